This is an optimization exercise on Yosys and OpenROAD, whose aim is small area, not a production implementation. The RTL was checked by simulation tests, not by an equivalence proof against the original design. Order is by start time. A run may have started before the one above it ended, and the first run may already hold edits. Not every run is shown, and edits may drop behaviour that the tests do not exercise. Power is estimated from default activity; no workload was simulated.

**flow/constraint.sdc**
```tcl
create_clock -name core_clock -period 18.0 [get_ports {clk}]
set_input_delay 3.6000 -clock core_clock [delete_from_list [all_inputs] [get_ports {clk}]]
set_output_delay 3.6000 -clock core_clock [all_outputs]
set_load 0.01 [all_outputs]
```
**flow/design.v**
```verilog
module ibm2ieee_conv #(
    parameter SW = 32,
    parameter DW = 32
) (
    input  wire [SW-1:0] p,
    output reg  [DW-1:0] r
);
    localparam WF  = SW - 8;                
    localparam SIG = (DW == 32) ? 23 : 52;  
    localparam signed [12:0] K = (DW == 32) ? -13'sd131 : 13'sd765;
    wire          s = p[SW-1];
    wire [6:0]    E = p[SW-2:WF];
    wire [WF-1:0] F = p[WF-1:0];
    wire [DW-1:0] sgn = {s, {(DW-1){1'b0}}};
    reg [6:0] L;
    integer i;
    always @* begin
        L = 7'd0;
        for (i = 0; i < WF; i = i + 1)
            if (F[i]) L = WF[6:0] - 7'd1 - i[6:0];
    end
    wire [WF-1:0] N = F << L;
    wire signed [12:0] ex = $signed({4'b0, E, 2'b00}) - $signed({6'b0, L}) + K;
    reg  [6:0]       nsh;
    wire [WF+63:0]   sh  = {N, 64'b0} >> nsh;
    wire [WF-1:0]    q   = sh[WF+63:64];
    wire             rb  = sh[63];
    wire             tb  = |sh[62:0];
    wire [WF:0]      rnd = {1'b0, q} + {{WF{1'b0}}, rb & (q[0] | tb)};
    wire [63:0]      rnd64 = {{(63-WF){1'b0}}, rnd};
    wire [63:0]      ex64  = {{51{1'b0}}, ex};
    wire [63:0]      N64   = {{(64-WF){1'b0}}, N};
    wire [63:0]      INF   = 64'h7F800000;
    always @* begin
        nsh = 7'd1;
        r = sgn;
        if (F != 0) begin
            if (DW == 64) begin
                if (SW == 32) begin
                    r = sgn + (ex64[DW-1:0] << SIG) + (N64[DW-1:0] << 29);
                end else begin
                    nsh = 7'd3;
                    r = sgn + (ex64[DW-1:0] << SIG) + rnd64[DW-1:0];
                end
            end else begin
                if (ex >= 0 && ex < 254) begin
                    if (SW == 32) begin
                        r = sgn + (ex64[DW-1:0] << SIG) + N64[DW-1:0];
                    end else begin
                        nsh = 7'd32;
                        r = sgn + (ex64[DW-1:0] << SIG) + rnd64[DW-1:0];
                    end
                end else if (ex >= 254) begin
                    r = sgn + INF[DW-1:0];
                end else if (ex >= -32) begin
                    if (SW == 32) nsh = 7'd0 - ex[6:0];
                    else          nsh = 7'd32 - ex[6:0];
                    r = sgn + rnd64[DW-1:0];
                end else begin
                    r = sgn;                 
                end
            end
        end
    end
endmodule
module ibm2ieee (
    input  wire        clk,
    input  wire        rst,
    input  wire        in_valid,
    input  wire [1:0]  op,
    input  wire [63:0] src,
    output reg         out_valid,
    output reg  [63:0] result
);
    wire [31:0] r_32_32;
    wire [63:0] r_32_64;
    wire [31:0] r_64_32;
    wire [63:0] r_64_64;
    ibm2ieee_conv #(.SW(32), .DW(32)) u_32_32 (.p(src[31:0]), .r(r_32_32));
    ibm2ieee_conv #(.SW(32), .DW(64)) u_32_64 (.p(src[31:0]), .r(r_32_64));
    ibm2ieee_conv #(.SW(64), .DW(32)) u_64_32 (.p(src),       .r(r_64_32));
    ibm2ieee_conv #(.SW(64), .DW(64)) u_64_64 (.p(src),       .r(r_64_64));
    reg [63:0] result_d;
    always @* begin
        case (op)
            2'b00:   result_d = {32'b0, r_32_32};
            2'b01:   result_d = r_32_64;
            2'b10:   result_d = {32'b0, r_64_32};
            default: result_d = r_64_64;
        endcase
    end
    always @(posedge clk) begin
        if (rst) out_valid <= 1'b0;
        else     out_valid <= in_valid;
        if (in_valid && !rst) result <= result_d;
    end
endmodule
```
**flow/config.mk**
```make
export PLATFORM = sky130hd
export DESIGN_NAME = ibm2ieee
export DESIGN_NICKNAME = ibm2ieee
export VERILOG_FILES = /design/flow/design.v
export SDC_FILE = /design/flow/constraint.sdc
export NUM_CORES = 4
export LEC_CHECK = 0
export CAP_MARGIN = 20
export CORE_MARGIN = 2
export CORE_UTILIZATION = 40
export SLEW_MARGIN = 20
```
**flow/run.sh**
```bash
#!/bin/bash
# synth_recipe.tcl (not shown) runs the flow's synth.tcl, then flattens the netlist and writes it again
# the make line also repeats each setting of config.mk as NAME=value (left out here)
make -C /OpenROAD-flow-scripts/flow DESIGN_CONFIG=/design/flow/config.mk WORK_HOME=/design/flow/orfs CLKGATE_MAP_FILE= SYNTH_SCRIPT=/design/flow/synth_recipe.tcl finish
```
==> results.tsv, run 1 <==
metric	value	unit
Antenna Nets Post-Route	0	
non-filler instance count after layout	4185	
Filler cells	5899	
post-route DRC violation count	0	
worst slew pin tran	1.19	ns
Hold Path Class	input port to flop	
Clock Path Buffers	2	
cell repeated most along the worst path	ha_1	
CORE AREA	0.0551	mm2
crit path capture	result[30]	
clock root buffer	clkbuf_16	
Leak Pwr	0.00876	uW
crit path time final	17.04	ns
clock transition at the registers of the reported paths	0.07	ns
crit-path max cell delay	0.69	ns
WHS	3.84	ns
# rows	86	
total die area	0.0576	mm2
Post-CTS Repair Setup Buffers	0	
normalized max-slew margin	0.203	
Seq/Total Area, Yosys	0.0871	
io pins	134	
CP required	18.11	ns
Hold Vio Cnt, Final	0	
Cells after DPL	4165	
prevailing post-synth register cell	edfxtp_1	
Total GRT Usage	0.455	
top post-synthesis cells by area	edfxtp_1 (8.6%), nor2_1 (6.5%), nand2_1 (6.1%), a21oi_1 (5.3%), o21ai_0 (5.1%)	
Iteration-0 DRC Markers	5286	
WP buf/inv	7	
CP startpoint	src[8]	
port bufs	133	
share of cells above drive strength 1	0.0976	
Max Slew Vio Count	0	
CTS resizes	0	
Design Area, Final	0.0251	mm2
setup TNS	0	ns
CTS Hold Bufs	0	
post-synthesis cell area	0.0223	mm2
initial antenna violation count	2	
Yosys top cell area share	0.0862	
Worst setup SP type	input port	
most numerous cell in the Yosys netlist	nor2_1	
worst vdd ir	52.2	uV
MaxCap Viol Count	0	
total grt overflow	0	
Worst path top cell family by delay	compound AO/OA/AOI/OAI gates	
number of global-route vias before repair	27452	
commonest cells in the netlist	nor2_1 (389), nand2_1 (365), a21oi_1 (234), o21ai_0 (229)	
RSZ-0062 raised after global routing	no	
TritonCTS clock tree	built	
Post-synth EDFFs	64	
Netlist cell types	112	
Max Clk Rate	0.0587	GHz
Critical Path Fanout Max	31	
power per cell area	98.6	mW/mm2
Setup CP Type	input port to flop	
Num CTS Buffers	9	
Tcrit/Tclk final	0.947	
cell taking the most area after synthesis	edfxtp_1	
largest net degree at the start of global routing	65	
DP Worst Slack	1.10	ns
Wirelength per Cell	32.4	um
Ys Warns	5	
Total Wirelength	136000	um
Initial DRT Pass Iterations	9	
status	finished clean	
post-route setup slack	0.963	ns
initial core utilization	0.405	
Placed Area	0.0247	mm2
Die X	240	um
die height	240	um
vias per inst	7.34	
#FFs+latches synth	65	
Area growth syn-to-layout	12.4	%
H-tree depth	3	
clk sink count	65	
final setup vio count	0	
Async S/R FF share, synth	0	
HPWL Detailed	106000	um
Synth Area per Inst	6.57	um2
Critical Path Stages	56	
crit path capture type	flop	
first-pass GRT wire length	194000	um
post-synthesis cell count	3396	
DR vias	30702	
routability cong.	1.11	
slowest stage cell, crit path	clkdlybuf4s50_1	
nets	3536	
CP arrival	17.15	ns
==> where the power goes <==
group / total (uW) / switching (uW) / internal (uW) / leakage, uW
Combinational: 2090 / 1470 / 623 / 0.00804
Clock: 187 / 77.0 / 110 / 0.000149
Sequential: 197 / 6.10 / 191 / 0.000566
==> cell families after synthesis <==
group,count (synthesis),share of synthesized area
flops,65,0.0871
mux,149,0.0779
xor+xnor,167,0.0666
compound gates,1247,0.387
other cells,1,0.000168
buf+inv,322,0.0593
fa+ha+maj,39,0.0222
simple gates,1406,0.300
==> flip-flops by register name (all words and copies together), names as in the netlist <==
register and count:
out_valid 1, result 64
==> through the flow <==
| stage | power [uW] | util |
|---|---|---|
| finish | 2470 | 0.455 |
| floorplan | 1390 | - |
| detailed placement | 2150 | 0.449 |
| CTS | 2340 | 0.454 |
| global placement | 2180 | 0.449 |
| global route | 2530 | 0.455 |
==> placed cells by master (no fill, tap or decap), types with 40 or more instances in the layout <==
master / n
nand3_1: 182
a211oi_1: 56
a21oi_1: 232
mux2i_1: 91
a31oi_1: 43
nor2_1: 386
edfxtp_1: 64
a22oi_1: 77
xnor2_1: 94
o211ai_1: 67
buf_4: 148
o22ai_1: 82
mux2_2: 42
clkdlybuf4s50_1: 133
o21ai_0: 228
inv_1: 54
o221ai_1: 40
xor2_1: 70
nor3_1: 137
nand2_1: 365
nor4_1: 44
==> metal layers <==
layer,part of all wire,vias up,wire [um],GRT usage
met4,0.051,2,6970,0.176
li1,-,13135,-,-
met1,0.40,14582,54500,0.615
met3,0.14,488,19600,0.151
met5,0.000088,-,12,0
met2,0.40,2495,54500,0.663
==> area by class of cell <==
| cell class | instances | area (um2) | area share |
|---|---|---|---|
| Clock buffer | 9 | 225 | 0.00899 |
| Antenna cell | 4 | 10.0 | 0.000399 |
| Timing Repair Buffer | 283 | 2470 | 0.0984 |
| Clock inverter | 7 | 83.8 | 0.00334 |
| Sequential cell | 65 | 1940 | 0.0775 |
| Multi-Input combinational cell | 3010 | 19200 | 0.765 |
| Inverter | 59 | 221 | 0.00884 |
| Tap cell | 748 | 936 | 0.0373 |
==> worst min path at each step <==
stage / start / end / cells past startpoint
detailed placement: in_valid / out_valid / 2
floorplan: rst / out_valid / 1
finish: in_valid / out_valid / 2
CTS: in_valid / out_valid / 2
global route: in_valid / out_valid / 2
global placement: in_valid / out_valid / 2
==> run 2, diff against run 1 <==
==> flow/design.v (replaced) <==
module ibm2ieee_conv (
    input  wire [1:0]  op,
    input  wire [63:0] p,
    output wire [63:0] r
);
    wire src64 = op[1];
    wire dst64 = op[0];
    wire       s = src64 ? p[63]    : p[31];
    wire [6:0] E = src64 ? p[62:56] : p[30:24];
    wire le32 = ~E[6] & (~E[5] | (E[4:0] == 5'd0));
    wire le26 = ~E[6] & ~E[5] & ~(E[4] & E[3] & (E[2] | (E[1] & E[0])));
    wire mode = ~dst64 & le32;
    wire zap  = ~dst64 & le26;
    wire [55:0] F56 = src64 ? p[55:0] : {p[23:0], 32'b0};
    wire [55:0] X   = zap  ? 56'd0 :
                      mode ? {24'd0, F56[55:24]} : F56;
    wire        st_lo = mode & src64 & (|p[23:0]);
    wire [3:0] hi4 = mode ? (E[3:0] + 4'd5) : (E[3:0] - 4'd1);
    wire       sat = dst64 | (E > 7'd48);
    wire [5:0] lim = sat ? 6'd63 : {hi4, 2'b01};
    wire [55:0] c5 = X;
    wire        g5 = (c5[55:24] == 0) & (6'd32 <= lim);
    wire [5:0]  a5 = {g5, 5'd0};
    wire [55:0] c4 = g5 ? {c5[23:0], 32'd0} : c5;
    wire        g4 = (c4[55:40] == 0) & ((a5 | 6'd16) <= lim);
    wire [5:0]  a4 = a5 | {1'b0, g4, 4'd0};
    wire [55:0] c3 = g4 ? {c4[39:0], 16'd0} : c4;
    wire        g3 = (c3[55:48] == 0) & ((a4 | 6'd8) <= lim);
    wire [5:0]  a3 = a4 | {2'b0, g3, 3'd0};
    wire [55:0] c2 = g3 ? {c3[47:0], 8'd0} : c3;
    wire        g2 = (c2[55:52] == 0) & ((a3 | 6'd4) <= lim);
    wire [5:0]  a2 = a3 | {3'b0, g2, 2'd0};
    wire [55:0] c1 = g2 ? {c2[51:0], 4'd0} : c2;
    wire        g1 = (c1[55:54] == 0) & ((a2 | 6'd2) <= lim);
    wire [5:0]  a1 = a2 | {4'b0, g1, 1'd0};
    wire [55:0] c0 = g1 ? {c1[53:0], 2'd0} : c1;
    wire        g0 = ~c0[55] & ((a1 | 6'd1) <= lim);
    wire [5:0]  A  = a1 | {5'b0, g0};
    wire [55:0] N  = g0 ? {c0[54:0], 1'd0} : c0;
    wire [8:0]  T   = {E, 2'b00} - {3'b0, A};
    wire [10:0] e   = {2'b0, E, 2'b00} - {5'b0, A} + (dst64 ? 11'd766 : 11'd1918);
    wire        ovf = ~dst64 & N[55] & (T >= 9'd385);
    wire [10:0] ef  = N[55] ? e : 11'd0;
    wire lsb = dst64 ? N[3] : N[32];
    wire rb  = dst64 ? N[2] : N[31];
    wire st  = dst64 ? (N[1] | N[0]) : ((|N[30:0]) | st_lo);
    wire inc = rb & (lsb | st) & ~ovf;
    wire [62:0] W = dst64 ? {ef, N[54:3]} :
                    {31'd0, s, ovf ? 8'hFF : ef[7:0], ovf ? 23'd0 : N[54:32]};
    assign r = {dst64 & s, W + {62'd0, inc}};
endmodule
module ibm2ieee (
    input  wire        clk,
    input  wire        rst,
    input  wire        in_valid,
    input  wire [1:0]  op,
    input  wire [63:0] src,
    output reg         out_valid,
    output reg  [63:0] result
);
    wire [63:0] result_d;
    ibm2ieee_conv u_conv (.op(op), .p(src), .r(result_d));
    always @(posedge clk) begin
        out_valid <= in_valid & ~rst;
        result    <= result_d;
    end
endmodule
--- a/flow/config.mk
+++ b/flow/config.mk
@@ -7,2 +7,3 @@
 export LEC_CHECK = 0
+export ABC_AREA = 1
 export CAP_MARGIN = 20
==> results.tsv, run 2 <==
metric	value	unit
status	finished clean	
port bufs	133	
Clock Path Buffers	2	
top flop regs	result: 64 flops, out_valid: 1 flops	
commonest non-fill, non-tap cell in the layout	nand2_1	
Antenna Nets Post-Route	0	
power per cell area	77.6	mW/mm2
Biggest register	result	
CP required	18.24	ns
clock transition at the registers of the reported paths	0.06	ns
normalized max-slew margin	0.361	
post-synthesis cell count	1997	
share of cells above drive strength 1	0.0804	
prevailing post-synth register cell	dfxtp_1	
number of global-route vias before repair	11971	
largest net degree at the start of global routing	91	
Antenna Cells	0	
Tcrit/Tclk final	0.900	
Max Slew Vio Count	0	
#FFs+latches synth	65	
post-layout util	0.469	
Setup CP Type	input port to flop	
worst vdd ir	74.5	uV
HPWL Detailed	36200	um
CORE AREA	0.0259	mm2
Num CTS Buffers	9	
Iteration-0 DRC Markers	1043	
Synth Area per Inst	5.26	um2
top post-synthesis cells by area	nand2_1 (22%), dfxtp_1 (12%), o21ai_0 (10%), inv_1 (9.4%), nand3_1 (7.1%)	
nets	2147	
Wirelength per Cell	17.9	um
MaxCap Viol Count	0	
Die X	166	um
final setup vio count	0	
commonest cells in the netlist	nand2_1 (621), inv_1 (262), o21ai_0 (218), nor2_1 (197), nand3_1 (149)	
CTS Hold Bufs	0	
Async S/R FF share, synth	0	
RSZ-0062 raised after global routing	no	
setup TNS	0	ns
CP startpoint	op[1]	
Post-CTS Repair Setup Buffers	0	
DR vias	12770	
crit path time final	16.19	ns
Area growth syn-to-layout	15.7	%
worst slew pin tran	0.952	ns
io pins	134	
initial antenna violation count	0	
Yosys top cell area share	0.222	
routability cong.	1.00	
die height	166	um
Netlist cell types	50	
vias per inst	5.32	
Worst path top cell family by delay	simple AND/OR/NAND/NOR gates	
Seq/Total Area, Yosys	0.124	
Total GRT Usage	0.303	
slowest stage cell, crit path	nand3_4	
post-synthesis cell area	0.0105	mm2
most numerous cell in the Yosys netlist	nand2_1	
initial core utilization	0.405	
crit path capture type	flop	
Worst setup SP type	input port	
Critical Path Fanout Max	90	
clock root buffer	clkbuf_16	
Max Clk Rate	0.0618	GHz
post-route DRC violation count	0	
CP arrival	16.43	ns
Initial DRT Pass Iterations	6	
origin of the worst min-delay path	op[1]	
Hold Vio Cnt, Final	0	
total die area	0.0276	mm2
crit-path max cell delay	0.70	ns
CTS resizes	0	
clk sink count	65	
Total Wirelength	43000	um
most frequent cells in the layout	nand2_1 (620), inv_1 (262), o21ai_0 (217)	
TritonCTS clock tree	built	
Leak Pwr	0.00586	uW
first-pass GRT wire length	66100	um
total grt overflow	0	
# rows	59	
WP buf/inv	13	
Hold Path Class	input port to flop	
Post-synth EDFFs	0	
max reg flops	64	
H-tree depth	3	
Ys Warns	1	
cell taking the most area after synthesis	nand2_1	
cell repeated most along the worst path	nand2_1	
-- run 2: final cells by class --
| cell class | count | area, um2 |
|---|---|---|
| fillers | 2887 | 13800 |
| multi-input cells | 1561 | 7680 |
| repair buffers | 142 | 1390 |
| flip-flops and latches | 65 | 1300 |
| inverters | 281 | 1060 |
| well taps | 335 | 419 |
| clock buffers | 9 | 225 |
| clock inverters | 7 | 70.1 |
-- run 2: per-stage QoR --
| step | total power [uW] | instances | cell area, um2 | hold slack (ns) | setup slack [ns] |
|---|---|---|---|---|---|
| 3_3_place_gp | 762 | 2384 | 11900 | 4.09 | 1.63 |
| 2_1_floorplan | 550 | 1997 | 10500 | 3.67 | 3.52 |
| 5_1_grt | 1010 | 2400 | 12200 | 3.78 | 0.347 |
| 3_5_place_dp | 762 | 2384 | 11900 | 4.10 | 1.28 |
| 4_1_cts | 939 | 2400 | 12100 | 3.75 | 1.63 |
| 6_report | 943 | 2400 | 12200 | 3.77 | 1.81 |
-- run 2: cell families (layout without fill, tap and decap cells) --
| kind of cell | count (synthesis) | after routing | share of synthesized area |
|---|---|---|---|
| flops | 65 | 65 | 0.124 |
| simple gates | 1173 | 1173 | 0.495 |
| buf+inv | 371 | 439 | 0.146 |
| fa+ha+maj | 18 | 18 | 0.0222 |
| xor+xnor | 33 | 33 | 0.0300 |
| compound gates | 315 | 315 | 0.162 |
| mux | 22 | 22 | 0.0210 |
-- run 2: worst paths after layout --
kind    endpoint  cells after the start
min   result[63]                      3
max   result[60]                     70
-- run 2: power breakdown --
group | switching (uW) | internal [uW] | total, uW
clock | 68.5 | 107 | 176
sequential | 9.85 | 179 | 189
combinational | 377 | 202 | 579
total | 455 | 488 | 943
-- run 2: layer usage --
| layer | track usage | routed length [um] |
|---|---|---|
| met4 | 0.149 | 2190 |
| met2 | 0.548 | 21000 |
| met3 | 0.0272 | 2130 |
| met5 | 0 | 0 |
| met1 | 0.359 | 17600 |
==> run 3, diff against run 2 <==
==> flow/flow/run.sh (new file) <==
#!/bin/bash
# probe: run the standard flow unchanged, logging its output
bash standard.sh > standard.log 2>&1
==> flow/standard.sh (new file) <==
#!/bin/bash
# synth_recipe.tcl (not shown) runs the flow's synth.tcl, then flattens the netlist and writes it again
# the make line also repeats each setting of config.mk as NAME=value (left out here)
make -C /OpenROAD-flow-scripts/flow DESIGN_CONFIG=/design/flow/config.mk WORK_HOME=/design/flow/orfs CLKGATE_MAP_FILE= SYNTH_SCRIPT=/design/flow/synth_recipe.tcl "${@:-finish}"
--- a/flow/config.mk
+++ b/flow/config.mk
@@ -7,3 +7,2 @@
 export LEC_CHECK = 0
-export ABC_AREA = 1
 export CAP_MARGIN = 20
removed: flow/run.sh
==> results.tsv, run 3 <==
metric	value	unit
number of global-route vias before repair	12645	
DP Worst Slack	0.540	ns
Initial DRT Pass Iterations	6	
Hold Path Class	input port to flop	
Async S/R FF share, synth	0	
HPWL Detailed	39900	um
crit path capture	result[53]	
#FFs+latches synth	65	
routability cong.	1.07	
total die area	0.0300	mm2
CP startpoint	src[24]	
mux contribution to synthesized area	0.191	
XOR/XNOR share of the synthesized area	0.0557	
Num CTS Buffers	9	
total grt overflow	0	
clock root buffer	clkbuf_16	
commonest non-fill, non-tap cell in the layout	nand2_1	
Synth Area per Inst	7.30	um2
Leak Pwr	0.00510	uW
Placed Area	0.0129	mm2
switching fraction of total power	0.464	
setup TNS	0	ns
die height	173	um
most numerous cell in the Yosys netlist	nand2_1	
Antenna Nets Post-Route	0	
io pins	134	
Worst setup SP type	input port	
Tcrit/Tclk final	0.943	
slowest stage cell, crit path	nor4b_1	
Total GRT Usage	0.327	
simple logic cell fraction of the synthesized area	0.277	
Max Clk Rate	0.0589	GHz
Die X	173	um
clock share of power	0.180	
crit path time final	16.97	ns
commonest cells in the netlist	nand2_1 (155), mux2i_1 (146), nor2_1 (144), a21oi_1 (114), o21ai_0 (76)	
Cell Int Power	531	uW
clock transition at the registers of the reported paths	0.06	ns
Seq/Total Area, Yosys	0.114	
first-pass GRT wire length	76300	um
vias per inst	6.57	
H-tree depth	3	
Design Area, Final	0.0133	mm2
top post-synthesis cells by area	mux2i_1 (13%), dfxtp_1 (11%), nand2_1 (5.1%), a21oi_1 (5.0%), nor2_1 (4.7%)	
port bufs	133	
status	finished clean	
crit path capture type	flop	
Clock Path Buffers	2	
WHS	3.78	ns
Yosys top cell area share	0.128	
adder-cell share of the synthesized area	0.0203	
Iteration-0 DRC Markers	1791	
post-route setup slack	1.03	ns
most frequent cells in the layout	nand2_1 (155), mux2i_1 (146), nor2_1 (144)	
Netlist cell types	112	
Area growth syn-to-layout	16.0	%
Setup CP Type	input port to flop	
max reg flops	64	
cell taking the most area after synthesis	mux2i_1	
nets	1722	
worst vdd ir	40.3	uV
Psw	460	uW
complex-gate fraction of the synthesized area	0.282	
initial core utilization	0.408	
prevailing post-synth register cell	dfxtp_1	
share of cells above drive strength 1	0.112	
main combinational cell family by area after synthesis	compound AO/OA/AOI/OAI gates	
Critical Path Fanout Max	61	
post-synthesis cell count	1568	
Biggest register	result	
post-route DRC violation count	0	
cell repeated most along the worst path	ha_1	
CP arrival	17.23	ns
worst slew pin tran	1.14	ns
proportion of power drawn by combinational gates	0.632	
Hold Vio Cnt, Final	0	
post-synthesis cell area	0.0114	mm2
DR vias	13261	
initial antenna violation count	1	
normalized max-slew margin	0.234	
Sequential Power Share	0.188	
top flop regs	result: 64 flops, out_valid: 1 flops	
Ys Warns	1	
Post-synth EDFFs	0	
CORE AREA	0.0280	mm2
Max Slew Vio Count	0	
final setup vio count	0	
clk sink count	65	
# rows	61	
Total Wirelength	50600	um
MaxCap Viol Count	0	
Wirelength per Cell	25.1	um
crit-path max cell delay	0.78	ns
power per cell area	74.6	mW/mm2
TritonCTS clock tree	built	
largest net degree at the start of global routing	62	
RSZ-0062 raised after global routing	no	
CP required	18.26	ns
[run 3: cell count changes in the layout (fill, tap and decap cells not counted), sizes merged, moves of 51 or more]
cell   delta
o21ai   -155
nor2     -86
mux2i   +125
nand3   -115
inv     -245
nand2   -500
mux2     +51
a21oi    +78
[run 3: cell type report]
type / instances / area [um2]
Antenna cell: 1 / 2.50
Clock buffer: 9 / 225
Clock inverter: 7 / 76.3
Fill cell: 2874 / 14700
Inverter: 29 / 114
Multi-Input combinational cell: 1359 / 9470
Sequential cell: 65 / 1300
Tap cell: 378 / 473
Timing Repair Buffer: 171 / 1610
[run 3: worst min-delay path by stage]
| stage | from | end | slack, ns | cells past startpoint |
|---|---|---|---|---|
| after floorplan | rst | out_valid | 3.67 | 1 |
| after global placement | rst | out_valid | 4.12 | 2 |
| after detailed placement | rst | out_valid | 4.14 | 2 |
| after CTS | rst | out_valid | 3.78 | 2 |
| after global routing | rst | out_valid | 3.80 | 2 |
| final | rst | out_valid | 3.78 | 2 |
[run 3: power by group through the flow]
| stage | combinational [uW] | clock, uW | sequential (uW) |
|---|---|---|---|
| after global routing | 667 | 188 | 190 |
| after global placement | 607 | 0 | 190 |
| after detailed placement | 606 | 0 | 190 |
| after CTS | 608 | 181 | 187 |
| after floorplan | 370 | 0 | 207 |
| final | 626 | 178 | 186 |
[run 3: worst max-delay path, delay by kind of cell]
| kind | cells | cell delay, ns |
|---|---|---|
| xor gates and xnor gates | 3 | 0.62 |
| and+or+nand+nor | 17 | 4.46 |
| AOI/OAI and AO/OA | 23 | 5.33 |
| adders and majority gates | 6 | 1.52 |
| buffers and inverters | 7 | 1.66 |
[run 3: layer usage]
metal | track usage | share of wire | up-vias
li1 | - | - | 6089
met1 | 0.452 | 0.44 | 6323
met2 | 0.477 | 0.42 | 732
met3 | 0.108 | 0.12 | 115
met4 | 0.0960 | 0.029 | 2
met5 | 0.0176 | 0.00097 | -
[run 3: cells by family after synthesis]
family          Yosys count
fa+ha+maj                18
mux                     203
buf+inv                 144
flops                    65
simple gates            607
compound gates          460
xor+xnor                 71
[run 3: timing repair]
action,CTS,global route
hold buffers,0,0
setup buffers,0,3
endpoints found under the setup margin,0,16
gates resized for setup,0,2
[run 3: stage by stage]
step                       util  instances  total power, uW
after floorplan               -       1568              577
after global placement    0.462       1999              797
after detailed placement  0.462       1999              795
after CTS                 0.472       2015              976
after global routing      0.474       2019             1050
final                     0.474       2019              990
==> run 4, diff against run 3 <==
==> flow/flow/run.sh (replaced) <==
#!/bin/bash
set -euo pipefail
HERE=$(pwd)
sed "s|SYNTH_SCRIPT=[^ ]*|SYNTH_SCRIPT=$HERE/flow/my_synth.tcl|" standard.sh > my_standard.sh
export MY_ABC_SCRIPT=$HERE/flow/abc.script
[ -n "${PORT_BUF:-}" ] && export BUFFER_PORTS_ARGS="-buffer_cell $PORT_BUF"
bash my_standard.sh > flow.log 2>&1
==> flow/flow/abc.script (new file) <==
strash
dch
amap
topo
==> flow/flow/my_synth.tcl (new file) <==
# The standard flow's synthesis script with ABC's mapping script replaced by an area-oriented one
proc synth {args} { yosys synth -nofsm -noshare {*}$args }
proc abc {args} {
  set i [lsearch -exact $args -script]
  if { $i >= 0 && [info exists ::env(MY_ABC_SCRIPT)] } {
    lset args [expr {$i + 1}] $::env(MY_ABC_SCRIPT)
  }
  puts "my abc: $args"
  yosys abc {*}$args
}
source $::env(SCRIPTS_DIR)/synth.tcl
# left out here: clear keep_hierarchy, flatten, clean up, hide names made inside functions, write 1_2_yosys.v
==> results.tsv, run 4 <==
metric	value	unit
crit path capture type	flop	
Initial DRT Pass Iterations	6	
#FFs+latches synth	65	
Hold Vio Cnt, Final	0	
worst vdd ir	64.1	uV
Synth Area per Inst	6.67	um2
Biggest register	result	
share of cells above drive strength 1	0.0986	
prevailing post-synth register cell	dfxtp_1	
# rows	49	
port bufs	133	
Max Clk Rate	0.0601	GHz
top flop regs	result: 64 flops, out_valid: 1 flops	
max reg flops	64	
number of global-route vias before repair	8814	
clk sink count	65	
slowest stage cell, crit path	nor2b_4	
Post-CTS Repair Setup Buffers	0	
commonest non-fill, non-tap cell in the layout	nor2_1	
normalized max-slew margin	0.491	
proportion of power drawn by combinational gates	0.530	
Seq/Total Area, Yosys	0.178	
Area growth syn-to-layout	36.1	%
final setup vio count	0	
CP arrival	16.90	ns
CTS Hold Bufs	0	
RSZ-0062 raised after global routing	no	
initial core utilization	0.407	
post-route DRC violation count	0	
Total GRT Usage	0.314	
first-pass GRT wire length	48900	um
most numerous cell in the Yosys netlist	nor2_1	
post-synthesis cell count	1093	
CTS resizes	0	
hold path depth	2	
worst slew pin tran	0.762	ns
Critical Path Fanout Max	59	
Filler cells	1753	
CORE AREA	0.0179	mm2
routability cong.	1.02	
post-synthesis cell area	0.00729	mm2
Worst setup SP type	input port	
io pins	134	
commonest cells in the netlist	nor2_1 (184), o22ai_1 (130), o22a_1 (119), a21oi_1 (91), nand2_1 (90)	
Async S/R FF share, synth	0	
clock root buffer	clkbuf_16	
MaxCap Viol Count	0	
most frequent cells in the layout	nor2_1 (173), clkdlybuf4s50_1 (132), o22ai_1 (123)	
Total Wirelength	31200	um
largest net degree at the start of global routing	60	
Netlist cell types	44	
Sequential Power Share	0.226	
status	finished clean	
Wirelength per Cell	21.0	um
DR vias	9516	
clock share of power	0.244	
vias per inst	6.40	
total die area	0.0193	mm2
Max Slew Vio Count	0	
Die X	139	um
nets	1339	
total grt overflow	0	
clock transition at the registers of the reported paths	0.06	ns
switching fraction of total power	0.413	
Antenna Cells	0	
Worst path top cell family by delay	simple AND/OR/NAND/NOR gates	
initial antenna violation count	0	
cell taking the most area after synthesis	dfxtp_1	
Post-synth EDFFs	0	
setup TNS	0	ns
Cell Int Power	470	uW
Psw	331	uW
Iteration-0 DRC Markers	913	
HPWL Detailed	25300	um
Yosys top cell area share	0.178	
crit path time final	16.63	ns
Ys Warns	1	
Clock Path Buffers	2	
top post-synthesis cells by area	dfxtp_1 (18%), o22a_1 (14%), o22ai_1 (11%), nor2_1 (9.5%), a21oi_1 (6.2%)	
die height	139	um
crit-path max cell delay	0.51	ns
Leak Pwr	0.00318	uW
TritonCTS clock tree	built	
Tot Pwr	800	uW
Antenna Nets Post-Route	0	
Num CTS Buffers	9	
Setup CP Type	input port to flop	
power per cell area	80.7	mW/mm2
H-tree depth	3	
CP required	18.28	ns
cell repeated most along the worst path	nor2_1	
Critical Path Stages	64	
Tcrit/Tclk final	0.924	
WP buf/inv	13	
Hold Path Class	input port to flop	
run 4: worst paths after layout:
check | from | slack, ns | end
setup / recovery | op[1] | 1.37 | result[55]
hold / removal | rst | 3.79 | out_valid
run 4: power by group through the flow:
stage               logic, uW  registers (uW)  clock network, uW
finish                    424             181                195
global route              456             184                205
CTS                       416             181                198
detailed placement        412             183                  0
global placement          416             183                  0
floorplan                 238             198                  0
run 4: final cells by class:
class	instances	area, um2	area share
multi-input combinational	959	6240	0.629
timing repair buffer	148	1440	0.145
sequential	65	1300	0.131
inverter	69	328	0.0330
tap	229	287	0.0289
clock inverter	6	91.3	0.00920
clock buffer	10	239	0.0241
run 4: logic make-up (layout without fill, tap and decap cells):
kind of cell / count (synthesis) / after routing / share of synthesized area
AOI/OAI and AO/OA: 463 / 463 / 0.438
buffers and inverters: 69 / 233 / 0.0355
adders and majority gates: 18 / 18 / 0.0319
and+or+nand+nor: 475 / 475 / 0.312
xor gates and xnor gates: 3 / 3 / 0.00360
DFF: 65 / 65 / 0.178
run 4: metal layers:
metal	GRT usage	wire [um]
met1	0.435	14300
met2	0.492	13600
met3	0.0439	2040
met4	0.126	1190
met5	0	0
run 4: stage by stage:
step / util / area, um2 / hold slack, ns / setup slack, ns / instances
floorplan: - / 7860 / 3.67 / -1.03 / 1093
global placement: 0.536 / 9590 / 4.14 / 1.43 / 1470
detailed placement: 0.536 / 9590 / 4.16 / 1.17 / 1470
CTS: 0.554 / 9920 / 3.79 / 1.52 / 1486
global route: 0.554 / 9920 / 3.82 / 0.225 / 1486
finish: 0.554 / 9920 / 3.79 / 1.37 / 1486
==> run 5, diff against run 4 <==
==> flow/flow/run.sh (replaced) <==
#!/bin/bash
set -euo pipefail
HERE=$(pwd)
sed "s|SYNTH_SCRIPT=[^ ]*|SYNTH_SCRIPT=$HERE/flow/my_synth.tcl|" standard.sh > my_standard.sh
export MY_ABC_SCRIPT=$HERE/flow/abc.script
export BUFFER_PORTS_ARGS="-buffer_cell sky130_fd_sc_hd__buf_1"
bash my_standard.sh > flow.log 2>&1
==> results.tsv, run 5 <==
metric	value	unit
total grt overflow	0	
CORE AREA	0.0179	mm2
post-synthesis cell area	0.00729	mm2
Post-synth EDFFs	0	
Biggest register	result	
Max Slew Vio Count	0	
RSZ-0062 raised after global routing	no	
Total GRT Usage	0.298	
Total Wirelength	29800	um
Ys Warns	1	
status	finished clean	
main combinational cell family by area after synthesis	compound AO/OA/AOI/OAI gates	
hold path depth	2	
Placed Area	0.00876	mm2
adder-cell share of the synthesized area	0.0319	
busiest layer in global routing	met2	
H-tree depth	3	
Critical Path Stages	58	
Initial DRT Pass Iterations	5	
HPWL Detailed	24200	um
Yosys top cell area share	0.178	
most frequent cells in the layout	nor2_1 (173), buf_1 (132), o22ai_1 (123)	
CP required	18.28	ns
Design Area, Final	0.00908	mm2
DR vias	9435	
proportion of power drawn by combinational gates	0.511	
normalized max-slew margin	0.449	
clock transition at the registers of the reported paths	0.06	ns
Async S/R FF share, synth	0	
Register Area	0.00130	mm2
crit path time final	16.43	ns
worst vdd ir	62.6	uV
CTS resizes	0	
met3 GRT Util	0.0511	
worst slew pin tran	0.827	ns
Antenna Nets Post-Route	0	
Leak Pwr	0.00282	uW
Wirelength per Cell	20.0	um
Seq/Total Area, Yosys	0.178	
crit path capture type	flop	
complex-gate fraction of the synthesized area	0.438	
Hold Path Class	input port to flop	
Cell Int Power	408	uW
MaxCap Viol Count	0	
Iteration-0 DRC Markers	814	
Area growth syn-to-layout	24.5	%
Antenna Cells	0	
Die X	139	um
setup TNS	0	ns
Tot Pwr	733	uW
WP buf/inv	14	
nets	1340	
total die area	0.0193	mm2
io pins	134	
largest net degree at the start of global routing	60	
post-synthesis cell count	1093	
simple logic cell fraction of the synthesized area	0.312	
crit-path max cell delay	0.49	ns
WHS	3.40	ns
Tcrit/Tclk final	0.913	
Filler cells	1893	
top post-synthesis cells by area	dfxtp_1 (18%), o22a_1 (14%), o22ai_1 (11%), nor2_1 (9.5%), a21oi_1 (6.2%)	
commonest cells in the netlist	nor2_1 (184), o22ai_1 (130), o22a_1 (119), a21oi_1 (91), nand2_1 (90)	
top flop regs	result: 64 flops, out_valid: 1 flops	
clk sink count	65	
share of cells above drive strength 1	0.100	
CP arrival	16.71	ns
post-route DRC violation count	0	
# rows	49	
max reg flops	64	
Worst path top cell family by delay	simple AND/OR/NAND/NOR gates	
Clock Path Buffers	2	
Setup CP Type	input port to flop	
prevailing post-synth register cell	dfxtp_1	
Max Clk Rate	0.0609	GHz
CTS Hold Bufs	0	
power per cell area	80.8	mW/mm2
cell taking the most area after synthesis	dfxtp_1	
mux contribution to synthesized area	0	
most numerous cell in the Yosys netlist	nor2_1	
number of global-route vias before repair	8659	
Synth Area per Inst	6.67	um2
vias per inst	6.34	
Critical Path Fanout Max	59	
Sequential Power Share	0.246	
initial antenna violation count	0	
Worst setup SP type	input port	
Post-CTS Repair Setup Buffers	0	
clock root buffer	clkbuf_16	
first-pass GRT wire length	46700	um
footprint of the multi-input gates	0.00625	mm2
Psw	325	uW
initial core utilization	0.407	
XOR/XNOR share of the synthesized area	0.00360	
slowest stage cell, crit path	or4_4	
Cells after DPL	1469	
Hold Vio Cnt, Final	0	
routability cong.	0.959	
clock share of power	0.243	
die height	139	um
Netlist cell types	44	
#FFs+latches synth	65	
final setup vio count	0	
cell repeated most along the worst path	nor2_1	
switching fraction of total power	0.444	
TritonCTS clock tree	built	
non-filler instance count after layout	1487	
met2 Usage GRT	0.465	
commonest non-fill, non-tap cell in the layout	nor2_1	
GR Util met1	0.410	
Num CTS Buffers	9	
port bufs	133	
==> run 5: cell count changes in the layout (fill, tap and decap cells not counted), sizes merged <==
cell / change
clkdlybuf4s50: -132
buf: +130
clkinvlp: +2
inv: +2
bufinv: -1
clkinv: -1
nor2b: +1
==> run 5: worst paths after layout <==
check / start / end / slack [ns]
min: rst / out_valid / 3.40
max: op[1] / result[55] / 1.57
==> run 5: logic make-up after synthesis <==
family	count (synthesis)
compound gates	463
buf+inv	69
simple gates	475
xor+xnor	3
flops	65
fa+ha+maj	18
==> run 5: power groups by stage <==
stage | clock network (uW) | registers [uW] | logic (uW)
after floorplan | 0 | 198 | 238
after global placement | 0 | 183 | 368
after detailed placement | 0 | 183 | 365
after CTS | 182 | 181 | 367
after global routing | 191 | 183 | 407
final | 178 | 180 | 375
==> run 5: routing by layer <==
| metal | vias up | share of wire |
|---|---|---|
| li1 | 4700 | - |
| met1 | 4313 | 0.47 |
| met2 | 362 | 0.44 |
| met3 | 60 | 0.060 |
| met4 | 0 | 0.035 |
| met5 | - | 0 |
==> run 5: per-stage QoR <==
stage / worst slack (ns) / utilization
detailed placement: 0.872 / 0.489
global placement: 1.21 / 0.489
finish: 1.57 / 0.507
global route: 0.202 / 0.507
CTS: 1.25 / 0.506
floorplan: -1.03 / -
==> run 5: area by class of cell <==
class | instances | area share
Multi-Input combinational cell | 960 | 0.688
Sequential cell | 65 | 0.143
Timing Repair Buffer | 147 | 0.0667
Inverter | 69 | 0.0365
Tap cell | 229 | 0.0315
Clock buffer | 9 | 0.0248
Clock inverter | 7 | 0.00868
Timing Repair inverter | 1 | 0.000551
==> run 6, diff against run 5 <==
--- a/flow/design.v
+++ b/flow/design.v
@@ -49,3 +49,18 @@
                     {31'd0, s, ovf ? 8'hFF : ef[7:0], ovf ? 23'd0 : N[54:32]};
-    assign r = {dst64 & s, W + {62'd0, inc}};
+    wire [7:0]  bp;                  
+    wire [8:0]  bc;                  
+    wire [62:0] c;
+    assign bc[0] = inc;
+    genvar b, j;
+    generate for (b = 0; b < 8; b = b + 1) begin : blk
+        localparam LO = 8 * b;
+        localparam HI = (b == 7) ? 62 : 8 * b + 7;
+        assign bp[b] = &W[HI:LO];
+        assign bc[b+1] = bc[b] & bp[b];
+        assign c[LO] = bc[b];
+        for (j = LO + 1; j <= HI; j = j + 1) begin : bt
+            assign c[j] = c[j-1] & W[j-1];
+        end
+    end endgenerate
+    assign r = {dst64 & s, W ^ c};
 endmodule
==> results.tsv, run 6 <==
metric	value	unit
status	finished clean	
Hold Path Class	input port to flop	
Max Clk Rate	0.0610	GHz
# rows	47	
crit path time final	16.39	ns
Wirelength per Cell	19.2	um
die height	134	um
Setup CP Type	input port to flop	
Filler cells	1744	
Area growth syn-to-layout	23.7	%
Synth Area per Inst	7.34	um2
clock transition at the registers of the reported paths	0.06	ns
first-pass GRT wire length	39900	um
max reg flops	64	
setup TNS	0	ns
worst vdd ir	56.7	uV
post-layout util	0.506	
final setup vio count	0	
CTS resizes	0	
largest net degree at the start of global routing	61	
Critical Path Fanout Max	35	
Register Area	0.00130	mm2
Worst setup SP type	input port	
Placed Area	0.00806	mm2
HPWL Detailed	20300	um
clk sink count	65	
share of cells above drive strength 1	0.0749	
cell taking the most area after synthesis	dfxtp_1	
footprint of the multi-input gates	0.00556	mm2
CTS Hold Bufs	0	
CP startpoint	op[1]	
prevailing post-synth register cell	dfxtp_1	
crit path capture	result[62]	
post-route DRC violation count	0	
slowest stage cell, crit path	nor2_4	
total grt overflow	0	
DR vias	8124	
Max Slew Vio Count	0	
CORE AREA	0.0165	mm2
Iteration-0 DRC Markers	616	
port bufs	133	
Cells after DPL	1299	
io pins	134	
Seq/Total Area, Yosys	0.193	
Tot Pwr	663	uW
power per cell area	79.3	mW/mm2
number of global-route vias before repair	7481	
RSZ-0062 raised after global routing	no	
Num CTS Buffers	9	
initial core utilization	0.409	
MaxCap Viol Count	0	
Yosys top cell area share	0.193	
non-filler instance count after layout	1315	
Post-synth EDFFs	0	
most frequent cells in the layout	nor2_1 (138), buf_1 (132), o22a_1 (110)	
commonest non-fill, non-tap cell in the layout	nor2_1	
Ys Warns	1	
post-synthesis cell area	0.00675	mm2
Total GRT Usage	0.274	
top flop regs	result: 64 flops, out_valid: 1 flops	
commonest cells in the netlist	nor2_1 (141), o22ai_1 (111), o22a_1 (110), nand2_1 (73), ha_1 (69)	
Netlist cell types	39	
Die X	134	um
normalized max-slew margin	0.372	
Design Area, Final	0.00836	mm2
Biggest register	result	
Total Wirelength	25300	um
CP required	18.23	ns
H-tree depth	3	
nets	1229	
routability cong.	0.981	
CP arrival	16.61	ns
vias per inst	6.18	
Antenna Nets Post-Route	0	
initial antenna violation count	0	
crit path capture type	flop	
most numerous cell in the Yosys netlist	nor2_1	
worst slew pin tran	0.942	ns
Initial DRT Pass Iterations	5	
Hold Vio Cnt, Final	0	
top post-synthesis cells by area	dfxtp_1 (19%), o22a_1 (14%), ha_1 (13%), o22ai_1 (10%), nor2_1 (7.8%)	
Async S/R FF share, synth	0	
clock root buffer	clkbuf_16	
TritonCTS clock tree	built	
Tcrit/Tclk final	0.910	
post-synthesis cell count	920	
#FFs+latches synth	65	
Leak Pwr	0.00304	uW
Post-CTS Repair Setup Buffers	0	
Antenna Cells	0	
crit-path max cell delay	0.58	ns
total die area	0.0179	mm2
Clock Path Buffers	2	
[run 6: cell types whose count changed in the layout (fill, tap and decap cells not counted), sizes merged, moves of 15 or more]
| cell | change |
|---|---|
| clkinv | -29 |
| a21oi | -29 |
| nor3 | -21 |
| o22ai | -19 |
| or3 | -16 |
| or2 | -15 |
| ha | +52 |
| nand4 | -24 |
| nor2 | -43 |
| nand2 | -17 |
[run 6: power breakdown]
part / internal (uW) / switching [uW]
clock: 108 / 69.6
sequential: 171 / 7.22
combinational: 110 / 197
total: 389 / 274
[run 6: how the worst min path moves through the flow]
stage / start / to / slack (ns) / cells after the start
after detailed placement: rst / out_valid / 3.76 / 2
final: rst / out_valid / 3.41 / 2
after global routing: rst / out_valid / 3.41 / 2
after floorplan: rst / out_valid / 3.67 / 1
after global placement: rst / out_valid / 3.76 / 2
after CTS: rst / out_valid / 3.41 / 2
[run 6: logic make-up (layout without fill, tap and decap cells)]
| logic type | count (synthesis) | count (layout) | share of synthesized area |
|---|---|---|---|
| buf+inv | 41 | 216 | 0.0228 |
| fa+ha+maj | 70 | 70 | 0.131 |
| compound gates | 418 | 418 | 0.431 |
| flops | 65 | 65 | 0.193 |
| simple gates | 326 | 326 | 0.223 |
[run 6: stage by stage]
step | hold slack, ns | setup slack [ns]
3_5_place_dp | 3.76 | 1.35
2_1_floorplan | 3.67 | -1.44
5_1_grt | 3.41 | 0.606
4_1_cts | 3.41 | 1.67
6_report | 3.41 | 1.61
3_3_place_gp | 3.76 | 1.63
[run 6: critical path: cells and delay by family]
family | cells | cell delay (ns)
compound gates | 17 | 3.27
buf+inv | 12 | 2.08
simple gates | 25 | 5.61
fa+ha+maj | 10 | 1.99
[run 6: final cells by class]
type,count,area share
clock inverters,7,0.00913
inverters,41,0.0272
flip-flops and latches,65,0.156
repair buffers,159,0.0832
multi-input cells,814,0.665
clock buffers,9,0.0269
well taps,220,0.0329
[run 6: metal layers]
| layer | wire length [um] | up-vias | global-route usage |
|---|---|---|---|
| met2 | 11500 | 293 | 0.456 |
| met3 | 1200 | 42 | 0.0246 |
| met5 | 0 | - | 0 |
| li1 | - | 4043 | - |
| met4 | 733 | 0 | 0.0940 |
| met1 | 11800 | 3746 | 0.372 |
==> run 7, diff against run 6 <==
--- a/flow/flow/run.sh
+++ b/flow/flow/run.sh
@@ -6,2 +6,4 @@
 export BUFFER_PORTS_ARGS="-buffer_cell sky130_fd_sc_hd__buf_1"
+export REMOVE_ABC_BUFFERS=1
+if [ -f flow/cts_args ]; then export CTS_ARGS="$(cat flow/cts_args)"; fi
 bash my_standard.sh > flow.log 2>&1
==> flow/flow/abc.script (replaced) <==
strash
&get -n
&deepsyn -T 60
&put
dch -f
amap
topo
==> flow/flow/cts_args (new file) <==
-sink_clustering_enable -repair_clock_nets -dont_use_dummy_load -buf_list sky130_fd_sc_hd__clkbuf_4 -root_buf sky130_fd_sc_hd__clkbuf_4
==> results.tsv, run 7 <==
metric	value	unit
status	finished clean	
crit path time final	16.78	ns
HPWL Detailed	23500	um
nets	1213	
worst slew pin tran	0.998	ns
#FFs+latches synth	65	
Register Area	0.00130	mm2
port bufs	133	
clock share of power	0.121	
Num CTS Buffers	9	
CTS Hold Bufs	0	
top post-synthesis cells by area	dfxtp_1 (20%), ha_1 (13%), o22ai_1 (11%), nor2_1 (10%), o22a_1 (7.7%)	
switching fraction of total power	0.466	
proportion of power drawn by combinational gates	0.554	
commonest non-fill, non-tap cell in the layout	nor2_1	
slowest stage cell, crit path	o21ai_0	
largest net degree at the start of global routing	63	
Hold Vio Cnt, Final	0	
clock transition at the registers of the reported paths	0.12	ns
Clock Path Buffers	2	
Tot Pwr	559	uW
Total Wirelength	28500	um
Area growth syn-to-layout	18.2	%
post-synthesis cell area	0.00646	mm2
Die X	131	um
footprint of the multi-input gates	0.00501	mm2
commonest cells in the netlist	nor2_1 (174), o22ai_1 (109), ha_1 (69), o21ai_0 (66), dfxtp_1 (65)	
post-route setup slack	1.22	ns
Initial DRT Pass Iterations	8	
Biggest register	result	
H-tree depth	3	
RSZ-0062 raised after global routing	no	
cell taking the most area after synthesis	dfxtp_1	
cell repeated most along the worst path	ha_1	
Tcrit/Tclk final	0.932	
clock root buffer	clkbuf_4	
number of global-route vias before repair	7661	
Antenna Nets Post-Route	0	
die height	131	um
Async S/R FF share, synth	0	
final setup vio count	0	
Max Clk Rate	0.0596	GHz
Yosys top cell area share	0.201	
most frequent cells in the layout	nor2_1 (168), buf_1 (133), o22ai_1 (108)	
Hold Path Class	input port to flop	
CP arrival	17.11	ns
total grt overflow	0	
Iteration-0 DRC Markers	1084	
top flop regs	result: 64 flops, out_valid: 1 flops	
Setup CP Type	input port to flop	
post-synthesis cell count	894	
origin of the worst min-delay path	rst	
Netlist cell types	40	
Leak Pwr	0.00287	uW
vias per inst	6.38	
clk sink count	65	
CORE AREA	0.0158	mm2
DR vias	8227	
Placed Area	0.00749	mm2
crit-path max cell delay	0.62	ns
CP required	18.33	ns
Critical Path Fanout Max	62	
Post-synth EDFFs	0	
initial core utilization	0.408	
Psw	260	uW
Design Area, Final	0.00764	mm2
Worst Hold End	out_valid	
total die area	0.0172	mm2
Cell Int Power	299	uW
Synth Area per Inst	7.23	um2
Seq/Total Area, Yosys	0.201	
power per cell area	73.1	mW/mm2
first-pass GRT wire length	43600	um
Worst setup SP type	input port	
crit path capture type	flop	
routability cong.	1.01	
DP Worst Slack	-0.00440	ns
Filler cells	1705	
post-route DRC violation count	0	
hold path depth	2	
io pins	134	
share of cells above drive strength 1	0.0569	
worst vdd ir	46.9	uV
prevailing post-synth register cell	dfxtp_1	
Wirelength per Cell	22.1	um
TritonCTS clock tree	built	
max reg flops	64	
Sequential Power Share	0.324	
Total GRT Usage	0.319	
# rows	46	
initial antenna violation count	1	
normalized max-slew margin	0.329	
most numerous cell in the Yosys netlist	nor2_1	
Max Slew Vio Count	0	
Ys Warns	1	
MaxCap Viol Count	0	
## run 7: changes by cell type after synthesis, sizes merged, moves of 6 or more
cell,change
a222oi,+26
o21a,+11
o22a,-53
a211oi,+13
nand2,-26
nor2,+33
nand4,-6
a22oi,+15
nor4,-7
a221o,-24
clkinv,+15
or2,-21
nand3,+6
a21oi,-17
## run 7: worst max-delay path by stage
| stage | from | endpoint | slack [ns] | cells past startpoint |
|---|---|---|---|---|
| 2_1_floorplan | op[0] | result[55] | -12.09 | 66 |
| 3_3_place_gp | op[1] | result[55] | 0.42 | 74 |
| 3_5_place_dp | op[1] | result[55] | -0.004 | 74 |
| 4_1_cts | op[1] | result[55] | 0.41 | 73 |
| 5_1_grt | op[1] | result[55] | 0.02 | 78 |
| 6_report | op[1] | result[55] | 1.22 | 75 |
## run 7: cells by family (layout without fill, tap and decap cells)
group                    Yosys count  after routing  share of synthesized area
adder cells (fa/ha/maj)           70             70                      0.137
AND/OR/NAND/NOR                  316            316                      0.219
flip-flops                        65             65                      0.201
buffers and inverters             56            234                     0.0325
other                              0              1                          0
AO/OA/AOI/OAI                    387            387                      0.410
## run 7: layout make-up
| class | instances | share of cell area |
|---|---|---|
| flip-flops and latches | 65 | 0.170 |
| well taps | 216 | 0.0354 |
| repair inverters | 1 | 0.000655 |
| clock buffers | 9 | 0.00884 |
| diodes | 1 | 0.000327 |
| multi-input cells | 773 | 0.655 |
| inverters | 56 | 0.0285 |
| repair buffers | 168 | 0.101 |
## run 7: through the flow
stage                      util  TNS (ns)  hold WS (ns)  cells
after floorplan               -   -698.51          3.67    894
final                     0.483         0          3.31   1289
after CTS                 0.477         0          3.26   1283
after global placement    0.473         0          3.75   1274
after detailed placement  0.473  -0.00440          3.77   1274
after global routing      0.483         0          3.29   1289
## run 7: repair_timing
item	in CTS	in global routing
endpoints found under the hold margin	0	0
setup buffers	0	4
resized for setup	0	19
endpoints found under the setup margin	0	30
## run 7: power by group through the flow
stage,sequential (uW),clock [uW],combinational [uW]
after floorplan,200,0,172
after global placement,184,0,303
after detailed placement,184,0,299
after CTS,182,72.5,301
after global routing,183,76.1,336
final,181,67.8,310
## run 7: critical path: cells and delay by family
| family | cells | cell delay [ns] |
|---|---|---|
| simple gates | 33 | 5.08 |
| compound gates | 16 | 3.54 |
| buf+inv | 17 | 3.36 |
| fa+ha+maj | 9 | 1.54 |
## run 7: routing by layer
metal	vias up	global-route usage	part of all wire
li1	3932	-	-
met1	3740	0.416	0.42
met2	469	0.505	0.44
met3	86	0.0583	0.079
met4	0	0.164	0.053
met5	-	0	0
==> run 8, diff against run 7 <==
--- a/flow/design.v
+++ b/flow/design.v
@@ -13,28 +13,32 @@
     wire zap  = ~dst64 & le26;
-    wire [55:0] F56 = src64 ? p[55:0] : {p[23:0], 32'b0};
-    wire [55:0] X   = zap  ? 56'd0 :
-                      mode ? {24'd0, F56[55:24]} : F56;
-    wire        st_lo = mode & src64 & (|p[23:0]);
-    wire [3:0] hi4 = mode ? (E[3:0] + 4'd5) : (E[3:0] - 4'd1);
+    wire [3:0] hi4 = mode ? (E[3:0] + 4'd7) : (E[3:0] - 4'd1);
     wire       sat = dst64 | (E > 7'd48);
     wire [5:0] lim = sat ? 6'd63 : {hi4, 2'b01};
-    wire [55:0] c5 = X;
-    wire        g5 = (c5[55:24] == 0) & (6'd32 <= lim);
-    wire [5:0]  a5 = {g5, 5'd0};
-    wire [55:0] c4 = g5 ? {c5[23:0], 32'd0} : c5;
-    wire        g4 = (c4[55:40] == 0) & ((a5 | 6'd16) <= lim);
-    wire [5:0]  a4 = a5 | {1'b0, g4, 4'd0};
+    wire z32   = (p[55:24] == 32'd0);
+    wire take  = src64 & ~mode & z32 & lim[5];   
+    wire left  = ~zap & ~mode & (~src64 | take);
+    wire right = ~zap & mode & src64;
+    wire keep_hi = ~zap & src64 & ~mode & ~take;
+    wire keep_lo = ~zap & ~left & ~right;
+    wire [55:0] c4;
+    assign c4[55:32] = ({24{left}}  & p[23:0])  | ({24{keep_hi}} & p[55:32]);
+    assign c4[31:24] =  {8{keep_hi}} & p[31:24];
+    assign c4[23:0]  = ({24{right}} & p[55:32]) | ({24{keep_lo}} & p[23:0]);
+    wire st_lo = right & (|p[31:0]);
+    wire [4:0] lim5 = (lim[5] & ~take) ? 5'd31 : lim[4:0];
+    wire        g4 = (c4[55:40] == 0) & lim5[4];
+    wire        t3 = ~(lim5[4] & ~g4);
     wire [55:0] c3 = g4 ? {c4[39:0], 16'd0} : c4;
-    wire        g3 = (c3[55:48] == 0) & ((a4 | 6'd8) <= lim);
-    wire [5:0]  a3 = a4 | {2'b0, g3, 3'd0};
+    wire        g3 = (c3[55:48] == 0) & (~t3 | lim5[3]);
+    wire        t2 = t3 & ~(lim5[3] & ~g3);
     wire [55:0] c2 = g3 ? {c3[47:0], 8'd0} : c3;
-    wire        g2 = (c2[55:52] == 0) & ((a3 | 6'd4) <= lim);
-    wire [5:0]  a2 = a3 | {3'b0, g2, 2'd0};
+    wire        g2 = (c2[55:52] == 0) & (~t2 | lim5[2]);
+    wire        t1 = t2 & ~(lim5[2] & ~g2);
     wire [55:0] c1 = g2 ? {c2[51:0], 4'd0} : c2;
-    wire        g1 = (c1[55:54] == 0) & ((a2 | 6'd2) <= lim);
-    wire [5:0]  a1 = a2 | {4'b0, g1, 1'd0};
+    wire        g1 = (c1[55:54] == 0) & (~t1 | lim5[1]);
+    wire        t0 = t1 & ~(lim5[1] & ~g1);
     wire [55:0] c0 = g1 ? {c1[53:0], 2'd0} : c1;
-    wire        g0 = ~c0[55] & ((a1 | 6'd1) <= lim);
-    wire [5:0]  A  = a1 | {5'b0, g0};
+    wire        g0 = ~c0[55] & (~t0 | lim5[0]);
     wire [55:0] N  = g0 ? {c0[54:0], 1'd0} : c0;
+    wire [5:0]  A  = {take, g4, g3, g2, g1, g0};
     wire [8:0]  T   = {E, 2'b00} - {3'b0, A};
==> results.tsv, run 8 <==
metric	value	unit
Setup CP Type	input port to flop	
post-layout util	0.470	
max reg flops	64	
most frequent cells in the layout	o22ai_1 (259), buf_1 (133), nor2_1 (106)	
top flop regs	result: 64 flops, out_valid: 1 flops	
H-tree depth	3	
Ys Warns	1	
CTS Hold Bufs	0	
final setup vio count	0	
post-synthesis cell area	0.00583	mm2
Hold Vio Cnt, Final	0	
Worst setup SP type	input port	
Total GRT Usage	0.279	
Critical Path Fanout Max	52	
slowest stage cell, crit path	or4_1	
proportion of power drawn by combinational gates	0.549	
crit path capture type	flop	
Post-synth EDFFs	0	
routability cong.	1.02	
vias per inst	6.21	
MaxCap Viol Count	0	
nets	1109	
Sequential Power Share	0.326	
Cell Int Power	299	uW
most numerous cell in the Yosys netlist	o22ai_1	
Yosys top cell area share	0.278	
Worst path top cell family by delay	simple AND/OR/NAND/NOR gates	
status	finished clean	
power per cell area	83.7	mW/mm2
Initial DRT Pass Iterations	6	
die height	125	um
# rows	44	
total grt overflow	0	
post-route DRC violation count	0	
Async S/R FF share, synth	0	
commonest cells in the netlist	o22ai_1 (259), nor2_1 (106), clkinv_1 (82), ha_1 (66), dfxtp_1 (65)	
Seq/Total Area, Yosys	0.223	
io pins	134	
TritonCTS clock tree	built	
post-synthesis cell count	816	
CORE AREA	0.0144	mm2
prevailing post-synth register cell	dfxtp_1	
crit-path max cell delay	0.56	ns
CP startpoint	op[1]	
worst vdd ir	52.3	uV
Netlist cell types	32	
Biggest register	result	
commonest non-fill, non-tap cell in the layout	o22ai_1	
Area growth syn-to-layout	15.8	%
Critical Path Stages	54	
Filler cells	1564	
Antenna Cells	0	
initial antenna violation count	0	
Psw	266	uW
initial core utilization	0.406	
cell repeated most along the worst path	ha_1	
Antenna Nets Post-Route	0	
HPWL Detailed	18500	um
crit path capture	result[62]	
top post-synthesis cells by area	o22ai_1 (28%), dfxtp_1 (22%), ha_1 (14%), nor2_1 (6.8%), clkinv_1 (5.3%)	
normalized max-slew margin	0.482	
port bufs	133	
RSZ-0062 raised after global routing	no	
#FFs+latches synth	65	
share of cells above drive strength 1	0.0298	
Total Wirelength	22800	um
switching fraction of total power	0.471	
CP arrival	16.66	ns
Clock Path Buffers	2	
Num CTS Buffers	9	
clock share of power	0.125	
clk sink count	65	
Post-CTS Repair Setup Buffers	0	
Leak Pwr	0.00248	uW
largest net degree at the start of global routing	59	
WP buf/inv	13	
Tot Pwr	565	uW
Iteration-0 DRC Markers	652	
cell taking the most area after synthesis	o22ai_1	
CP required	18.30	ns
Max Slew Vio Count	0	
Synth Area per Inst	7.14	um2
Max Clk Rate	0.0611	GHz
clock transition at the registers of the reported paths	0.12	ns
crit path time final	16.36	ns
CTS resizes	0	
Wirelength per Cell	19.7	um
Hold Path Class	input port to flop	
total die area	0.0155	mm2
worst slew pin tran	0.774	ns
Tcrit/Tclk final	0.909	
DR vias	7184	
clock root buffer	clkbuf_4	
number of global-route vias before repair	6616	
Die X	125	um
first-pass GRT wire length	35200	um
==> run 8: cell types whose count changed after synthesis, moves of 12 or more <==
| cell | delta |
|---|---|
| clkinv_1 | +26 |
| nor2_1 | -68 |
| a221oi_1 | -12 |
| a211oi_1 | -19 |
| o22a_1 | -37 |
| o21ai_0 | -37 |
| o21a_1 | -13 |
| a222oi_1 | -26 |
| o22ai_1 | +150 |
==> run 8: worst min path at each step <==
stage,endpoint,slack [ns],startpoint,depth (start not counted)
detailed placement,out_valid,3.76,rst,2
global placement,out_valid,3.76,rst,2
CTS,out_valid,3.28,rst,2
floorplan,out_valid,3.67,rst,1
finish,out_valid,3.31,rst,2
global route,out_valid,3.30,rst,2
==> run 8: cell families (layout without fill, tap and decap cells) <==
group	after synthesis	count (layout)	share of synthesized area
and+or+nand+nor	231	231	0.185
DFF	65	65	0.223
adders and majority gates	66	66	0.142
buffers and inverters	82	238	0.0528
AOI/OAI and AO/OA	372	372	0.397
==> run 8: final cells by class <==
cell class                 count  area (um2)  area share
clock buffer                   9        67.6      0.0100
inverter                      82         312      0.0462
multi-input combinational    669        4240       0.627
sequential                    65        1300       0.193
tap                          184         230      0.0341
timing repair buffer         147         604      0.0895
==> run 8: per-layer routing <==
metal / part of all wire / GRT usage / vias to the layer above
met5: 0 / 0 / -
met1: 0.45 / 0.377 / 3190
met4: 0.047 / 0.123 / 0
met2: 0.43 / 0.433 / 355
li1: - / - / 3572
met3: 0.071 / 0.0515 / 67
==> run 8: per-stage QoR <==
stage / hold WS [ns] / instances / worst slack (ns) / area, um2 / setup TNS (ns)
detailed placement: 3.76 / 1147 / 0.991 / 6680 / 0
global route: 3.30 / 1156 / 0.122 / 6750 / 0
CTS: 3.28 / 1156 / 1.38 / 6740 / 0
floorplan: 3.67 / 816 / -12.84 / 5830 / -738.45
finish: 3.31 / 1156 / 1.64 / 6750 / 0
global placement: 3.76 / 1147 / 1.54 / 6680 / 0
==> run 8: power by group through the flow <==
stage	Sequential (uW)	Clock, uW	Combinational, uW
CTS	184	73.8	303
global placement	186	0	306
finish	184	70.5	310
detailed placement	186	0	301
floorplan	203	0	182
global route	187	79.5	337
==> run 9, diff against run 8 <==
--- a/flow/design.v
+++ b/flow/design.v
@@ -43,5 +43,5 @@
     wire [5:0]  A  = {take, g4, g3, g2, g1, g0};
-    wire [8:0]  T   = {E, 2'b00} - {3'b0, A};
-    wire [10:0] e   = {2'b0, E, 2'b00} - {5'b0, A} + (dst64 ? 11'd766 : 11'd1918);
-    wire        ovf = ~dst64 & N[55] & (T >= 9'd385);
+    wire [10:0] X   = {2'b0, E, 2'b00} - {5'b0, A} - 11'd2;
+    wire [10:0] e   = dst64 ? {X[10:8] + 3'd3, X[7:0]} : {3'b0, ~X[7], X[6:0]};
+    wire        ovf = ~dst64 & N[55] & X[8] & (X[7] | (&X[6:0]));
     wire [10:0] ef  = N[55] ? e : 11'd0;
==> results.tsv, run 9 <==
metric	value	unit
max reg flops	64	
clock root buffer	clkbuf_4	
first-pass GRT wire length	36200	um
final setup vio count	0	
HPWL Detailed	19000	um
most numerous cell in the Yosys netlist	o22ai_1	
Num CTS Buffers	9	
Biggest register	result	
initial antenna violation count	1	
Critical Path Fanout Max	49	
port bufs	133	
crit-path max cell delay	0.60	ns
worst vdd ir	57.8	uV
Max Clk Rate	0.0611	GHz
routability cong.	0.973	
Wirelength per Cell	20.5	um
crit path time final	16.37	ns
Post-CTS Repair Setup Buffers	0	
CP arrival	16.74	ns
cell taking the most area after synthesis	o22ai_1	
total die area	0.0154	mm2
status	finished clean	
vias per inst	6.31	
MaxCap Viol Count	0	
Area growth syn-to-layout	15.9	%
DR vias	7161	
Design Area, Final	0.00670	mm2
Hold Vio Cnt, Final	0	
CP required	18.37	ns
Iteration-0 DRC Markers	760	
die height	124	um
Initial DRT Pass Iterations	5	
Worst Hold End	out_valid	
number of global-route vias before repair	6707	
hold path depth	2	
origin of the worst min-delay path	rst	
top flop regs	result: 64 flops, out_valid: 1 flops	
commonest non-fill, non-tap cell in the layout	o22ai_1	
Seq/Total Area, Yosys	0.225	
commonest cells in the netlist	o22ai_1 (260), nor2_1 (98), clkinv_1 (84), dfxtp_1 (65), ha_1 (64)	
Placed Area	0.00663	mm2
Leak Pwr	0.00241	uW
Max Slew Vio Count	0	
total grt overflow	0	
Die X	124	um
RSZ-0062 raised after global routing	no	
Ys Warns	1	
Hold Path Class	input port to flop	
initial core utilization	0.413	
Total GRT Usage	0.289	
TritonCTS clock tree	built	
largest net degree at the start of global routing	57	
Cells after DPL	1125	
Filler cells	1552	
WHS	3.29	ns
Worst setup SP type	input port	
CTS resizes	0	
post-synthesis cell area	0.00578	mm2
Netlist cell types	35	
Total Wirelength	23200	um
Antenna Nets Post-Route	0	
normalized max-slew margin	0.432	
H-tree depth	3	
nets	1089	
clock transition at the registers of the reported paths	0.12	ns
Async S/R FF share, synth	0	
CTS Hold Bufs	0	
Yosys top cell area share	0.281	
#FFs+latches synth	65	
share of cells above drive strength 1	0.0262	
CORE AREA	0.0140	mm2
clk sink count	65	
Clock Path Buffers	2	
io pins	134	
Post-synth EDFFs	0	
# rows	43	
top post-synthesis cells by area	o22ai_1 (28%), dfxtp_1 (23%), ha_1 (14%), nor2_1 (6.4%), clkinv_1 (5.5%)	
most frequent cells in the layout	o22ai_1 (260), buf_1 (133), nor2_1 (97)	
power per cell area	84.0	mW/mm2
worst slew pin tran	0.852	ns
Setup CP Type	input port to flop	
crit path capture type	flop	
Synth Area per Inst	7.24	um2
slowest stage cell, crit path	nand2_1	
non-filler instance count after layout	1135	
cell repeated most along the worst path	nor2_1	
post-route DRC violation count	0	
prevailing post-synth register cell	dfxtp_1	
post-synthesis cell count	799	
Tcrit/Tclk final	0.909	
-- run 9: cell types whose count changed in the layout (fill, tap and decap cells not counted), sizes merged, moves of 4 or more --
cell	change
nor3	-8
a21oi	-7
nand2	-5
a211oi	+4
o31ai	+4
nor4	+4
nor2	-8
o22a	+6
-- run 9: logic make-up (layout without fill, tap and decap cells) --
family,count (synthesis),count (layout),synth area share
AOI/OAI and AO/OA,375,375,0.409
adders and majority gates,64,64,0.138
buffers and inverters,84,239,0.0545
DFF,65,65,0.225
other,0,1,0
and+or+nand+nor,211,211,0.173
-- run 9: area by class of cell --
cell class	count	area, um2	area share
diodes	1	2.50	0.000373
inverters	84	315	0.0470
multi-input cells	650	4190	0.626
flip-flops and latches	65	1300	0.194
well taps	180	225	0.0336
repair buffers	146	597	0.0891
clock buffers	9	67.6	0.0101
-- run 9: critical path, delay by kind of cell --
family | cells | cell delay (ns)
buffers and inverters | 11 | 2.75
adder cells (fa/ha/maj) | 8 | 1.55
AO/OA/AOI/OAI | 15 | 3.16
AND/OR/NAND/NOR | 25 | 5.63
-- run 9: metrics by stage --
step                setup slack, ns   util  total power [uW]  TNS (ns)
detailed placement             1.30  0.474               488         0
global placement               1.64  0.474               493         0
floorplan                     -8.54      -               384   -480.11
finish                         1.63  0.479               563         0
global route                  0.173  0.479               604         0
CTS                            1.75  0.479               560         0
-- run 9: report_power, final --
part           switching, uW  internal, uW  total, uW
Sequential              9.52           176        185
Clock                   44.7          23.1       67.8
Combinational            211          99.2        310
-- run 9: how the worst max path moves through the flow --
stage / start / end / depth (start not counted)
after CTS: op[1] / result[62] / 60
after global routing: op[1] / result[62] / 60
after global placement: op[1] / result[62] / 53
after detailed placement: op[1] / result[62] / 60
after floorplan: op[1] / result[62] / 52
final: op[1] / result[62] / 59
-- run 9: layer usage --
metal,vias up,GRT usage,share of wire
li1,3527,-,-
met1,3235,0.391,0.46
met2,332,0.450,0.44
met3,67,0.0503,0.061
met4,0,0.133,0.044
met5,-,0,0
==> run 10, diff against run 9 <==
--- a/flow/config.mk
+++ b/flow/config.mk
@@ -9,3 +9,4 @@
 export CORE_MARGIN = 2
-export CORE_UTILIZATION = 40
+export CORE_UTILIZATION = 65
+export PLACE_DENSITY = 0.75
 export SLEW_MARGIN = 20
==> results.tsv, run 10 <==
metric	value	unit
Die X	98.3	um
Critical Path Fanout Max	52	
Cells after DPL	1051	
CTS Hold Bufs	0	
CP arrival	17.12	ns
proportion of power drawn by combinational gates	0.546	
MaxCap Viol Count	0	
Wirelength per Cell	19.6	um
top flop regs	result: 64 flops, out_valid: 1 flops	
Tot Pwr	563	uW
Post-synth EDFFs	0	
post-synthesis cell count	799	
total grt overflow	0	
GR Util met1	0.514	
Synth Area per Inst	7.24	um2
Num CTS Buffers	9	
number of global-route vias before repair	6863	
largest net degree at the start of global routing	57	
Filler cells	718	
Leak Pwr	0.00240	uW
Max Slew Vio Count	0	
share of cells above drive strength 1	0.0325	
TritonCTS clock tree	built	
crit path capture	result[62]	
first-pass GRT wire length	32900	um
most frequent cells in the layout	o22ai_1 (260), buf_1 (133), nor2_1 (96)	
vias per inst	7.29	
Max Clk Rate	0.0596	GHz
commonest cells in the netlist	o22ai_1 (260), nor2_1 (98), clkinv_1 (84), dfxtp_1 (65), ha_1 (64)	
cell repeated most along the worst path	ha_1	
routability cong.	1.22	
Seq/Total Area, Yosys	0.225	
nets	1088	
clock transition at the registers of the reported paths	0.11	ns
cell taking the most area after synthesis	o22ai_1	
Total Wirelength	20800	um
Iteration-0 DRC Markers	1532	
DR vias	7731	
# rows	34	
clock share of power	0.125	
CP startpoint	op[1]	
Async S/R FF share, synth	0	
total die area	0.00967	mm2
initial antenna violation count	0	
met2 Usage GRT	0.657	
CTS resizes	0	
die height	98.3	um
met3 GRT Util	0.0859	
port bufs	133	
normalized max-slew margin	0.432	
post-route DRC violation count	0	
final setup vio count	0	
worst vdd ir	66.8	uV
Tcrit/Tclk final	0.933	
clock root buffer	clkbuf_4	
Hold Path Class	input port to flop	
Hold Vio Cnt, Final	0	
#FFs+latches synth	65	
initial core utilization	0.666	
Sequential Power Share	0.329	
slowest stage cell, crit path	nor4_1	
CP required	18.33	ns
Post-CTS Repair Setup Buffers	0	
Total GRT Usage	0.411	
crit-path max cell delay	0.57	ns
Area growth syn-to-layout	14.6	%
post-synthesis cell area	0.00578	mm2
io pins	134	
Clock Path Buffers	2	
Cell Int Power	299	uW
Antenna Cells	0	
H-tree depth	3	
Antenna Nets Post-Route	0	
status	finished clean	
Biggest register	result	
Initial DRT Pass Iterations	8	
Netlist cell types	35	
Worst setup SP type	input port	
Setup CP Type	input port to flop	
crit path capture type	flop	
Ys Warns	1	
crit path time final	16.79	ns
busiest layer in global routing	met2	
top post-synthesis cells by area	o22ai_1 (28%), dfxtp_1 (23%), ha_1 (14%), nor2_1 (6.4%), clkinv_1 (5.5%)	
worst slew pin tran	0.852	ns
CORE AREA	0.00868	mm2
most numerous cell in the Yosys netlist	o22ai_1	
clk sink count	65	
prevailing post-synth register cell	dfxtp_1	
commonest non-fill, non-tap cell in the layout	o22ai_1	
HPWL Detailed	16200	um
Yosys top cell area share	0.281	
non-filler instance count after layout	1061	
power per cell area	85.0	mW/mm2
max reg flops	64	
switching fraction of total power	0.470	
Psw	265	uW
==> run 10: cell counts after synthesis <==
No cell type changed its count.
==> run 10: how the worst min path moves through the flow <==
stage | to | slack, ns | from | cells past startpoint
after CTS | out_valid | 3.35 | rst | 2
after global placement | out_valid | 3.75 | rst | 2
after floorplan | out_valid | 3.67 | rst | 1
after detailed placement | out_valid | 3.79 | rst | 2
final | out_valid | 3.34 | rst | 2
after global routing | out_valid | 3.34 | rst | 2
==> run 10: area by class of cell <==
type	count	area [um2]	area share
timing repair buffer	144	582	0.0878
multi-input combinational	650	4210	0.635
clock buffer	9	67.6	0.0102
inverter	84	325	0.0491
sequential	65	1300	0.196
timing repair inverter	1	7.51	0.00113
tap	108	135	0.0204
==> run 10: per-layer routing <==
layer,part of all wire,routed length (um)
met3,0.13,2640
met4,0.071,1470
met5,0,0
met2,0.43,9030
met1,0.37,7640
==> run 10: cells by family (layout without fill, tap and decap cells) <==
logic type | Yosys count | count (layout) | share of synthesized area
compound gates | 375 | 375 | 0.409
simple gates | 211 | 211 | 0.173
buf+inv | 84 | 238 | 0.0545
flops | 65 | 65 | 0.225
fa+ha+maj | 64 | 64 | 0.138
==> run 10: worst max-delay path, delay by kind of cell <==
kind / cells / cell delay (ns)
and+or+nand+nor: 21 / 5.16
buffers and inverters: 11 / 2.91
adders and majority gates: 9 / 1.86
AOI/OAI and AO/OA: 17 / 3.54
==> run 10: power groups by stage <==
stage,Sequential [uW],Clock [uW],Combinational (uW)
after floorplan,204,0,180
after global placement,186,0,284
after detailed placement,188,0,290
after CTS,185,71.1,293
after global routing,188,77.3,330
final,185,70.7,307
==> run 10: stage by stage <==
step	cell area (um2)	setup WS (ns)	TNS, ns	hold slack (ns)	util
after global placement	6530	0.767	0	3.75	0.752
after floorplan	5780	-8.54	-480.11	3.67	-
after detailed placement	6530	-0.107	-0.184	3.79	0.752
after CTS	6590	0.272	0	3.35	0.760
after global routing	6630	-0.0418	-0.0418	3.34	0.764
final	6630	1.21	0	3.34	0.764
==> run 11, diff against run 10 <==
==> flow/flow/cts_args (replaced) <==
-sink_clustering_enable -repair_clock_nets -dont_use_dummy_load -sink_clustering_size 80 -sink_clustering_max_diameter 400 -buf_list sky130_fd_sc_hd__clkbuf_8 -root_buf sky130_fd_sc_hd__clkbuf_8
--- a/flow/config.mk
+++ b/flow/config.mk
@@ -9,4 +9,3 @@
 export CORE_MARGIN = 2
-export CORE_UTILIZATION = 65
-export PLACE_DENSITY = 0.75
+export CORE_UTILIZATION = 40
 export SLEW_MARGIN = 20
==> results.tsv, run 11 <==
metric	value	unit
status	finished clean	
Netlist cell types	35	
clk sink count	65	
total grt overflow	0	
port bufs	133	
Num CTS Buffers	9	
Antenna Nets Post-Route	0	
post-synthesis cell count	799	
vias per inst	6.36	
main combinational cell family by area after synthesis	compound AO/OA/AOI/OAI gates	
initial core utilization	0.413	
H-tree depth	3	
complex-gate fraction of the synthesized area	0.409	
crit path capture	result[62]	
Total Wirelength	23300	um
CP startpoint	op[1]	
simple logic cell fraction of the synthesized area	0.173	
io pins	134	
slowest stage cell, crit path	clkinv_1	
CP arrival	16.78	ns
post-synthesis cell area	0.00578	mm2
commonest cells in the netlist	o22ai_1 (260), nor2_1 (98), clkinv_1 (84), dfxtp_1 (65), ha_1 (64)	
Antenna Cells	0	
post-route setup slack	1.49	ns
Placed Area	0.00663	mm2
Async S/R FF share, synth	0	
wl on met1	10600	um
setup TNS	0	ns
post-route DRC violation count	0	
Setup CP Type	input port to flop	
die height	124	um
Design Area, Final	0.00676	mm2
Yosys top cell area share	0.281	
crit path capture type	flop	
Critical Path Fanout Max	49	
largest net degree at the start of global routing	57	
adder-cell share of the synthesized area	0.138	
Die X	124	um
Ys Warns	1	
power per cell area	86.9	mW/mm2
top flop regs	result: 64 flops, out_valid: 1 flops	
DP Worst Slack	1.30	ns
first-pass GRT wire length	36200	um
most frequent cells in the layout	o22ai_1 (260), buf_1 (133), nor2_1 (97)	
Synth Area per Inst	7.24	um2
Max Clk Rate	0.0606	GHz
MaxCap Viol Count	0	
clock root buffer	clkbuf_8	
crit path time final	16.51	ns
cell taking the most area after synthesis	o22ai_1	
Post-synth EDFFs	0	
final setup vio count	0	
Hold Path Class	input port to flop	
Post-CTS Repair Setup Buffers	0	
Leak Pwr	0.00244	uW
top layer in use	met4	
top post-synthesis cells by area	o22ai_1 (28%), dfxtp_1 (23%), ha_1 (14%), nor2_1 (6.4%), clkinv_1 (5.5%)	
TritonCTS clock tree	built	
worst slew pin tran	0.851	ns
Biggest register	result	
crit-path max cell delay	0.65	ns
normalized max-slew margin	0.433	
Clock Path Buffers	2	
met2 WL post-DR	10300	um
total die area	0.0154	mm2
mux contribution to synthesized area	0	
HPWL Detailed	19000	um
Iteration-0 DRC Markers	691	
Filler cells	1544	
Tcrit/Tclk final	0.917	
XOR/XNOR share of the synthesized area	0	
max reg flops	64	
DR vias	7216	
CP required	18.28	ns
Area growth syn-to-layout	16.8	%
nets	1089	
prevailing post-synth register cell	dfxtp_1	
# rows	43	
Max Slew Vio Count	0	
most numerous cell in the Yosys netlist	o22ai_1	
Wirelength per Cell	20.5	um
CORE AREA	0.0140	mm2
Worst setup SP type	input port	
share of cells above drive strength 1	0.0262	
routability cong.	0.973	
Total GRT Usage	0.289	
RSZ-0062 raised after global routing	no	
worst vdd ir	57.1	uV
number of global-route vias before repair	6699	
commonest non-fill, non-tap cell in the layout	o22ai_1	
CTS resizes	0	
Tot Pwr	587	uW
#FFs+latches synth	65	
initial antenna violation count	0	
Seq/Total Area, Yosys	0.225	
metal3 WL	1420	um
Hold Vio Cnt, Final	0	
CTS Hold Bufs	0	
Initial DRT Pass Iterations	5	
clock transition at the registers of the reported paths	0.08	ns
## run 11: cell counts after synthesis
No cell type changed its count.
## run 11: report_power, final
part	leakage (uW)	internal (uW)	switching [uW]	total [uW]
sequential	0.000544	176	9.53	185
combinational	0.00183	99.2	210	310
clock	0.0000647	44.4	47.7	92.1
## run 11: critical path: cells and delay by family
family          cells  cell delay, ns
compound gates     16            3.21
fa+ha+maj           8            1.55
buf+inv            13            3.17
simple gates       23            5.21
## run 11: layer usage
metal / global-route usage / vias up
met5: 0 / -
met4: 0.128 / 0
met3: 0.0469 / 54
met2: 0.450 / 342
met1: 0.393 / 3291
li1: - / 3529
## run 11: per-stage QoR
stage	utilization	cells	hold slack [ns]
CTS	0.483	1134	3.35
detailed placement	0.474	1125	3.76
global route	0.483	1134	3.37
floorplan	-	799	3.67
global placement	0.474	1125	3.75
finish	0.483	1134	3.38
## run 11: cells by family after synthesis
logic type,Yosys count
fa+ha+maj,64
flops,65
buf+inv,84
compound gates,375
simple gates,211
## run 11: layout make-up
| type | instances | area (um2) | share of cell area |
|---|---|---|---|
| multi-input cells | 650 | 4190 | 0.621 |
| well taps | 180 | 225 | 0.0333 |
| flip-flops and latches | 65 | 1300 | 0.193 |
| clock buffers | 9 | 124 | 0.0183 |
| repair buffers | 146 | 597 | 0.0883 |
| inverters | 84 | 315 | 0.0467 |
## run 11: worst min path at each step
stage | slack [ns] | startpoint | depth (start not counted) | end
finish | 3.38 | rst | 2 | out_valid
global route | 3.37 | rst | 2 | out_valid
CTS | 3.35 | rst | 2 | out_valid
detailed placement | 3.76 | rst | 2 | out_valid
global placement | 3.75 | rst | 2 | out_valid
floorplan | 3.67 | rst | 1 | out_valid
==> run 12, diff against run 11 <==
==> flow/flow/cts_args (replaced) <==
-sink_clustering_enable -repair_clock_nets -dont_use_dummy_load -buf_list sky130_fd_sc_hd__clkbuf_4 -root_buf sky130_fd_sc_hd__clkbuf_4
--- a/flow/config.mk
+++ b/flow/config.mk
@@ -10,2 +10,3 @@
 export CORE_UTILIZATION = 40
+export GPL_TIMING_DRIVEN = 0
 export SLEW_MARGIN = 20
==> results.tsv, run 12 <==
metric	value	unit
Netlist cell types	35	
share of cells above drive strength 1	0.0462	
Initial DRT Pass Iterations	6	
crit path time final	16.94	ns
Worst setup SP type	input port	
Biggest register	result	
Total GRT Usage	0.259	
Yosys top cell area share	0.281	
MaxCap Viol Count	0	
clock root buffer	clkbuf_4	
max reg flops	64	
post-synthesis cell area	0.00578	mm2
power per cell area	81.3	mW/mm2
Filler cells	1502	
Num CTS Buffers	9	
Wirelength per Cell	18.5	um
Cells after DPL	1118	
Async S/R FF share, synth	0	
Critical Path Fanout Max	53	
total die area	0.0154	mm2
commonest cells in the netlist	o22ai_1 (260), nor2_1 (98), clkinv_1 (84), dfxtp_1 (65), ha_1 (64)	
Tot Pwr	558	uW
# rows	43	
Tcrit/Tclk final	0.941	
Cell Int Power	301	uW
RSZ-0062 raised after global routing	no	
vias per inst	6.24	
first-pass GRT wire length	33100	um
die height	124	um
initial core utilization	0.413	
main combinational cell family by area after synthesis	compound AO/OA/AOI/OAI gates	
Psw	257	uW
worst slew pin tran	1.11	ns
slowest stage cell, crit path	or4_1	
Setup CP Type	input port to flop	
most numerous cell in the Yosys netlist	o22ai_1	
Hold Vio Cnt, Final	0	
nets	1087	
CORE AREA	0.0140	mm2
normalized max-slew margin	0.253	
routability cong.	0.977	
Antenna Cells	0	
number of global-route vias before repair	6357	
top post-synthesis cells by area	o22ai_1 (28%), dfxtp_1 (23%), ha_1 (14%), nor2_1 (6.4%), clkinv_1 (5.5%)	
post-synthesis cell count	799	
Hold Path Class	input port to flop	
crit-path max cell delay	0.56	ns
prevailing post-synth register cell	dfxtp_1	
Die X	124	um
clock share of power	0.116	
Area growth syn-to-layout	18.7	%
final setup vio count	0	
DR vias	7062	
H-tree depth	3	
non-filler instance count after layout	1132	
complex-gate fraction of the synthesized area	0.409	
largest net degree at the start of global routing	57	
io pins	134	
initial antenna violation count	0	
mux contribution to synthesized area	0	
cell taking the most area after synthesis	o22ai_1	
Max Slew Vio Count	0	
top flop regs	result: 64 flops, out_valid: 1 flops	
Post-synth EDFFs	0	
Antenna Nets Post-Route	0	
post-route DRC violation count	0	
Synth Area per Inst	7.24	um2
Total Wirelength	20900	um
clk sink count	65	
Iteration-0 DRC Markers	523	
Ys Warns	1	
CP arrival	17.25	ns
most frequent cells in the layout	o22ai_1 (259), buf_1 (132), nor2_1 (96)	
Clock Path Buffers	2	
Leak Pwr	0.00246	uW
switching fraction of total power	0.460	
total grt overflow	0	
clock transition at the registers of the reported paths	0.08	ns
worst vdd ir	52.3	uV
XOR/XNOR share of the synthesized area	0	
commonest non-fill, non-tap cell in the layout	o22ai_1	
simple logic cell fraction of the synthesized area	0.173	
cell repeated most along the worst path	ha_1	
Max Clk Rate	0.0590	GHz
#FFs+latches synth	65	
Seq/Total Area, Yosys	0.225	
HPWL Detailed	16800	um
status	finished clean	
CP required	18.31	ns
crit path capture type	flop	
proportion of power drawn by combinational gates	0.553	
TritonCTS clock tree	built	
port bufs	133	
Sequential Power Share	0.331	
adder-cell share of the synthesized area	0.138	
## run 12: what timing repair did
item,CTS,global route
hold buffers,0,0
setup endpoints to repair,63,23
cloned,1,0
pin swaps,1,3
setup buffers,0,4
resized for setup,20,6
## run 12: logic make-up (layout without fill, tap and decap cells)
| family | after synthesis | in the layout |
|---|---|---|
| and+or+nand+nor | 211 | 211 |
| adders and majority gates | 64 | 64 |
| AOI/OAI and AO/OA | 375 | 376 |
| DFF | 65 | 65 |
| buffers and inverters | 84 | 236 |
## run 12: stage by stage
stage | cell area (um2) | setup TNS (ns) | hold WS, ns | util | worst slack, ns
floorplan | 5780 | -480.11 | 3.67 | - | -8.54
global placement | 6510 | -946.66 | 3.76 | 0.465 | -16.51
detailed placement | 6650 | -217.44 | 3.76 | 0.476 | -4.93
CTS | 6810 | 0 | 3.31 | 0.487 | 0.195
global route | 6860 | 0 | 3.33 | 0.491 | 0.0772
finish | 6860 | 0 | 3.34 | 0.491 | 1.06
## run 12: per-layer routing
layer,track usage,wire length [um]
met1,0.369,9720
met2,0.386,8870
met3,0.0353,1440
met4,0.120,879
met5,0,0
## run 12: worst paths after layout
| check | from | endpoint | cells after the start |
|---|---|---|---|
| hold / removal | rst | out_valid | 2 |
| setup / recovery | op[1] | result[62] | 57 |
## run 12: critical path: cells and delay by family
family | cells | cell delay [ns]
simple gates | 20 | 5.63
buf+inv | 12 | 2.60
fa+ha+maj | 9 | 1.83
compound gates | 16 | 3.44
## run 12: power groups by stage
stage / clock (uW) / sequential [uW] / combinational (uW)
after global placement: 0 / 188 / 293
after detailed placement: 0 / 187 / 295
final: 64.9 / 185 / 308
after floorplan: 0 / 204 / 180
after global routing: 76.2 / 188 / 337
after CTS: 69.2 / 185 / 300
## run 12: final cells by class
type	instances	area, um2	area share
Clock buffer	9	67.6	0.00984
Sequential cell	65	1300	0.190
Inverter	84	339	0.0494
Timing Repair Buffer	143	632	0.0921
Multi-Input combinational cell	651	4300	0.626
Tap cell	180	225	0.0328
==> run 13, diff against run 12 <==
==> flow/flow/cts_args (replaced) <==
-sink_clustering_enable -repair_clock_nets -dont_use_dummy_load -buf_list sky130_fd_sc_hd__clkbuf_2 -root_buf sky130_fd_sc_hd__clkbuf_4
--- a/flow/config.mk
+++ b/flow/config.mk
@@ -10,3 +10,2 @@
 export CORE_UTILIZATION = 40
-export GPL_TIMING_DRIVEN = 0
 export SLEW_MARGIN = 20
==> results.tsv, run 13 <==
metric	value	unit
status	finished clean	
total die area	0.0154	mm2
CP arrival	16.74	ns
Max Clk Rate	0.0611	GHz
# rows	43	
Netlist cell types	35	
Seq/Total Area, Yosys	0.225	
io pins	134	
share of cells above drive strength 1	0.0262	
cell taking the most area after synthesis	o22ai_1	
CTS Hold Bufs	0	
crit-path max cell delay	0.60	ns
mux contribution to synthesized area	0	
Biggest register	result	
H-tree depth	3	
worst vdd ir	57.8	uV
Ys Warns	1	
MaxCap Viol Count	0	
CORE AREA	0.0140	mm2
most frequent cells in the layout	o22ai_1 (260), buf_1 (133), nor2_1 (97)	
proportion of power drawn by combinational gates	0.551	
Die X	124	um
Sequential Power Share	0.329	
XOR/XNOR share of the synthesized area	0	
Initial DRT Pass Iterations	5	
Antenna Nets Post-Route	0	
Leak Pwr	0.00241	uW
commonest cells in the netlist	o22ai_1 (260), nor2_1 (98), clkinv_1 (84), dfxtp_1 (65), ha_1 (64)	
main combinational cell family by area after synthesis	compound AO/OA/AOI/OAI gates	
post-synthesis cell area	0.00578	mm2
power per cell area	84.0	mW/mm2
top post-synthesis cells by area	o22ai_1 (28%), dfxtp_1 (23%), ha_1 (14%), nor2_1 (6.4%), clkinv_1 (5.5%)	
initial core utilization	0.413	
Post-CTS Repair Setup Buffers	0	
routability cong.	0.973	
Critical Path Fanout Max	49	
total grt overflow	0	
clock root buffer	clkbuf_4	
RSZ-0062 raised after global routing	no	
Iteration-0 DRC Markers	760	
switching fraction of total power	0.471	
Psw	265	uW
worst slew pin tran	0.852	ns
Area growth syn-to-layout	15.9	%
TritonCTS clock tree	built	
Post-synth EDFFs	0	
Num CTS Buffers	9	
die height	124	um
Tcrit/Tclk final	0.909	
Total Wirelength	23200	um
Hold Vio Cnt, Final	0	
cell repeated most along the worst path	nor2_1	
Hold Path Class	input port to flop	
complex-gate fraction of the synthesized area	0.409	
#FFs+latches synth	65	
largest net degree at the start of global routing	57	
hold path depth	2	
simple logic cell fraction of the synthesized area	0.173	
Worst setup SP type	input port	
initial antenna violation count	1	
number of global-route vias before repair	6707	
nets	1089	
max reg flops	64	
post-synthesis cell count	799	
Yosys top cell area share	0.281	
crit path capture type	flop	
Total GRT Usage	0.289	
Tot Pwr	563	uW
Cell Int Power	298	uW
Setup CP Type	input port to flop	
HPWL Detailed	19000	um
non-filler instance count after layout	1135	
post-route DRC violation count	0	
Synth Area per Inst	7.24	um2
DR vias	7161	
Cells after DPL	1125	
port bufs	133	
clock transition at the registers of the reported paths	0.12	ns
Async S/R FF share, synth	0	
final setup vio count	0	
slowest stage cell, crit path	nand2_1	
Max Slew Vio Count	0	
setup TNS	0	ns
first-pass GRT wire length	36200	um
top flop regs	result: 64 flops, out_valid: 1 flops	
clk sink count	65	
CTS resizes	0	
Wirelength per Cell	20.5	um
commonest non-fill, non-tap cell in the layout	o22ai_1	
prevailing post-synth register cell	dfxtp_1	
clock share of power	0.120	
adder-cell share of the synthesized area	0.138	
vias per inst	6.31	
crit path time final	16.37	ns
Clock Path Buffers	2	
most numerous cell in the Yosys netlist	o22ai_1	
normalized max-slew margin	0.432	
CP required	18.37	ns
## run 13: cell counts after synthesis
Identical to the previous run, type by type.
## run 13: path summary, 6_finish.rpt
path / endpoint / slack (ns) / from
worst max-delay path: result[62] / 1.63 / op[1]
worst min-delay path: out_valid / 3.29 / rst
## run 13: metal layers
metal,up-vias,track usage,wire (um)
li1,3527,-,-
met1,3235,0.391,10600
met2,332,0.450,10200
met3,67,0.0503,1420
met4,0,0.133,1020
met5,-,0,0
## run 13: logic make-up after synthesis
kind of cell / count (synthesis)
AO/OA/AOI/OAI: 375
AND/OR/NAND/NOR: 211
buffers and inverters: 84
flip-flops: 65
adder cells (fa/ha/maj): 64
## run 13: layout make-up
type	instances	area (um2)
Inverter	84	315
Sequential cell	65	1300
Multi-Input combinational cell	650	4190
Timing Repair Buffer	146	597
Fill cell	1552	7290
Antenna cell	1	2.50
Tap cell	180	225
Clock buffer	9	67.6
## run 13: metrics by stage
step	setup WS, ns	hold WS, ns	util	cell area [um2]
after global placement	1.64	3.75	0.474	6630
after floorplan	-8.54	3.67	-	5780
after CTS	1.75	3.26	0.479	6700
after global routing	0.173	3.26	0.479	6700
final	1.63	3.29	0.479	6700
after detailed placement	1.30	3.76	0.474	6630
## run 13: worst max-delay path, delay by kind of cell
kind / cells / cell delay (ns)
simple gates: 25 / 5.63
compound gates: 15 / 3.16
buf+inv: 11 / 2.75
fa+ha+maj: 8 / 1.55
## run 13: power groups by stage
stage               clock network, uW  registers, uW  logic [uW]
floorplan                           0            204         180
global placement                    0            187         306
detailed placement                  0            187         301
CTS                              70.9            185         303
global route                     77.5            188         338
finish                           67.8            185         310

==> what the ideal ports hide <==
No port has a modelled driver above. Below, the same layouts with a new extraction and two added sets of constraints. Step 1 assumes that a clkbuf_16 drives the clock port and a buf_2 every other input. Step 2 also shifts input and output timing later by t, the mid clock arrival at the registers, as if the neighbouring blocks saw the same clock. Three values: ideal, step 1, step 2; two values: the first two.
| run | t (ns) | setup WS [ns] | worst data-port slew with drivers (ns) |
|---|---|---|---|
| run 1 | 0.389 | 0.963 / 0.983 / 0.594 | 0.04 |
| run 2 | 0.374 | 1.808 / 1.820 / 1.446 | 0.06 |
| run 3 | 0.387 | 1.032 / 1.054 / 0.668 | 0.05 |
| run 4 | 0.386 | 1.372 / 1.397 / 1.011 | 0.05 |
| run 5 | 0.385 | 1.567 / 1.554 / 1.169 | 0.06 |
| run 6 | 0.378 | 1.612 / 1.632 / 1.255 | 0.04 |
| run 7 | 0.458 | 1.221 / 1.232 / 0.775 | 0.05 |
| run 8 | 0.450 | 1.638 / 1.653 / 1.204 | 0.04 |
| run 9 | 0.452 | 1.629 / 1.642 / 1.190 | 0.04 |
| run 10 | 0.438 | 1.211 / 1.220 / 0.782 | 0.04 |
| run 11 | 0.380 | 1.494 / 1.508 / 1.128 | 0.04 |
| run 12 | 0.425 | 1.063 / 1.072 / 0.647 | 0.04 |
| run 13 | 0.452 | 1.629 / 1.642 / 1.190 | 0.04 |
After both steps every run listed still meets setup and hold. For run 7, which loses most, drivers alone change the setup slack by +0.011 ns; drivers and shift together by -0.446 ns.
